Source: an optimization exercise on an open RTL-to-GDS flow (aim: small area, a short achievable clock period and few clock cycles per item). Production flows keep margins and buffers that such runs may drop.
Where RTL was checked, it was by simulation tests only, not by an equivalence proof against the original.
Runs are listed by start time; runs that overlapped did not see each other's results, and the first one shown may already differ from the original design.
Some runs may be left out. An edit can pass the tests and still lose a function that they never use.
Function not checked in runs 3 and 4: the RTL went through the layout flow alone.

File: flow/config.mk
export PLATFORM = sky130hd
export DESIGN_NAME = cifrari_perm
export DESIGN_NICKNAME = cifrari_perm
export VERILOG_FILES = /design/flow/design.v
export SDC_FILE = /design/flow/constraint.sdc
export NUM_CORES = 4
export LEC_CHECK = 0
export CAP_MARGIN = 40
export CORE_MARGIN = 2
export CORE_UTILIZATION = 30
export PLACE_DENSITY = 0.5
export SETUP_SLACK_MARGIN = 0.3
export SLEW_MARGIN = 40
File: flow/run.sh
#!/bin/bash
# synth_recipe.tcl (not shown) runs the flow's synth.tcl, then flattens the netlist and writes it again
# the make line also repeats each setting of config.mk as NAME=value (left out here)
make -C /OpenROAD-flow-scripts/flow DESIGN_CONFIG=/design/flow/config.mk WORK_HOME=/design/flow/orfs CLKGATE_MAP_FILE= SYNTH_SCRIPT=/design/flow/synth_recipe.tcl finish
File: flow/constraint.sdc
create_clock -name core_clock -period 14.5 [get_ports {clk}]
set_input_delay 2.9000 -clock core_clock [delete_from_list [all_inputs] [get_ports {clk}]]
set_output_delay 2.9000 -clock core_clock [all_outputs]
set_load 0.01 [all_outputs]
File: flow/design.v
module cifrari_mix (
    input  wire [31:0] a_in,
    input  wire [31:0] b_in,
    input  wire [31:0] c_in,
    input  wire [31:0] d_in,
    output wire [31:0] a_out,
    output wire [31:0] b_out,
    output wire [31:0] c_out,
    output wire [31:0] d_out
);
    wire [31:0] a1 = a_in + b_in;
    wire [31:0] b1 = b_in - c_in;
    wire [31:0] c1 = {c_in[20:0], c_in[31:21]};    
    wire [31:0] d1 = d_in ^ a1;
    wire [31:0] a2 = a1 - c1;
    wire [31:0] b2 = {b1[14:0], b1[31:15]};        
    wire [31:0] c2 = c1 ^ d1;
    wire [31:0] d2 = d1 + b2;
    wire [31:0] a3 = {a2[18:0], a2[31:19]};        
    wire [31:0] b3 = b2 ^ d2;
    wire [31:0] c3 = c2 + a3;
    wire [31:0] d3 = d2 - c3;
    wire [31:0] a4 = a3 ^ d3;
    wire [31:0] b4 = b3 + c3;
    wire [31:0] c4 = c3 - b4;
    wire [31:0] d4 = {d3[24:0], d3[31:25]};        
    assign a_out = a4;
    assign b_out = b4;
    assign c_out = c4;
    assign d_out = d4;
endmodule
module cifrari_perm (
    input  wire         clk,
    input  wire         rst,
    input  wire         in_valid,
    output wire         in_ready,
    input  wire [511:0] in_block,
    output wire         out_valid,
    output wire [511:0] out_block
);
    reg  [31:0] x [0:15];
    reg         busy;
    reg         diag;       
    reg  [4:0]  rnd;        
    reg         done;
    wire [31:0] mix_a [0:3];
    wire [31:0] mix_b [0:3];
    wire [31:0] mix_c [0:3];
    wire [31:0] mix_d [0:3];
    wire [31:0] res_a [0:3];
    wire [31:0] res_b [0:3];
    wire [31:0] res_c [0:3];
    wire [31:0] res_d [0:3];
    reg  [31:0] nxt [0:15];
    genvar g;
    generate
        for (g = 0; g < 4; g = g + 1) begin : lane
            assign mix_a[g] = x[g];
            assign mix_b[g] = diag ? x[4  + ((g + 1) % 4)] : x[4  + g];
            assign mix_c[g] = diag ? x[8  + ((g + 2) % 4)] : x[8  + g];
            assign mix_d[g] = diag ? x[12 + ((g + 3) % 4)] : x[12 + g];
            cifrari_mix u_mix (
                .a_in (mix_a[g]), .b_in (mix_b[g]),
                .c_in (mix_c[g]), .d_in (mix_d[g]),
                .a_out(res_a[g]), .b_out(res_b[g]),
                .c_out(res_c[g]), .d_out(res_d[g])
            );
        end
    endgenerate
    integer i;
    always @(*) begin
        for (i = 0; i < 16; i = i + 1)
            nxt[i] = 32'd0;      
        for (i = 0; i < 4; i = i + 1) begin
            nxt[i] = res_a[i];
            if (diag) begin
                nxt[4  + ((i + 1) % 4)] = res_b[i];
                nxt[8  + ((i + 2) % 4)] = res_c[i];
                nxt[12 + ((i + 3) % 4)] = res_d[i];
            end else begin
                nxt[4  + i] = res_b[i];
                nxt[8  + i] = res_c[i];
                nxt[12 + i] = res_d[i];
            end
        end
    end
    wire accept = in_valid && !busy;
    always @(posedge clk) begin
        if (rst) begin
            busy <= 1'b0;
            diag <= 1'b0;
            rnd  <= 5'd0;
            done <= 1'b0;
        end else begin
            done <= 1'b0;
            if (accept) begin
                busy <= 1'b1;
                diag <= 1'b0;
                rnd  <= 5'd0;
            end else if (busy) begin
                diag <= ~diag;
                if (diag) begin
                    if (rnd == 5'd19) begin
                        busy <= 1'b0;
                        done <= 1'b1;
                    end else begin
                        rnd <= rnd + 5'd1;
                    end
                end
            end
        end
    end
    integer j;
    always @(posedge clk) begin
        if (accept) begin
            for (j = 0; j < 16; j = j + 1)
                x[j] <= in_block[32*j +: 32];
        end else if (busy) begin
            for (j = 0; j < 16; j = j + 1)
                x[j] <= nxt[j];
        end
    end
    assign in_ready  = !busy;
    assign out_valid = done;
    genvar k;
    generate
        for (k = 0; k < 16; k = k + 1) begin : pack
            assign out_block[32*k +: 32] = x[k];
        end
    endgenerate
endmodule
==> summary.md, run 1 <==
| Metric | Value |
|---|---|
| Mean Syn Cell Area | `between 8 and 9 µm²` |
| DR vias/cell | `approximately 5.9` |
| DRC violation total after the first TritonRoute iteration | `between 10000 and 15000` |
| Layout Cells excl Fill | `15800` |
| Top cell by count, worst path | `buf_4` |
| Hold Crit Class | `reg -> reg` |
| Critical-path top delay cell | `xnor2_1` |
| Post-cts hold buffer count | `0` |
| First-pass GRT wire length | `a little over 800000 µm` |
| Overflow after GRT | `0` |
| Starting density of the core | `0.302` |
| Most frequent cells in the layout | `buf_4, clkdlybuf4s50_1, ha_1` |
| Outcome | `no timing/DRC/antenna violations` |
| IO buf count | `approximately 1000` |
| Rows | `about 190` |
| Dpl ws | `around 0.065 ns` |
| Fmax | `~0.07 GHz` |
| Maximum root-to-sink buffer count | `4` |
| CP max FO | `4` |
| Slew headroom | `0.294` |
| Net count, final | `13600` |
| DRC Markers | `0` |
| Syn Inst Count | `roughly 10000` |
| Setup slack, reg-to-reg | `about 0.57 ns` |
| H-tree depth | `3` |
| Placed insts | `around 16000` |
| Number of synthesized flops with an enable pin | `just over 500` |
| Worst Max-Slew Pin Slew | `roughly 1.0 ns` |
| Layout area overhead | `38.3%` |
| Unrepaired setup endpoints after global routing | `yes` |
| R2r worst-path depth | `61` |
| Yosys warnings | `5` |
| Area after DPL | `approximately 110000 µm²` |
| Core area | `about 270000 µm²` |
| FF-to-FF Start | `diag$_SDFFE_PP0P_` |
| CP max stage delay | `roughly 0.6 ns` |
| Hold_sp | `rnd[1]$_SDFFE_PP0P_` |
| Proportion of synthesized area in mux cells | `0.0753` |
| Post-Syn Nets | `11200` |
| Distinct cells, synth | `134` |
| Chip height | `~520 µm` |
| Fin area | `111000 µm²` |
| Worst-Skew Late Latency | `~0.86 ns` |
| GPL Wtd Cong | `~1.1` |
| Share of layout cells above drive strength 1 | `0.187` |
| Initial antenna violation count | `120` |
| Slew Viols, Final | `0` |
| Die Width | `521 µm` |
| CP required | `15.04 ns` |
| Final min period | `approximately 14 ns` |
| Post-synthesis compound-gate area fraction | `0.226` |
| TritonCTS clock tree | `built` |
| Post-synthesis xor/xnor area fraction | `0.160` |
| Largest family of logic cells by synthesized area | `compound AO/OA/AOI/OAI gates` |
| Seq/Total Area, Yosys | `0.194` |
| Element type at the critical path end | `register` |
| Worst Hold Depth | `2` |
| Register area | `15500 µm²` |
| Final worst slack | `approximately 0.57 ns` |
| Setup Viol. Count Final | `0` |
| WL/cell | `just over 40 µm` |
| Synth Cell Area | `around 80000 µm²` |
| Final-report hold violation count | `0` |
| Largest net degree at the start of global routing | `155` |
| IO Pins | `1029` |
| Pre-Repair DR Iteration Count | `6` |
| Critical path class | `reg -> reg` |
| Multi-input gate area | `roughly 64000 µm²` |
| Async SR Flop Fraction | `0` |
| Seq cells post-synth | `520` |
| Die footprint | `about 270000 µm²` |
| Antenna viol nets, final | `0` |
| Fin crit share | `0.961` |
| Final setup skew | `~0.074 ns` |
| Commonest non-fill, non-tap cell in the layout | `buf_4` |
| Total Wirelength | `between 600000 and 700000 µm` |
| Post-synthesis adder-cell area fraction | `0.156` |
| Dominant synthesized flop cell | `edfxtp_1` |
| Data arrival time of the worst path | `~14 ns` |
| Max_cap viols | `0` |
| Clock Pin Slew Worst Setup and Hold Paths | `about 0.06 ns` |
| Reg-to-reg endpoint | `x[9][31]$_DFFE_PP_` |
| Num CTS Buffers | `80` |
| Aggregate global-route resource usage | `0.452` |
| CTS Sinks | `520` |
| Post-DP HPWL | `roughly 570000 µm` |
| Fillcell total | `27000` |
| Hold path endpoint | `rnd[1]$_SDFFE_PP0P_` |
| Final core utilization | `0.418` |
| CP startpoint kind | `register` |
| CTS root buf | `clkbuf_16` |
| Routed vias | `roughly 94000` |
| Simple-Gate Fraction of Synth Area | `0.155` |
| Vias in the first global route | `85600` |
==> worst max-delay path: cells and delay by family, from the launching register on <==
| kind | cells | cell delay (ns) |
|---|---|---|
| compound gates | 27 | 5.48 |
| simple gates | 11 | 2.27 |
| buf+inv | 13 | 2.02 |
| fa+ha+maj | 5 | 1.79 |
| xor+xnor | 4 | 1.03 |
| mux | 1 | 0.53 |
| flops | 1 | 0.43 |
==> cells in the mapped netlist (116+ instances only) <==
cell      count  area [µm²]
xnor2_1     979        8570
ha_1        933       11700
nor2_1      927        3480
nand2_1     835        3130
a21oi_1     797        3990
o21ai_0     704        3520
edfxtp_1    512       15400
inv_1       455        1710
mux2i_1     423        4230
xor2_1      409        3580
a21o_1      294        2210
clkbuf_1    193         724
mux2_2      159        1790
nor3_1      151         756
nand3_1     139         696
o21a_1      129         968
o21bai_1    122         916
nand2b_1    120         751
nor2b_1     116         726
==> layout make-up <==
cell class                 instances  area share
sequential                       520       0.140
multi-input combinational       8520       0.579
clock inverter                    41     0.00302
timing repair buffer            2562       0.203
clock buffer                      93      0.0187
tap                             3533      0.0399
inverter                         460      0.0157
antenna                           53     0.00120
==> routing by layer <==
metal / vias to the layer above / global-route usage / routed length, µm
met5: - / 0 / 578
met4: 76 / 0.289 / 48000
met3: 1042 / 0.155 / 81100
met2: 6208 / 0.593 / 239000
met1: 46300 / 0.619 / 273000
li1: 40200 / - / -
==> how the worst max path moves through the flow <==
stage | to | slack [ns] | startpoint
after CTS | x[11][30]$_DFFE_PP_ | 0.30 | diag$_SDFFE_PP0P_
after floorplan | x[9][30]$_DFFE_PP_ | 0.44 | diag$_SDFFE_PP0P_
after global routing | x[9][31]$_DFFE_PP_ | 0.22 | diag$_SDFFE_PP0P_
after global placement | x[10][22]$_DFFE_PP_ | -0.35 | diag$_SDFFE_PP0P_
final | x[9][31]$_DFFE_PP_ | 0.57 | diag$_SDFFE_PP0P_
after detailed placement | x[10][22]$_DFFE_PP_ | 0.06 | diag$_SDFFE_PP0P_
==> kinds of logic (layout without fill, tap and decap cells) <==
family,Yosys count,after routing
multiplexers,583,583
flip-flops,520,520
other,0,53
AO/OA/AOI/OAI,2816,2816
AND/OR/NAND/NOR,2714,2714
adder cells (fa/ha/maj),984,984
XOR/XNOR,1423,1423
buffers and inverters,708,3156
==> flip-flops by register name, summed over array words and instances, names as in the netlist <==
name  flops
x       512
rnd       5
busy      1
diag      1
done      1
==> stage by stage <==
| stage | setup TNS, ns | hold WS, ns |
|---|---|---|
| 2_1_floorplan | 0 | 0.471 |
| 3_3_place_gp | -0.973 | 0.487 |
| 3_5_place_dp | 0 | 0.517 |
| 4_1_cts | 0 | 0.538 |
| 5_1_grt | 0 | 0.599 |
| 6_report | 0 | 0.536 |
==> timing repair <==
action / in CTS / in global routing
pin swaps: 0 / 12
cloned: 0 / 2
resized for setup: 7 / 112
endpoints found under the setup margin: 20 / 99
setup buffers: 0 / 3
Testbench counts, summed over its fixed seeds: cycles 21,000, items 512.
Power of run 1 is not shown: default switching activity piles up to over one toggle a cycle in this logic, so the estimate is an artifact.
==> run 2, diff against run 1 <==
==> flow/design.v (replaced) <==
module cifrari_perm (
    input  wire         clk,
    input  wire         rst,
    input  wire         in_valid,
    output wire         in_ready,
    input  wire [511:0] in_block,
    output wire         out_valid,
    output wire [511:0] out_block
);
    function automatic [31:0] rotl11(input [31:0] v); rotl11 = {v[20:0], v[31:21]}; endfunction
    function automatic [31:0] rotl17(input [31:0] v); rotl17 = {v[14:0], v[31:15]}; endfunction
    function automatic [31:0] rotl13(input [31:0] v); rotl13 = {v[18:0], v[31:19]}; endfunction
    function automatic [31:0] rotl7 (input [31:0] v); rotl7  = {v[24:0], v[31:25]}; endfunction
    reg  [511:0] r1;           
    reg  [511:0] r2;           
    reg          busy1, busy2, done1;
    reg  [5:0]   cnt1, cnt2;   
    wire [511:0] s1;           
    wire [511:0] s2;           
    wire [511:0] p2;           
    genvar g, r, j;
    generate
        for (g = 0; g < 4; g = g + 1) begin : mix
            wire [31:0] a  = r1[32*(g     ) +: 32];
            wire [31:0] b  = r1[32*(g +  4) +: 32];
            wire [31:0] c  = r1[32*(g +  8) +: 32];
            wire [31:0] d  = r1[32*(g + 12) +: 32];
            wire [31:0] a1 = a + b;
            wire [31:0] c1 = rotl11(c);
            wire [31:0] d1 = d ^ a1;
            wire [31:0] nc = ~c1;
            wire [31:0] cs = a ^ b ^ nc;
            wire [31:0] cc = (a & b) | (a & nc) | (b & nc);
            wire [31:0] a2 = cs + {cc[30:0], 1'b1};
            wire [31:0] b2 = rotl17(b - c);
            wire [31:0] c2 = c1 ^ d1;
            wire [31:0] d2 = d1 + b2;
            wire [31:0] a3 = rotl13(a2);
            wire [31:0] c3 = c2 + a3;
            assign s1[32*(g     ) +: 32] = a3;
            assign s1[32*(g +  4) +: 32] = b2;
            assign s1[32*(g +  8) +: 32] = c3;
            assign s1[32*(g + 12) +: 32] = d2;
            wire [31:0] ya = r2[32*(g     ) +: 32];
            wire [31:0] yb = r2[32*(g +  4) +: 32];
            wire [31:0] yc = r2[32*(g +  8) +: 32];
            wire [31:0] yd = r2[32*(g + 12) +: 32];
            wire [31:0] b3 = yb ^ yd;
            wire [31:0] d3 = yd - yc;
            assign s2[32*(g     ) +: 32] = ya ^ d3;
            assign s2[32*(g +  4) +: 32] = b3 + yc;
            assign s2[32*(g +  8) +: 32] = 32'd0 - b3;
            assign s2[32*(g + 12) +: 32] = rotl7(d3);
        end
        for (r = 0; r < 4; r = r + 1) begin : prow
            for (j = 0; j < 4; j = j + 1) begin : pcol
                assign p2[32*(4*r + j) +: 32] = s2[32*(4*r + ((r - j + 4) % 4)) +: 32];
            end
        end
    endgenerate
    wire free2 = !busy2;
    always @(posedge clk) begin
        r2 <= s1;
        r1 <= free2 ? in_block : p2;
    end
    always @(posedge clk) begin
        if (rst) begin
            busy1 <= 1'b0;
            busy2 <= 1'b0;
            done1 <= 1'b0;
        end else begin
            busy2 <= busy1 && !done1;
            busy1 <= free2 ? in_valid : busy2;
            done1 <= busy2 && (cnt2 == 6'd39);
        end
    end
    always @(posedge clk) begin
        cnt2 <= cnt1;
        cnt1 <= free2 ? 6'd0 : cnt2 + 6'd1;
    end
    assign in_ready  = free2;
    assign out_valid = done1;
    assign out_block = r1;
endmodule
==> run 2 against run 1 <==
Non-clock buffer count down 1446. Core utilization down 3.7 points. Wire length down 21%. Maximum frequency up 67%. Area after synthesis down 1.6%. Sequential cell count up 519. Register-to-register slack better by 5.6 ns. Clock-buffer cell count up 83.
==> summary.md, run 2 <==
| Metric | Value |
|---|---|
| Outcome | `no timing/DRC/antenna violations` |
| CTS root buf | `clkbuf_16` |
| Async SR Flop Fraction | `0` |
| Starting density of the core | `0.301` |
| First-pass GRT wire length | `650000 µm` |
| Share of layout cells above drive strength 1 | `0.0773` |
| Aggregate global-route resource usage | `0.365` |
| Yosys warnings | `1` |
| CP max stage delay | `about 0.62 ns` |
| CP required | `between 15 and 20 ns` |
| Reg-to-reg endpoint | `r2[313]$_DFF_P_` |
| Seq cells post-synth | `1039` |
| Slew Viols, Final | `0` |
| Worst-Skew Late Latency | `around 0.85 ns` |
| CTS Sinks | `1039` |
| IO buf count | `between 1000 and 1500` |
| Mean Syn Cell Area | `8.57 µm²` |
| Maximum root-to-sink buffer count | `3` |
| Worst Setup EP | `r2[313]$_DFF_P_` |
| Dominant synthesized flop cell | `dfxtp_1` |
| Post-cts hold buffer count | `0` |
| Overflow after GRT | `0` |
| Net count, final | `between 10000 and 15000` |
| Slew headroom | `0.337` |
| Levels on crit path | `31` |
| TritonCTS clock tree | `built` |
| Antenna viol nets, final | `0` |
| Synth area leader | `dfxtp_1` |
| Synth Cell Area | `a little under 80000 µm²` |
| H-tree depth | `4` |
| Seq/Total Area, Yosys | `0.264` |
| Final-report hold violation count | `0` |
| CP max FO | `6` |
| Syn Inst Count | `a little over 9000` |
| Fin area | `roughly 100000 µm²` |
| Commonest non-fill, non-tap cell in the layout | `dfxtp_1` |
| Data arrival time of the worst path | `just over 9 ns` |
| Num CTS Buffers | `approximately 140` |
| Vias in the first global route | `72600` |
| Rows | `approximately 190` |
| Element type at the critical path end | `register` |
| Worst path top cell family by delay | `compound AO/OA/AOI/OAI gates` |
| Post-Syn Nets | `10700` |
| Fin crit share | `0.576` |
| DR vias/cell | `5.40` |
| Hold Crit Class | `reg -> reg` |
| DRC violation total after the first TritonRoute iteration | `7738` |
| Setup Viol. Count Final | `0` |
| Total Wirelength | `just over 500000 µm` |
| Die footprint | `~270000 µm²` |
| CP startpoint | `r1[161]$_DFF_P_` |
| Setup_tns | `0 ns` |
| Distinct cells, synth | `102` |
| Clock Pin Slew Worst Setup and Hold Paths | `0.06 ns` |
| Final setup skew | `0.0353 ns` |
| Core area | `approximately 260000 µm²` |
| Synth top cells by count | `dfxtp_1, xnor2_1, inv_1, a21oi_1, ha_1` |
| Post-DP HPWL | `approximately 440000 µm` |
| Critical path class | `reg -> reg` |
| Initial antenna violation count | `91` |
| Most frequent cells in the layout | `dfxtp_1, clkdlybuf4s50_1, inv_1` |
| FF-to-FF Start | `r1[161]$_DFF_P_` |
| Chip height | `about 520 µm` |
| Worst Max-Slew Pin Slew | `slightly below 1 ns` |
| Final min period | `8.35 ns` |
| WL/cell | `35.9 µm` |
| Yosys top cell area share | `0.264` |
| Fmax | `between 0.1 and 0.15 GHz` |
| Largest net degree at the start of global routing | `180` |
| Count leader, synth | `dfxtp_1` |
| Pre-Repair DR Iteration Count | `8` |
| Routed vias | `76000` |
| Layout area overhead | `26.6%` |
| Biggest regs | `r1: 512 flops, r2: 512 flops` |
| Unrepaired setup endpoints after global routing | `no` |
| DRC Markers | `0` |
| WP buf/inv | `3` |
| # resized after CTS | `0` |
| Top cell by count, worst path | `o21ai_0` |
| IO Pins | `1029` |
| Number of synthesized flops with an enable pin | `0` |
| Die Width | `between 500 and 600 µm` |
| CP startpoint kind | `register` |
| GPL Wtd Cong | `1.04` |
| R2r worst-path depth | `31` |
| Critical-path top delay cell | `a31oi_1` |
| Area after DPL | `approximately 95000 µm²` |
| Top cells by area, synth | `dfxtp_1, ha_1, xnor2_1, a21oi_1, xor2_1` |
| Max_cap viols | `0` |
| Setup slack, reg-to-reg | `around 6 ns` |
| Post-CTS setup buffer count | `0` |
run 2: cell type report:
class	instances	area [µm²]
Antenna cell	127	318
Clock buffer	176	3850
Inverter	992	3720
Sequential cell	1039	20800
Tap cell	3515	4400
Clock inverter	77	950
Multi-Input combinational cell	7020	54800
Timing Repair Buffer	1116	11000
Fill cell	26900	162000
run 2: kinds of logic after synthesis:
kind of cell             Yosys count  share of synthesized area
flip-flops                      1039                      0.264
adder cells (fa/ha/maj)         1018                      0.176
multiplexers                     242                     0.0345
AND/OR/NAND/NOR                 1938                      0.117
buffers and inverters           1135                     0.0542
AO/OA/AOI/OAI                   2376                      0.191
XOR/XNOR                        1446                      0.164
run 2: worst min path at each step:
stage	start	to	cells past startpoint
2_1_floorplan	cnt1[0]$_SDFF_PN0_	cnt2[0]$_DFF_P_	0
3_3_place_gp	cnt1[1]$_SDFF_PN0_	cnt2[1]$_DFF_P_	0
3_5_place_dp	cnt1[5]$_SDFF_PN0_	cnt2[5]$_DFF_P_	0
4_1_cts	cnt1[5]$_SDFF_PN0_	cnt2[5]$_DFF_P_	0
5_1_grt	cnt1[5]$_SDFF_PN0_	cnt2[5]$_DFF_P_	0
6_report	cnt1[5]$_SDFF_PN0_	cnt2[5]$_DFF_P_	0
run 2: routing by layer:
metal  up-vias  GRT usage  wire length [µm]
met4        30      0.253             39000
li1      34100          -                 -
met1     37300      0.470            214000
met3       827     0.0707             37600
met5         -          0               202
met2      3704      0.548            214000
run 2: through the flow:
| stage | util | cells | hold WS, ns | setup slack (ns) |
|---|---|---|---|---|
| floorplan | - | 9194 | 0.310 | 7.78 |
| global placement | 0.358 | 13700 | 0.311 | 6.33 |
| detailed placement | 0.361 | 13700 | 0.312 | 6.35 |
| CTS | 0.380 | 13900 | 0.326 | 6.33 |
| global route | 0.381 | 14000 | 0.331 | 5.39 |
| finish | 0.381 | 14100 | 0.327 | 6.15 |
run 2: worst reg2reg max path: cells and delay by family (launching register included):
kind                     cells  cell delay (ns)
XOR/XNOR                     2             0.44
AND/OR/NAND/NOR              5             0.77
flip-flops                   1             0.51
buffers and inverters        3             0.29
AO/OA/AOI/OAI               18             4.94
adder cells (fa/ha/maj)      3             1.29
Testbench counts for the RTL of run 2, summed over its fixed seeds: cycles 21,000, items 512.
Power of run 2 is left out for the same reason.
==> run 3, diff against run 2 <==
==> flow/design.v (replaced) <==
module cifrari_add32 (
    input  wire [31:0] a,
    input  wire [31:0] b,
    input  wire        ci,
    output wire [31:0] s
);
    wire [31:0] p = a ^ b;
    wire [31:0] g0 = a & b;
    wire [31:0] gl [0:5];
    wire [31:0] pl [0:5];
    assign gl[0] = {g0[31:1], g0[0] | (p[0] & ci)};
    assign pl[0] = p;
    genvar k, i;
    generate
        for (k = 0; k < 5; k = k + 1) begin : lvl
            for (i = 0; i < 32; i = i + 1) begin : bit_
                if ((i >> k) & 1) begin : comb
                    localparam integer J = ((i >> k) << k) - 1;
                    assign gl[k+1][i] = gl[k][i] | (pl[k][i] & gl[k][J]);
                    assign pl[k+1][i] = pl[k][i] & pl[k][J];
                end else begin : pass
                    assign gl[k+1][i] = gl[k][i];
                    assign pl[k+1][i] = pl[k][i];
                end
            end
        end
    endgenerate
    assign s = p ^ {gl[5][30:0], ci};
endmodule
module cifrari_perm (
    input  wire         clk,
    input  wire         rst,
    input  wire         in_valid,
    output wire         in_ready,
    input  wire [511:0] in_block,
    output wire         out_valid,
    output wire [511:0] out_block
);
    function automatic [31:0] rotl11(input [31:0] v); rotl11 = {v[20:0], v[31:21]}; endfunction
    function automatic [31:0] rotl17(input [31:0] v); rotl17 = {v[14:0], v[31:15]}; endfunction
    function automatic [31:0] rotl13(input [31:0] v); rotl13 = {v[18:0], v[31:19]}; endfunction
    function automatic [31:0] rotl7 (input [31:0] v); rotl7  = {v[24:0], v[31:25]}; endfunction
    reg  [511:0] r1;           
    reg  [511:0] r2;           
    reg  [511:0] r3;           
    reg          busy1, busy2, busy3, done1;
    reg          rdy;          
    reg  [5:0]   cnt1, cnt2, cnt3;   
    wire [511:0] s1, s2, s3;   
    wire [511:0] p3;           
    genvar g, r, j;
    generate
        for (g = 0; g < 4; g = g + 1) begin : mix
            wire [31:0] a  = r1[32*(g     ) +: 32];
            wire [31:0] b  = r1[32*(g +  4) +: 32];
            wire [31:0] c  = r1[32*(g +  8) +: 32];
            wire [31:0] d  = r1[32*(g + 12) +: 32];
            wire [31:0] a1, a2, b1;
            cifrari_add32 u_a1 (.a(a), .b(b), .ci(1'b0), .s(a1));
            wire [31:0] c1 = rotl11(c);
            wire [31:0] d1 = d ^ a1;
            wire [31:0] nc = ~c1;
            wire [31:0] cs = a ^ b ^ nc;
            wire [31:0] cc = (a & b) | (a & nc) | (b & nc);
            cifrari_add32 u_a2 (.a(cs), .b({cc[30:0], 1'b0}), .ci(1'b1), .s(a2));
            cifrari_add32 u_b1 (.a(b), .b(~c), .ci(1'b1), .s(b1));
            assign s1[32*(g     ) +: 32] = rotl13(a2);
            assign s1[32*(g +  4) +: 32] = rotl17(b1);
            assign s1[32*(g +  8) +: 32] = c1 ^ d1;
            assign s1[32*(g + 12) +: 32] = d1;
            wire [31:0] xa = r2[32*(g     ) +: 32];
            wire [31:0] xb = r2[32*(g +  4) +: 32];
            wire [31:0] xc = r2[32*(g +  8) +: 32];
            wire [31:0] xd = r2[32*(g + 12) +: 32];
            wire [31:0] d2, c3;
            cifrari_add32 u_d2 (.a(xd), .b(xb), .ci(1'b0), .s(d2));
            cifrari_add32 u_c3 (.a(xc), .b(xa), .ci(1'b0), .s(c3));
            assign s2[32*(g     ) +: 32] = xa;
            assign s2[32*(g +  4) +: 32] = xb ^ d2;
            assign s2[32*(g +  8) +: 32] = c3;
            assign s2[32*(g + 12) +: 32] = d2;
            wire [31:0] ya = r3[32*(g     ) +: 32];
            wire [31:0] yb = r3[32*(g +  4) +: 32];
            wire [31:0] yc = r3[32*(g +  8) +: 32];
            wire [31:0] yd = r3[32*(g + 12) +: 32];
            wire [31:0] d3, b4, c4;
            cifrari_add32 u_d3 (.a(yd), .b(~yc), .ci(1'b1), .s(d3));
            cifrari_add32 u_b4 (.a(yb), .b(yc), .ci(1'b0), .s(b4));
            cifrari_add32 u_c4 (.a(~yb), .b(32'd0), .ci(1'b1), .s(c4));
            assign s3[32*(g     ) +: 32] = ya ^ d3;
            assign s3[32*(g +  4) +: 32] = b4;
            assign s3[32*(g +  8) +: 32] = c4;
            assign s3[32*(g + 12) +: 32] = rotl7(d3);
        end
        for (r = 0; r < 4; r = r + 1) begin : prow
            for (j = 0; j < 4; j = j + 1) begin : pcol
                assign p3[32*(4*r + j) +: 32] = s3[32*(4*r + ((r - j + 4) % 4)) +: 32];
            end
        end
    endgenerate
    wire free3 = !busy3;
    always @(posedge clk) begin
        r2 <= s1;
        r3 <= s2;
        r1 <= free3 ? in_block : p3;
    end
    always @(posedge clk) begin
        if (rst) begin
            busy1 <= 1'b0;
            busy2 <= 1'b0;
            rdy   <= 1'b1;
            busy3 <= 1'b0;
            done1 <= 1'b0;
        end else begin
            busy2 <= busy1 && !done1;
            busy3 <= busy2;
            rdy   <= !busy2;
            busy1 <= free3 ? in_valid : busy3;
            done1 <= busy3 && (cnt3 == 6'd39);
        end
    end
    always @(posedge clk) begin
        cnt2 <= cnt1;
        cnt3 <= cnt2;
        cnt1 <= free3 ? 6'd0 : cnt3 + 6'd1;
    end
    assign in_ready  = rdy;
    assign out_valid = done1;
    assign out_block = r1;
endmodule
==> flow/flow/run.sh (new file) <==
#!/bin/bash
set -euo pipefail
MARGIN=10.5
bash standard.sh SETUP_SLACK_MARGIN=$MARGIN finish > standard.log 2>&1
==> flow/standard.sh (new file) <==
#!/bin/bash
# synth_recipe.tcl (not shown) runs the flow's synth.tcl, then flattens the netlist and writes it again
# the make line also repeats each setting of config.mk as NAME=value (left out here)
make -C /OpenROAD-flow-scripts/flow DESIGN_CONFIG=/design/flow/config.mk WORK_HOME=/design/flow/orfs CLKGATE_MAP_FILE= SYNTH_SCRIPT=/design/flow/synth_recipe.tcl "${@:-finish}"
removed: flow/run.sh
==> run 3 against run 2 <==
Still clean. Setup slack improved by 3.9 ns. Maximum frequency rose by 86%. Wire length rose by 0.65%. Final cell count is 2.1% lower. Register-to-register slack better by 4.3 ns. Hold slack got worse by 0.0050 ns. Global-route usage fell by 1.3 points. Via count down 7.6%. First-iteration DRC count decreased by 13%. Highest routed layer unchanged.
==> summary.md, run 3 <==
| Metric | Value |
|---|---|
| Outcome | `no timing/DRC/antenna violations` |
| CTS Sinks | `roughly 1600` |
| Worst Max-Slew Pin Slew | `1.03 ns` |
| Yosys top cell area share | `0.379` |
| Synth top cells by count | `dfxtp_1, inv_1, xnor2_1, ha_1, a21oi_1` |
| CP max stage delay | `roughly 0.51 ns` |
| Clock Pin Slew Worst Setup and Hold Paths | `around 0.060 ns` |
| FF-to-FF Start | `r2[75]$_DFF_P_` |
| Slew Viols, Final | `0` |
| Layout Cells excl Fill | `around 14000` |
| DR vias/cell | `around 5.1` |
| Hold path endpoint | `r3[19]$_DFF_P_` |
| Data arrival time of the worst path | `between 1.5 and 2 ns` |
| Initial antenna violation count | `143` |
| Reg-to-reg endpoint | `r3[351]$_DFF_P_` |
| Routed vias | `about 70000` |
| Yosys warnings | `2` |
| Biggest regs | `r1: 512 flops, r2: 512 flops, r3: 512 flops` |
| Fmax | `between 0.2 and 0.25 GHz` |
| Num CTS Buffers | `about 200` |
| Core area | `approximately 270000 µm²` |
| First-pass GRT wire length | `642000 µm` |
| Maximum root-to-sink buffer count | `4` |
| Dominant synthesized flop cell | `dfxtp_1` |
| Share of layout cells above drive strength 1 | `0.246` |
| Final-report hold violation count | `0` |
| Setup slack, reg-to-reg | `10.40 ns` |
| Commonest non-fill, non-tap cell in the layout | `dfxtp_1` |
| Fin crit share | `0.310` |
| Dpl ws | `between 9 and 10 ns` |
| Fillcell total | `about 27000` |
| Rows | `approximately 190` |
| Hold Crit Class | `reg -> reg` |
| IO Pins | `1029` |
| WL/cell | `roughly 37 µm` |
| Largest net degree at the start of global routing | `just under 70` |
| H-tree depth | `4` |
| Unrepaired setup endpoints after global routing | `yes` |
| Antenna viol nets, final | `0` |
| GPL Wtd Cong | `approximately 1.0` |
| DRC Markers | `0` |
| Critical-path top delay cell | `dfxtp_4` |
| Element type at the critical path end | `output port` |
| Synth area leader | `dfxtp_1` |
| Final worst slack | `roughly 10 ns` |
| CP required | `~12 ns` |
| Die footprint | `approximately 280000 µm²` |
| Distinct cells, synth | `85` |
| Async SR Flop Fraction | `0` |
| Synth Cell Area | `a little over 80000 µm²` |
| Net count, final | `~11000` |
| Layout area overhead | `36.0%` |
| Critical path class | `reg -> out` |
| Total Wirelength | `508000 µm` |
| Worst path top cell family by delay | `flip-flops` |
| Worst-Skew Late Latency | `roughly 0.9 ns` |
| Starting density of the core | `0.301` |
| CP startpoint kind | `register` |
| Aggregate global-route resource usage | `0.352` |
| Seq/Total Area, Yosys | `0.379` |
| Mean Syn Cell Area | `around 10 µm²` |
| CTS root buf | `clkbuf_16` |
| Max_cap viols | `0` |
| Most frequent cells in the layout | `dfxtp_1, inv_1, ha_1` |
| Register area | `about 33000 µm²` |
| CP max FO | `3` |
| Worst Hold Depth | `0` |
| Count leader, synth | `dfxtp_1` |
| Final min period | `4.49 ns` |
| WP buf/inv | `1` |
| Top cells by area, synth | `dfxtp_1, ha_1, xnor2_1, fa_1, inv_1` |
| Setup_tns | `0 ns` |
| Syn Inst Count | `about 8000` |
| Placed insts | `~13000` |
| TritonCTS clock tree | `built` |
| R2r worst-path depth | `11` |
| Slew headroom | `0.308` |
| Worst path cell trace | `buf_6` |
| Overflow after GRT | `0` |
| Number of synthesized flops with an enable pin | `0` |
| Setup Viol. Count Final | `0` |
| Final setup skew | `between 0.06 and 0.07 ns` |
| Chip height | `roughly 530 µm` |
| Die Width | `528 µm` |
| Pre-Repair DR Iteration Count | `7` |
| IO buf count | `about 1000` |
| Vias in the first global route | `67900` |
| Seq cells post-synth | `1559` |
| Post-Syn Nets | `9762` |
| Multi-input gate area | `47900 µm²` |
| Hold_sp | `r2[19]$_DFF_P_` |
| DRC violation total after the first TritonRoute iteration | `around 6700` |
| Post-DP HPWL | `437000 µm` |
run 3: cell count changes after synthesis, moves of 67 or more:
cell,change
dfxtp_1,+520
a21oi_1,-436
xnor2_1,-127
clkbuf_1,-67
mux2_2,+92
a21o_1,-128
nor2_1,-320
o21ai_0,-99
nand2_1,-141
fa_1,+112
run 3: repair_timing:
action | in CTS | in global routing
gates resized for setup | 3863 | 73
endpoints found under the setup margin | 642 | 619
setup buffers | 465 | 33
pin swaps | 5 | 15
hold buffers | 0 | 0
run 3: logic make-up (layout without fill, tap and decap cells):
kind of cell               Yosys count  after routing  synth area share
muxes                              331            331            0.0453
adders and majority gates         1121           1121             0.195
other                                0            187                 0
DFF                               1559           1559             0.379
AOI/OAI and AO/OA                 1433           1433             0.111
and+or+nand+nor                   1293           1293            0.0797
xor gates and xnor gates          1281           1281             0.139
buffers and inverters             1108           2973            0.0508
run 3: metal layers:
layer	wire length, µm	GRT usage	up-vias
li1	-	-	31000
met1	218000	0.465	35000
met2	215000	0.523	3388
met3	40300	0.0760	797
met4	34100	0.209	64
met5	390	0	-
run 3: final cells by class:
type / count / share of cell area
diodes: 187 / 0.00418
clock buffers: 263 / 0.0503
clock inverters: 101 / 0.0108
inverters: 1024 / 0.0344
multi-input cells: 5459 / 0.428
flip-flops and latches: 1559 / 0.295
well taps: 3589 / 0.0401
repair buffers: 1585 / 0.137
run 3: metrics by stage:
| stage | utilization | hold slack [ns] | area [µm²] |
|---|---|---|---|
| after floorplan | - | 0.310 | 82200 |
| after global placement | 0.356 | 0.311 | 97200 |
| after detailed placement | 0.357 | 0.312 | 97600 |
| after CTS | 0.406 | 0.317 | 111000 |
| after global routing | 0.409 | 0.316 | 112000 |
| final | 0.410 | 0.322 | 112000 |
run 3: worst max path at each step:
stage	startpoint	end	cells past startpoint
2_1_floorplan	r1[96]$_DFF_P_	r2[108]$_DFF_P_	14
3_3_place_gp	r3[416]$_DFF_P_	r1[113]$_DFF_P_	14
3_5_place_dp	r1[128]$_DFF_P_	r2[11]$_DFF_P_	14
4_1_cts	r1[249]$_DFF_P_	out_block[249]	1
5_1_grt	r1[249]$_DFF_P_	out_block[249]	1
6_report	r1[421]$_DFF_P_	out_block[421]	1
Power of run 3 is not shown: the default activity estimate is doubtful for this run.
==> run 4, diff against run 3 <==
==> flow/flow/run.sh (replaced) <==
#!/bin/bash
set -euo pipefail
MARGIN=10.5
bash standard.sh SETUP_SLACK_MARGIN=$MARGIN \
    "BUFFER_PORTS_ARGS=-buffer_cell sky130_fd_sc_hd__buf_1" \
    finish > standard.log 2>&1
--- a/flow/config.mk
+++ b/flow/config.mk
@@ -9,4 +9,5 @@
 export CORE_MARGIN = 2
-export CORE_UTILIZATION = 30
-export PLACE_DENSITY = 0.5
+export CORE_UTILIZATION = 50
+export CTS_BUF_LIST = sky130_fd_sc_hd__clkbuf_8
+export PLACE_DENSITY = 0.6
 export SETUP_SLACK_MARGIN = 0.3
==> run 4 against run 3 <==
Non-clock buffer count is 31 higher. Register-to-register slack improved by 0.05 ns. Largest cell class unchanged. Highest routed layer unchanged. Final cell count down 10%. Via count grew 4.4%. Maximum frequency decreased by 2.9%. Synthesized cell count is the same.
==> summary.md, run 4 <==
| Metric | Value |
|---|---|
| Commonest non-fill, non-tap cell in the layout | `inv_1` |
| Worst Max-Slew Pin Slew | `1.00 ns` |
| Share of layout cells above drive strength 1 | `0.250` |
| Die Width | `~410 µm` |
| CP max stage delay | `roughly 0.49 ns` |
| Synth area leader | `dfxtp_1` |
| Die footprint | `168000 µm²` |
| Register area | `approximately 33000 µm²` |
| Layout area overhead | `28.2%` |
| IO buf count | `1028` |
| Data arrival time of the worst path | `~1.7 ns` |
| Count leader, synth | `dfxtp_1` |
| Most frequent cells in the layout | `inv_1, dfxtp_1, ha_1` |
| Clock Pin Slew Worst Setup and Hold Paths | `0.06 ns` |
| Hold Crit Class | `reg -> reg` |
| Antenna viol nets, final | `0` |
| Post-cts hold buffer count | `0` |
| Unrepaired setup endpoints after global routing | `yes` |
| Biggest regs | `r1: 512 flops, r2: 512 flops, r3: 512 flops` |
| Num CTS Buffers | `291` |
| Yosys top cell area share | `0.379` |
| Top cells by area, synth | `dfxtp_1, ha_1, xnor2_1, fa_1, inv_1` |
| Fin crit share | `0.319` |
| Levels on crit path | `1` |
| Layout Cells excl Fill | `between 10000 and 15000` |
| Maximum root-to-sink buffer count | `4` |
| Slew headroom | `0.329` |
| IO Pins | `roughly 1000` |
| Worst path cell trace | `buf_6` |
| Final-report hold violation count | `0` |
| Rows | `approximately 150` |
| Starting density of the core | `0.504` |
| Post-Syn Nets | `between 9000 and 10000` |
| Element type at the critical path end | `output port` |
| Slew Viols, Final | `0` |
| Max_cap viols | `0` |
| CP required | `around 12 ns` |
| Seq/Total Area, Yosys | `0.379` |
| Aggregate global-route resource usage | `0.506` |
| DR vias/cell | `about 6` |
| Mean Syn Cell Area | `slightly above 10 µm²` |
| WP buf/inv | `1` |
| Chip height | `410 µm` |
| DRC Markers | `0` |
| Critical path class | `reg -> out` |
| Largest net degree at the start of global routing | `88` |
| Final min period | `about 4.6 ns` |
| Dominant synthesized flop cell | `dfxtp_1` |
| Seq cells post-synth | `about 1600` |
| Syn Inst Count | `a little over 8000` |
| CP max FO | `2` |
| Overflow after GRT | `0` |
| Total Wirelength | `~440000 µm` |
| Post-DP HPWL | `roughly 360000 µm` |
| GPL Wtd Cong | `~1.1` |
| Number of synthesized flops with an enable pin | `0` |
| Yosys warnings | `2` |
| Core area | `163000 µm²` |
| Worst-Skew Late Latency | `roughly 1.1 ns` |
| Synth Cell Area | `between 80000 and 90000 µm²` |
| Vias in the first global route | `between 70000 and 80000` |
| Multi-input gate area | `47800 µm²` |
| TritonCTS clock tree | `built` |
| Final setup skew | `~0.086 ns` |
| Setup Viol. Count Final | `0` |
| Placed insts | `11300` |
| CTS root buf | `clkbuf_8` |
| Fmax | `0.216 GHz` |
| Pre-Repair DR Iteration Count | `6` |
| First-pass GRT wire length | `~570000 µm` |
| Net count, final | `~12000` |
| Worst Hold Depth | `0` |
| Fillcell total | `13400` |
| H-tree depth | `5` |
| Critical-path top delay cell | `dfxtp_4` |
| DRC violation total after the first TritonRoute iteration | `between 8000 and 9000` |
| Worst path top cell family by delay | `flip-flops` |
| Initial antenna violation count | `97` |
| WL/cell | `approximately 35 µm` |
| Distinct cells, synth | `85` |
| Routed vias | `roughly 73000` |
| Synth top cells by count | `dfxtp_1, inv_1, xnor2_1, ha_1, a21oi_1` |
| Setup_tns | `0 ns` |
| R2r worst-path depth | `12` |
| Outcome | `no timing/DRC/antenna violations` |
| CP startpoint kind | `register` |
| Async SR Flop Fraction | `0` |
| Final hold slack | `0.326 ns` |
| CTS Sinks | `roughly 1600` |
-- run 4: cells by family after synthesis --
family | count (synthesis) | share of synthesized area
compound gates | 1433 | 0.111
flops | 1559 | 0.379
fa+ha+maj | 1121 | 0.195
simple gates | 1293 | 0.0797
mux | 331 | 0.0453
xor+xnor | 1281 | 0.139
buf+inv | 1108 | 0.0508
-- run 4: worst register-to-register path, delay by kind of cell (launching register included) --
kind | cells | cell delay [ns]
DFF | 1 | 0.35
buffers and inverters | 2 | 0.29
adders and majority gates | 1 | 0.23
AOI/OAI and AO/OA | 7 | 2.11
xor gates and xnor gates | 2 | 0.90
-- run 4: path summary, 6_finish.rpt --
check	from	to	slack (ns)
max	r1[387]$_DFF_P_	out_block[387]	9.87
min	cnt2[4]$_DFF_P_	cnt3[4]$_DFF_P_	0.33
max reg2reg	r1[172]$_DFF_P_	r2[309]$_DFF_P_	10.45
min reg2reg	cnt2[4]$_DFF_P_	cnt3[4]$_DFF_P_	0.33
-- run 4: repair_timing --
item                        CTS  global route
setup endpoints to repair   591           631
setup buffers               499            47
cloned                        0             0
pin swaps                     1            13
resized for setup          2097            70
hold endpoints to repair      0             0
-- run 4: layer usage --
layer,wire [µm],global-route usage,share of wire,up-vias
li1,-,-,-,31100
met1,159000,0.610,0.36,35400
met2,176000,0.718,0.40,5254
met3,48700,0.135,0.11,1614
met4,54000,0.503,0.12,34
met5,208,0,0.00047,-
-- run 4: stage by stage --
stage	setup WS [ns]	instance area [µm²]	util
after floorplan	11.01	82200	-
after global placement	9.89	88900	0.545
after detailed placement	9.93	89200	0.547
after CTS	9.88	104000	0.640
after global routing	9.87	105000	0.646
final	9.87	105000	0.646
-- run 4: layout make-up --
| type | count | share of cell area |
|---|---|---|
| antenna | 70 | 0.00166 |
| clock buffer | 361 | 0.0471 |
| clock inverter | 116 | 0.00687 |
| inverter | 1024 | 0.0365 |
| multi-input combinational | 5459 | 0.453 |
| sequential | 1559 | 0.313 |
| tap | 2175 | 0.0258 |
| timing repair buffer | 1616 | 0.116 |
Power of run 4 is not shown: the default activity estimate is doubtful for this run.
==> run 5, diff against run 4 <==
--- a/flow/design.v
+++ b/flow/design.v
@@ -78,4 +78,4 @@
             assign s2[32*(g     ) +: 32] = xa;
-            assign s2[32*(g +  4) +: 32] = xb ^ d2;
-            assign s2[32*(g +  8) +: 32] = c3;
+            assign s2[32*(g +  4) +: 32] = ~(xb ^ d2);
+            assign s2[32*(g +  8) +: 32] = ~c3;
             assign s2[32*(g + 12) +: 32] = d2;
@@ -85,8 +85,8 @@
             wire [31:0] yd = r3[32*(g + 12) +: 32];
-            wire [31:0] d3, b4, c4;
-            cifrari_add32 u_d3 (.a(yd), .b(~yc), .ci(1'b1), .s(d3));
-            cifrari_add32 u_b4 (.a(yb), .b(yc), .ci(1'b0), .s(b4));
-            cifrari_add32 u_c4 (.a(~yb), .b(32'd0), .ci(1'b1), .s(c4));
+            wire [31:0] d3, nb4, c4;
+            cifrari_add32 u_d3 (.a(yd), .b(yc), .ci(1'b1), .s(d3));
+            cifrari_add32 u_b4 (.a(yb), .b(yc), .ci(1'b1), .s(nb4));
+            cifrari_add32 u_c4 (.a(yb), .b(32'd0), .ci(1'b1), .s(c4));
             assign s3[32*(g     ) +: 32] = ya ^ d3;
-            assign s3[32*(g +  4) +: 32] = b4;
+            assign s3[32*(g +  4) +: 32] = ~nb4;
             assign s3[32*(g +  8) +: 32] = c4;
--- a/flow/flow/run.sh
+++ b/flow/flow/run.sh
@@ -2,3 +2,3 @@
 set -euo pipefail
-MARGIN=10.5
+MARGIN=10.0
 bash standard.sh SETUP_SLACK_MARGIN=$MARGIN \
--- a/flow/config.mk
+++ b/flow/config.mk
@@ -10,3 +10,4 @@
 export CORE_UTILIZATION = 50
-export CTS_BUF_LIST = sky130_fd_sc_hd__clkbuf_8
+export CTS_CLUSTER_DIAMETER = 80
+export CTS_CLUSTER_SIZE = 20
 export PLACE_DENSITY = 0.6
==> run 5 against run 4 <==
Still clean on timing, DRC and antenna. First-iteration DRC count shrank 7.4%. Synthesized cell count grew 1.5%. Register-to-register slack lost 0.34 ns. Hold slack improved by 0.0047 ns. Clock-buffer cell count fell by 238. Final cell count shrank 6.4%. Die area fell by 0.68%. Global-route usage shrank 3.6 points. Critical path type unchanged. Critical endpoint is now out_block[241].
==> summary.md, run 5 <==
| Metric | Value |
|---|---|
| Outcome | `no timing/DRC/antenna violations` |
| CP startpoint kind | `register` |
| Distinct cells, synth | `77` |
| Element type at the critical path end | `output port` |
| CP max stage delay | `0.59 ns` |
| Starting density of the core | `0.503` |
| Count leader, synth | `dfxtp_1` |
| Final worst slack | `between 9 and 10 ns` |
| Top cells by area, synth | `dfxtp_1, ha_1, xnor2_1, fa_1, inv_1` |
| CP startpoint | `r1[241]$_DFF_P_` |
| Data arrival time of the worst path | `about 1.6 ns` |
| Share of layout cells above drive strength 1 | `0.0756` |
| Chip height | `408 µm` |
| Antenna viol nets, final | `0` |
| Setup_tns | `0 ns` |
| Fin crit share | `0.313` |
| Max_cap viols | `0` |
| Critical-path top delay cell | `dfxtp_1` |
| Multi-input gate area | `about 47000 µm²` |
| Die footprint | `between 150000 and 200000 µm²` |
| Largest net degree at the start of global routing | `88` |
| Num CTS Buffers | `between 100 and 150` |
| Mean Syn Cell Area | `~10 µm²` |
| Final min period | `between 4 and 5 ns` |
| Dominant synthesized flop cell | `dfxtp_1` |
| Synth top cells by count | `dfxtp_1, xnor2_1, inv_1, ha_1, nor2_1` |
| Final setup skew | `about 0.042 ns` |
| DR vias/cell | `between 5 and 6` |
| Commonest non-fill, non-tap cell in the layout | `dfxtp_1` |
| Core area | `162000 µm²` |
| Biggest regs | `r1: 512 flops, r2: 512 flops, r3: 512 flops` |
| Total Wirelength | `405000 µm` |
| WL/cell | `roughly 35 µm` |
| Hold_sp | `cnt1[4]$_SDFF_PN0_` |
| Fillcell total | `approximately 15000` |
| Dpl ws | `roughly 10 ns` |
| Hold Crit Class | `reg -> reg` |
| Net count, final | `11000` |
| DRC Markers | `0` |
| Fmax | `0.220 GHz` |
| Post-DP HPWL | `about 350000 µm` |
| Rows | `roughly 150` |
| Worst-Skew Late Latency | `slightly below 0.8 ns` |
| Layout area overhead | `13.1%` |
| Initial antenna violation count | `62` |
| Yosys top cell area share | `0.382` |
| Setup Viol. Count Final | `0` |
| CP max FO | `4` |
| Clock Pin Slew Worst Setup and Hold Paths | `around 0.08 ns` |
| Routed vias | `68800` |
| Seq cells post-synth | `about 1600` |
| Aggregate global-route resource usage | `0.470` |
| Worst Max-Slew Pin Slew | `slightly above 1 ns` |
| Area after DPL | `between 80000 and 90000 µm²` |
| IO Pins | `between 1000 and 1500` |
| IO buf count | `around 1000` |
| Post-Syn Nets | `approximately 9900` |
| Post-CTS setup buffer count | `0` |
| Slew headroom | `0.308` |
| Worst path cell trace | `buf_2` |
| Fin area | `92400 µm²` |
| TritonCTS clock tree | `built` |
| DRC violation total after the first TritonRoute iteration | `~8000` |
| Final-report hold violation count | `0` |
| Worst path top cell family by delay | `flip-flops` |
| Async SR Flop Fraction | `0` |
| CP required | `approximately 12 ns` |
| Syn Inst Count | `roughly 8200` |
| Pre-Repair DR Iteration Count | `7` |
| Synth area leader | `dfxtp_1` |
| First-pass GRT wire length | `530000 µm` |
| Post-cts hold buffer count | `0` |
| Seq/Total Area, Yosys | `0.382` |
| Number of synthesized flops with an enable pin | `0` |
| Register area | `31500 µm²` |
| Overflow after GRT | `0` |
| Yosys warnings | `2` |
| CTS Sinks | `1559` |
| Synth Cell Area | `a little over 80000 µm²` |
| Critical path class | `reg -> out` |
| Vias in the first global route | `between 60000 and 70000` |
| WP buf/inv | `1` |
| Most frequent cells in the layout | `dfxtp_1, buf_1, inv_1` |
| FF-to-FF Start | `r3[224]$_DFF_P_` |
| CTS root buf | `clkbuf_16` |
| GPL Wtd Cong | `between 1 and 1.5` |
| Slew Viols, Final | `0` |
| Unrepaired setup endpoints after global routing | `no` |
| Die Width | `408 µm` |
| H-tree depth | `3` |
| Maximum root-to-sink buffer count | `3` |
[run 5: changes by cell type in the layout (fill, tap and decap cells not counted), moves of 141 or more]
cell | before | now
buf_6 | 513 | 3
buf_4 | 577 | 21
dfxtp_4 | 444 | 11
nor2_1 | 411 | 644
dfxtp_1 | 1045 | 1386
buf_1 | 514 | 1007
mux2_2 | 328 | 187
inv_1 | 1089 | 936
clkbuf_8 | 361 | 4
[run 5: path summary, 6_finish.rpt]
kind / endpoint / slack (ns) / cells past startpoint
max: out_block[241] / 9.96 / 1
min: cnt2[4]$_DFF_P_ / 0.33 / 0
max reg2reg: r1[205]$_DFF_P_ / 10.11 / 13
min reg2reg: cnt2[4]$_DFF_P_ / 0.33 / 0
[run 5: cells by family after synthesis]
kind of cell / Yosys count / synth area share
AO/OA/AOI/OAI: 1537 / 0.118
XOR/XNOR: 1286 / 0.142
adder cells (fa/ha/maj): 1121 / 0.196
buffers and inverters: 1032 / 0.0474
flip-flops: 1559 / 0.382
multiplexers: 189 / 0.0260
AND/OR/NAND/NOR: 1520 / 0.0879
[run 5: repair_timing]
| action | 4_1_cts | 5_1_grt |
|---|---|---|
| endpoints found under the hold margin | 0 | 0 |
| pin swaps | 0 | 0 |
| gates resized for setup | 195 | 10 |
| endpoints found under the setup margin | 183 | 10 |
[run 5: stage by stage]
stage / hold slack [ns] / std cells / util
after detailed placement: 0.312 / 11400 / 0.544
after CTS: 0.331 / 11600 / 0.568
final: 0.331 / 11600 / 0.569
after global routing: 0.338 / 11600 / 0.568
after global placement: 0.310 / 11400 / 0.543
after floorplan: 0.310 / 8244 / -
[run 5: routing by layer]
metal  routed length [µm]  track usage
met5                  189            0
met4                41000        0.390
met3                44100        0.114
met2               163000        0.674
met1               156000        0.598
[run 5: final cells by class]
cell class                      count  share of cell area
Tap cell                         2175              0.0295
Timing Repair Buffer             1053              0.0442
Multi-Input combinational cell   5653               0.508
Antenna cell                       33            0.000894
Sequential cell                  1559               0.340
Clock buffer                      123              0.0312
Clock inverter                     58             0.00770
Inverter                          937              0.0381
Testbench counts for the RTL of run 5, summed over its fixed seeds: cycles 21,640, items 512.
Power of run 5 is not shown: the default activity estimate is doubtful for this run.
==> run 6, diff against run 5 <==
--- a/flow/flow/run.sh
+++ b/flow/flow/run.sh
@@ -2,3 +2,3 @@
 set -euo pipefail
-MARGIN=10.0
+MARGIN=10.15
 bash standard.sh SETUP_SLACK_MARGIN=$MARGIN \
--- a/flow/config.mk
+++ b/flow/config.mk
@@ -9,6 +9,6 @@
 export CORE_MARGIN = 2
-export CORE_UTILIZATION = 50
+export CORE_UTILIZATION = 60
 export CTS_CLUSTER_DIAMETER = 80
 export CTS_CLUSTER_SIZE = 20
-export PLACE_DENSITY = 0.6
+export PLACE_DENSITY = 0.7
 export SETUP_SLACK_MARGIN = 0.3
==> run 6 against run 5 <==
Cell area down 0.70%. Hold slack better by 0.0029 ns. Wire length shrank 5.2%. Global-route usage increased by 6.5 points. Still clean on timing, DRC and antenna. Clock skew decreased by 0.012 ns. Critical path depth unchanged. Via count is 1.7% higher. First-iteration DRC count increased by 16%. Core utilization grew 11 points. Area after synthesis is the same.
==> summary.md, run 6 <==
| Metric | Value |
|---|---|
| Count leader, synth | `dfxtp_1` |
| Worst-Skew Late Latency | `between 0.7 and 0.8 ns` |
| Seq/Total Area, Yosys | `0.382` |
| Clock Pin Slew Worst Setup and Hold Paths | `0.09 ns` |
| Core area | `about 140000 µm²` |
| Chip height | `roughly 370 µm` |
| Yosys top cell area share | `0.382` |
| Pre-Repair DR Iteration Count | `8` |
| Yosys warnings | `2` |
| Max_cap viols | `0` |
| Total Wirelength | `384000 µm` |
| TritonCTS clock tree | `built` |
| Fin crit share | `0.303` |
| Worst path top cell family by delay | `flip-flops` |
| Distinct cells, synth | `77` |
| GPL Wtd Cong | `approximately 1.1` |
| CP required | `around 12 ns` |
| Dominant synthesized flop cell | `dfxtp_1` |
| Slew headroom | `0.302` |
| Final min period | `4.39 ns` |
| Vias in the first global route | `66100` |
| Number of synthesized flops with an enable pin | `0` |
| Maximum root-to-sink buffer count | `3` |
| Rows | `135` |
| Final worst slack | `10.11 ns` |
| Antenna viol nets, final | `0` |
| Outcome | `no timing/DRC/antenna violations` |
| IO Pins | `between 1000 and 1500` |
| Slew Viols, Final | `0` |
| IO buf count | `1028` |
| Synth area leader | `dfxtp_1` |
| Layout area overhead | `12.3%` |
| CP max FO | `3` |
| Critical path class | `reg -> out` |
| Aggregate global-route resource usage | `0.535` |
| Biggest regs | `r1: 512 flops, r2: 512 flops, r3: 512 flops` |
| First-pass GRT wire length | `between 500000 and 600000 µm` |
| Post-Syn Nets | `approximately 10000` |
| Worst path cell trace | `buf_2` |
| Starting density of the core | `0.604` |
| Fillcell total | `10700` |
| Critical-path top delay cell | `dfxtp_4` |
| Initial antenna violation count | `65` |
| Element type at the critical path end | `output port` |
| Num CTS Buffers | `95` |
| Final setup skew | `approximately 0.030 ns` |
| Die footprint | `approximately 140000 µm²` |
| Routed vias | `approximately 70000` |
| Commonest non-fill, non-tap cell in the layout | `dfxtp_1` |
| Dpl ws | `a little under 10 ns` |
| Syn Inst Count | `between 8000 and 9000` |
| Largest net degree at the start of global routing | `139` |
| DRC violation total after the first TritonRoute iteration | `roughly 9000` |
| Final-report hold violation count | `0` |
| Mean Syn Cell Area | `9.91 µm²` |
| CTS Sinks | `~1600` |
| Setup slack, reg-to-reg | `10.23 ns` |
| Post-DP HPWL | `approximately 330000 µm` |
| WP buf/inv | `1` |
| Top cells by area, synth | `dfxtp_1, ha_1, xnor2_1, fa_1, inv_1` |
| H-tree depth | `3` |
| Unrepaired setup endpoints after global routing | `yes` |
| Setup Viol. Count Final | `0` |
| Worst Max-Slew Pin Slew | `roughly 1.0 ns` |
| CP startpoint kind | `register` |
| CTS root buf | `clkbuf_16` |
| Share of layout cells above drive strength 1 | `0.0931` |
| Synth Cell Area | `just over 80000 µm²` |
| Overflow after GRT | `0` |
| Hold Crit Class | `reg -> reg` |
| DR vias/cell | `approximately 6.3` |
| Seq cells post-synth | `1559` |
| Synth top cells by count | `dfxtp_1, xnor2_1, inv_1, ha_1, nor2_1` |
| DRC Markers | `0` |
| Most frequent cells in the layout | `dfxtp_1, buf_1, inv_1` |
| WL/cell | `between 30 and 40 µm` |
| Async SR Flop Fraction | `0` |
| Data arrival time of the worst path | `1.49 ns` |
| CP max stage delay | `approximately 0.53 ns` |
| Fmax | `roughly 0.23 GHz` |
| Die Width | `about 370 µm` |
| Setup_tns | `0 ns` |
| Net count, final | `approximately 11000` |
run 6: final timing paths:
kind / cells past startpoint / end / from
min reg2reg: 0 / cnt2[4]$_DFF_P_ / cnt1[4]$_SDFF_PN0_
min: 0 / cnt2[4]$_DFF_P_ / cnt1[4]$_SDFF_PN0_
max reg2reg: 13 / r3[382]$_DFF_P_ / r2[352]$_DFF_P_
max: 1 / out_block[320] / r1[320]$_DFF_P_
run 6: layout make-up:
type	count	area, µm²	area share
antenna	37	92.6	0.00101
clock buffer	100	2430	0.0265
clock inverter	29	347	0.00378
inverter	937	3520	0.0384
multi-input combinational	5653	46900	0.511
sequential	1559	31900	0.348
tap	1781	2230	0.0243
timing repair buffer	1065	4320	0.0470
run 6: repair_timing:
item | 4_1_cts | 5_1_grt
pin swaps | 0 | 2
endpoints found under the setup margin | 365 | 25
resized for setup | 535 | 20
setup buffers | 15 | 4
hold buffers | 0 | 0
run 6: per-layer routing:
layer	GRT usage	vias to the layer above	wire [µm]
met5	0	-	276
met4	0.541	44	48000
li1	-	29800	-
met1	0.628	33400	134000
met3	0.189	1553	52400
met2	0.740	5185	150000
run 6: kinds of logic (layout without fill, tap and decap cells):
family	Yosys count	count (layout)	synth area share
DFF	1559	1559	0.382
AOI/OAI and AO/OA	1537	1537	0.118
and+or+nand+nor	1520	1520	0.0879
xor gates and xnor gates	1286	1286	0.142
adders and majority gates	1121	1121	0.196
buffers and inverters	1032	2131	0.0474
muxes	189	189	0.0260
other	0	37	0
run 6: metrics by stage:
stage | hold slack, ns | utilization | area (µm²) | cells
2_1_floorplan | 0.310 | - | 81700 | 8244
3_3_place_gp | 0.310 | 0.647 | 87600 | 11000
3_5_place_dp | 0.314 | 0.649 | 87700 | 11000
4_1_cts | 0.333 | 0.676 | 91500 | 11100
5_1_grt | 0.338 | 0.678 | 91700 | 11100
6_report | 0.334 | 0.678 | 91800 | 11200
Power of run 6 is not shown: the default activity estimate is doubtful for this run.
==> run 7, diff against run 6 <==
--- a/flow/design.v
+++ b/flow/design.v
@@ -57,15 +57,10 @@
             wire [31:0] d  = r1[32*(g + 12) +: 32];
-            wire [31:0] a1, a2, b1;
+            wire [31:0] nc = ~c;
+            wire [31:0] a1, b1;
             cifrari_add32 u_a1 (.a(a), .b(b), .ci(1'b0), .s(a1));
-            wire [31:0] c1 = rotl11(c);
-            wire [31:0] d1 = d ^ a1;
-            wire [31:0] nc = ~c1;
-            wire [31:0] cs = a ^ b ^ nc;
-            wire [31:0] cc = (a & b) | (a & nc) | (b & nc);
-            cifrari_add32 u_a2 (.a(cs), .b({cc[30:0], 1'b0}), .ci(1'b1), .s(a2));
-            cifrari_add32 u_b1 (.a(b), .b(~c), .ci(1'b1), .s(b1));
-            assign s1[32*(g     ) +: 32] = rotl13(a2);
+            cifrari_add32 u_b1 (.a(b), .b(nc), .ci(1'b1), .s(b1));
+            assign s1[32*(g     ) +: 32] = a1;
             assign s1[32*(g +  4) +: 32] = rotl17(b1);
-            assign s1[32*(g +  8) +: 32] = c1 ^ d1;
-            assign s1[32*(g + 12) +: 32] = d1;
+            assign s1[32*(g +  8) +: 32] = rotl11(nc);        
+            assign s1[32*(g + 12) +: 32] = d ^ a1;            
             wire [31:0] xa = r2[32*(g     ) +: 32];
@@ -74,8 +69,8 @@
             wire [31:0] xd = r2[32*(g + 12) +: 32];
-            wire [31:0] d2, c3;
-            cifrari_add32 u_d2 (.a(xd), .b(xb), .ci(1'b0), .s(d2));
-            cifrari_add32 u_c3 (.a(xc), .b(xa), .ci(1'b0), .s(c3));
-            assign s2[32*(g     ) +: 32] = xa;
-            assign s2[32*(g +  4) +: 32] = ~(xb ^ d2);
-            assign s2[32*(g +  8) +: 32] = ~c3;
+            wire [31:0] a2, d2;
+            cifrari_add32 u_a2 (.a(xa), .b(xc), .ci(1'b1), .s(a2));    
+            cifrari_add32 u_d2 (.a(xd), .b(xb), .ci(1'b0), .s(d2));    
+            assign s2[32*(g     ) +: 32] = ~rotl13(a2);       
+            assign s2[32*(g +  4) +: 32] = ~(xb ^ d2);        
+            assign s2[32*(g +  8) +: 32] = xc ^ xd;           
             assign s2[32*(g + 12) +: 32] = d2;
@@ -85,7 +80,11 @@
             wire [31:0] yd = r3[32*(g + 12) +: 32];
+            wire [31:0] ds = yd ^ yc ^ ya;
+            wire [31:0] dc = (yd & yc) | (yd & ya) | (yc & ya);
+            wire [31:0] bs = yb ^ yc ^ ya;
+            wire [31:0] bc = (yb & yc) | (yb & ya) | (yc & ya);
             wire [31:0] d3, nb4, c4;
-            cifrari_add32 u_d3 (.a(yd), .b(yc), .ci(1'b1), .s(d3));
-            cifrari_add32 u_b4 (.a(yb), .b(yc), .ci(1'b1), .s(nb4));
+            cifrari_add32 u_d3 (.a(ds), .b({dc[30:0], 1'b1}), .ci(1'b1), .s(d3));
+            cifrari_add32 u_b4 (.a(bs), .b({bc[30:0], 1'b1}), .ci(1'b1), .s(nb4));
             cifrari_add32 u_c4 (.a(yb), .b(32'd0), .ci(1'b1), .s(c4));
-            assign s3[32*(g     ) +: 32] = ya ^ d3;
+            assign s3[32*(g     ) +: 32] = ~(ya ^ d3);
             assign s3[32*(g +  4) +: 32] = ~nb4;
--- a/flow/flow/run.sh
+++ b/flow/flow/run.sh
@@ -2,3 +2,3 @@
 set -euo pipefail
-MARGIN=10.15
+MARGIN=10.1
 bash standard.sh SETUP_SLACK_MARGIN=$MARGIN \
==> run 7 against run 6 <==
Still clean on timing, DRC and antenna. Sequential share of layout area is 1.1 points higher. Global-route usage is 1.9 points higher. Wire length is 2.2% lower. Via count is 6.8% lower. Sequential cell count stayed put. Core utilization is 0.34 points higher. First-iteration DRC count is 2.9% lower. Die area is 4.7% lower. Synthesized cell count is 10% lower. Clock-buffer cell count is 2 higher. Cell area is 4.1% lower. Final cell count is 7.7% lower. Critical path type unchanged. Highest routed layer unchanged.
==> summary.md, run 7 <==
| Metric | Value |
|---|---|
| Chip height | `~360 µm` |
| Area after DPL | `84000 µm²` |
| Clock Pin Slew Worst Setup and Hold Paths | `0.09 ns` |
| Slew Viols, Final | `0` |
| CTS Sinks | `1559` |
| Layout area overhead | `13.2%` |
| Aggregate global-route resource usage | `0.554` |
| Critical-path top delay cell | `dfxtp_4` |
| Seq/Total Area, Yosys | `0.401` |
| Net count, final | `~10000` |
| Die footprint | `approximately 130000 µm²` |
| Die Width | `~360 µm` |
| Fmax | `about 0.22 GHz` |
| Yosys warnings | `2` |
| IO Pins | `1029` |
| Seq cells post-synth | `1559` |
| Syn Inst Count | `about 7400` |
| Final hold slack | `0.330 ns` |
| Share of layout cells above drive strength 1 | `0.0934` |
| Num CTS Buffers | `95` |
| Max_cap viols | `0` |
| Unrepaired setup endpoints after global routing | `yes` |
| Worst-Skew Late Latency | `between 0.7 and 0.8 ns` |
| Synth top cells by count | `dfxtp_1, ha_1, xnor2_1, inv_1, nor2_1` |
| Commonest non-fill, non-tap cell in the layout | `dfxtp_1` |
| Slew headroom | `0.281` |
| DR vias/cell | `6.33` |
| Final core utilization | `0.682` |
| Post-cts hold buffer count | `0` |
| Number of synthesized flops with an enable pin | `0` |
| Worst path cell trace | `buf_12 -> buf_6` |
| Dominant synthesized flop cell | `dfxtp_1` |
| Biggest regs | `r1: 512 flops, r2: 512 flops, r3: 512 flops` |
| Top cells by area, synth | `dfxtp_1, ha_1, fa_1, xnor2_1, xor2_1` |
| DRC Markers | `0` |
| WL/cell | `~36 µm` |
| Starting density of the core | `0.602` |
| H-tree depth | `3` |
| CP max stage delay | `around 0.47 ns` |
| Routed vias | `between 60000 and 70000` |
| Mean Syn Cell Area | `between 10 and 15 µm²` |
| Outcome | `no timing/DRC/antenna violations` |
| Element type at the critical path end | `output port` |
| Largest net degree at the start of global routing | `120` |
| Maximum root-to-sink buffer count | `3` |
| Hold Crit Class | `reg -> reg` |
| Core area | `129000 µm²` |
| Final min period | `around 4.4 ns` |
| Async SR Flop Fraction | `0` |
| IO buf count | `about 1000` |
| Antenna viol nets, final | `0` |
| Setup Viol. Count Final | `0` |
| Final-report hold violation count | `0` |
| Data arrival time of the worst path | `1.55 ns` |
| DRC violation total after the first TritonRoute iteration | `8980` |
| Setup_tns | `0 ns` |
| Fin area | `between 80000 and 90000 µm²` |
| TritonCTS clock tree | `built` |
| Synth Cell Area | `77800 µm²` |
| Critical path class | `reg -> out` |
| Rows | `roughly 130` |
| Synth area leader | `dfxtp_1` |
| Count leader, synth | `dfxtp_1` |
| Distinct cells, synth | `68` |
| Pre-Repair DR Iteration Count | `8` |
| Yosys top cell area share | `0.401` |
| Most frequent cells in the layout | `dfxtp_1, buf_1, ha_1` |
| First-pass GRT wire length | `about 500000 µm` |
| CP max FO | `2` |
| CTS root buf | `clkbuf_16` |
| Overflow after GRT | `0` |
| CP required | `between 10 and 15 ns` |
| Fin crit share | `0.307` |
| CP startpoint kind | `register` |
| GPL Wtd Cong | `1.14` |
| Worst Max-Slew Pin Slew | `~1.1 ns` |
| Total Wirelength | `376000 µm` |
| Initial antenna violation count | `90` |
| Fillcell total | `about 10000` |
| Post-Syn Nets | `between 9000 and 10000` |
| Post-DP HPWL | `~320000 µm` |
| Final setup skew | `0.0414 ns` |
| Vias in the first global route | `61600` |
-- run 7: cell types whose count changed in the layout (fill, tap and decap cells not counted), sizes merged, moves of 61 or more --
cell   change
mux2      +61
xnor2    -258
nor2     -104
ha       -116
inv      -335
a21oi    -122
fa        +96
xor2     +164
-- run 7: worst paths after layout --
path / from / to / slack [ns] / cells past startpoint
setup / recovery: r1[157]$_DFF_P_ / out_block[157] / 10.05 / 2
hold / removal: cnt2[2]$_DFF_P_ / cnt3[2]$_DFF_P_ / 0.33 / 0
setup reg to reg: r3[193]$_DFF_P_ / r1[287]$_DFF_P_ / 10.08 / 12
hold reg to reg: cnt2[2]$_DFF_P_ / cnt3[2]$_DFF_P_ / 0.33 / 0
-- run 7: logic make-up (layout without fill, tap and decap cells) --
group	count (synthesis)	in the layout	synth area share
compound gates	1285	1285	0.103
xor+xnor	1176	1176	0.134
fa+ha+maj	1101	1101	0.212
buf+inv	689	1791	0.0332
flops	1559	1559	0.401
mux	249	249	0.0360
other cells	0	70	0
simple gates	1327	1327	0.0809
-- run 7: cell type report --
cell class | instances | area (µm²) | share of cell area
Antenna cell | 70 | 175 | 0.00199
Sequential cell | 1559 | 31600 | 0.359
Clock inverter | 28 | 457 | 0.00519
Multi-Input combinational cell | 5138 | 44700 | 0.507
Clock buffer | 102 | 2450 | 0.0279
Timing Repair Buffer | 1062 | 4230 | 0.0481
Tap cell | 1742 | 2180 | 0.0248
Inverter | 599 | 2250 | 0.0255
-- run 7: routing by layer --
layer  part of all wire  vias up  wire length, µm  global-route usage
li1                   -    27000                -                   -
met1               0.35    31500           130000               0.659
met2               0.39     5062           146000               0.756
met3               0.14     1525            53400               0.212
met4               0.12       52            45600               0.536
met5            0.00096        -              359                   0
-- run 7: stage by stage --
stage | setup slack [ns] | cells
6_report | 10.05 | 10300
5_1_grt | 10.05 | 10200
4_1_cts | 10.09 | 10200
3_5_place_dp | 9.68 | 10100
3_3_place_gp | 9.72 | 10100
2_1_floorplan | 10.91 | 7386
-- run 7: critical path, delay by kind of cell, from the launching register on --
kind	cells	cell delay [ns]
buffers and inverters	2	0.29
DFF	1	0.47
-- run 7: what timing repair did --
action / 4_1_cts / 5_1_grt
setup buffers: 8 / 3
endpoints found under the hold margin: 0 / 0
resized for setup: 297 / 53
setup endpoints to repair: 277 / 100
pin swaps: 0 / 1
Testbench counts for the RTL of run 7, summed over its fixed seeds: cycles 21,640, items 512.
Power of run 7 is left out: the tool's default activity adds up to more than one toggle a clock period on the data nets, which glitch-free logic cannot reach.
==> run 8, diff against run 7 <==
--- a/flow/flow/run.sh
+++ b/flow/flow/run.sh
@@ -2,3 +2,3 @@
 set -euo pipefail
-MARGIN=10.1
+MARGIN=10.3
 bash standard.sh SETUP_SLACK_MARGIN=$MARGIN \
--- a/flow/config.mk
+++ b/flow/config.mk
@@ -9,6 +9,6 @@
 export CORE_MARGIN = 2
-export CORE_UTILIZATION = 60
+export CORE_UTILIZATION = 65
 export CTS_CLUSTER_DIAMETER = 80
 export CTS_CLUSTER_SIZE = 20
-export PLACE_DENSITY = 0.7
+export PLACE_DENSITY = 0.75
 export SETUP_SLACK_MARGIN = 0.3
==> run 8 against run 7 <==
Area after synthesis unchanged. Final cell count decreased by 0.45%. Critical path depth increased by 12. Sequential cell count unchanged. Clock-buffer cell count decreased by 3. Non-clock buffer count increased by 150. Via count increased by 2.4%. Setup slack improved by 0.044 ns. Hold slack got worse by 0.0025 ns. Die area decreased by 7.6%. Synthesized cell count unchanged. Global-route usage increased by 2.9 points. Critical path type is now reg -> reg.
==> summary.md, run 8 <==
| Metric | Value |
|---|---|
| Outcome | `no timing/DRC/antenna violations` |
| Hold Crit Class | `reg -> reg` |
| Share of layout cells above drive strength 1 | `0.159` |
| First-pass GRT wire length | `between 400000 and 500000 µm` |
| Yosys top cell area share | `0.401` |
| Mean Syn Cell Area | `between 10 and 15 µm²` |
| Fmax | `around 0.23 GHz` |
| Net count, final | `10200` |
| Starting density of the core | `0.657` |
| Worst Hold Depth | `0` |
| Fin crit share | `0.304` |
| Unrepaired setup endpoints after global routing | `yes` |
| Post-synthesis adder-cell area fraction | `0.212` |
| Final core utilization | `0.759` |
| Distinct cells, synth | `68` |
| Slew Viols, Final | `0` |
| Dominant synthesized flop cell | `dfxtp_1` |
| Fin area | `89800 µm²` |
| Post-synthesis xor/xnor area fraction | `0.134` |
| IO Pins | `1029` |
| Pre-Repair DR Iteration Count | `6` |
| Worst Max-Slew Pin Slew | `a little over 1 ns` |
| CP startpoint kind | `register` |
| Slew headroom | `0.309` |
| Reg-to-reg endpoint | `r1[251]$_DFF_P_` |
| Layout area overhead | `15.4%` |
| Rows | `~130` |
| Total Wirelength | `around 370000 µm` |
| Syn Inst Count | `7386` |
| Die footprint | `about 120000 µm²` |
| Critical path class | `reg -> reg` |
| Final setup skew | `between 0.02 and 0.025 ns` |
| Setup slack, reg-to-reg | `about 10 ns` |
| Fillcell total | `approximately 8000` |
| IO buf count | `1028` |
| Hold_sp | `cnt1[1]$_SDFF_PN0_` |
| Proportion of synthesized area in mux cells | `0.0360` |
| Routed vias | `66800` |
| Aggregate global-route resource usage | `0.583` |
| DRC violation total after the first TritonRoute iteration | `~10000` |
| TritonCTS clock tree | `built` |
| Vias in the first global route | `63600` |
| Simple-Gate Fraction of Synth Area | `0.0809` |
| Synth top cells by count | `dfxtp_1, ha_1, xnor2_1, inv_1, nor2_1` |
| Chip height | `between 300 and 400 µm` |
| Commonest non-fill, non-tap cell in the layout | `dfxtp_1` |
| Worst-Skew Late Latency | `roughly 0.73 ns` |
| Final min period | `4.40 ns` |
| Die Width | `350 µm` |
| Core area | `~120000 µm²` |
| Synth area leader | `dfxtp_1` |
| Post-synthesis compound-gate area fraction | `0.103` |
| Post-Syn Nets | `9002` |
| Clock Pin Slew Worst Setup and Hold Paths | `0.09 ns` |
| Area after DPL | `around 84000 µm²` |
| Num CTS Buffers | `90` |
| Overflow after GRT | `0` |
| Final-report hold violation count | `0` |
| Data arrival time of the worst path | `about 5 ns` |
| Number of synthesized flops with an enable pin | `0` |
| Initial antenna violation count | `75` |
| Synth Cell Area | `77800 µm²` |
| CP max FO | `3` |
| H-tree depth | `3` |
| Largest family of logic cells by synthesized area | `adder cells` |
| DRC Markers | `0` |
| Setup Viol. Count Final | `0` |
| Seq cells post-synth | `~1600` |
| Top cells by area, synth | `dfxtp_1, ha_1, fa_1, xnor2_1, xor2_1` |
| Async SR Flop Fraction | `0` |
| CTS root buf | `clkbuf_16` |
| Most frequent cells in the layout | `dfxtp_1, ha_1, buf_1` |
| DR vias/cell | `6.51` |
| GPL Wtd Cong | `about 1.1` |
| Biggest regs | `r1: 512 flops, r2: 512 flops, r3: 512 flops` |
| R2r worst-path depth | `14` |
| FF-to-FF Start | `r3[192]$_DFF_P_` |
| Seq/Total Area, Yosys | `0.401` |
| Hold path endpoint | `cnt2[1]$_DFF_P_` |
| CTS Sinks | `around 1600` |
| Count leader, synth | `dfxtp_1` |
| Yosys warnings | `2` |
| Maximum root-to-sink buffer count | `3` |
| Setup_tns | `0 ns` |
| Antenna viol nets, final | `0` |
| Element type at the critical path end | `register` |
| Largest net degree at the start of global routing | `141` |
| WL/cell | `between 30 and 40 µm` |
| Post-DP HPWL | `between 300000 and 400000 µm` |
| Max_cap viols | `0` |
| CP required | `around 15 ns` |
==> run 8: worst max path at each step <==
stage	startpoint	endpoint	slack [ns]	cells past startpoint
global placement	r1[96]$_DFF_P_	r2[510]$_DFF_P_	10.14	14
CTS	r1[126]$_DFF_P_	out_block[126]	10.15	1
finish	r3[192]$_DFF_P_	r1[251]$_DFF_P_	10.10	14
global route	r1[126]$_DFF_P_	out_block[126]	10.18	1
detailed placement	r1[32]$_DFF_P_	r2[441]$_DFF_P_	9.99	14
floorplan	r3[108]$_DFF_P_	r1[390]$_DFF_P_	10.91	15
==> run 8: layout make-up <==
cell class                      count  area, µm²  area share
Multi-Input combinational cell   5138      44400       0.495
Sequential cell                  1559      32400       0.361
Timing Repair Buffer             1212       6120      0.0682
Clock buffer                       99       2360      0.0263
Inverter                          599       2250      0.0250
Tap cell                         1600       2000      0.0223
Clock inverter                     10        118     0.00131
Antenna cell                       37       92.6     0.00103
==> run 8: kinds of logic after synthesis <==
| group | count (synthesis) |
|---|---|
| AO/OA/AOI/OAI | 1285 |
| XOR/XNOR | 1176 |
| adder cells (fa/ha/maj) | 1101 |
| buffers and inverters | 689 |
| flip-flops | 1559 |
| multiplexers | 249 |
| AND/OR/NAND/NOR | 1327 |
==> run 8: per-stage QoR <==
step | setup WS [ns] | std cells | hold WS, ns
global route | 10.18 | 10200 | 0.337
finish | 10.10 | 10300 | 0.328
CTS | 10.15 | 10200 | 0.328
floorplan | 10.91 | 7386 | 0.310
global placement | 10.14 | 9943 | 0.311
detailed placement | 9.99 | 9943 | 0.313
==> run 8: per-layer routing <==
layer,routed length [µm],track usage,part of all wire
met4,49000,0.606,0.13
met5,494,0.0200,0.0013
met1,120000,0.670,0.33
met3,56200,0.237,0.15
met2,141000,0.791,0.38
==> run 8: worst max-delay path: stages (launching register included) <==
cell       delay, ns
dfxtp_1         0.39
inv_1           0.31
fa_1            0.49
ha_1            0.23
nor2b_1         0.16
o21ai_0         0.17
a21boi_0        0.34
o2111ai_2       0.25
a21oi_1         0.48
o21ai_1         0.19
nand2_1         0.20
o21ai_0         0.09
nor2b_1         0.14
xnor2_1         0.67
a21oi_1         0.16
==> run 8: what timing repair did <==
action | 4_1_cts | 5_1_grt
hold endpoints to repair | 0 | 0
setup buffers | 149 | 16
hold buffers | 0 | 0
pin swaps | 0 | 5
setup endpoints to repair | 453 | 217
resized for setup | 1037 | 130
Power of run 8 is left out for the same reason.
==> run 9, diff against run 8 <==
--- a/flow/design.v
+++ b/flow/design.v
@@ -72,3 +72,3 @@
             cifrari_add32 u_d2 (.a(xd), .b(xb), .ci(1'b0), .s(d2));    
-            assign s2[32*(g     ) +: 32] = ~rotl13(a2);       
+            assign s2[32*(g     ) +: 32] = rotl13(a2);        
             assign s2[32*(g +  4) +: 32] = ~(xb ^ d2);        
@@ -76,3 +76,4 @@
             assign s2[32*(g + 12) +: 32] = d2;
-            wire [31:0] ya = r3[32*(g     ) +: 32];
+            wire [31:0] pa = r3[32*(g     ) +: 32];
+            wire [31:0] ya = ~pa;
             wire [31:0] yb = r3[32*(g +  4) +: 32];
@@ -88,3 +89,3 @@
             cifrari_add32 u_c4 (.a(yb), .b(32'd0), .ci(1'b1), .s(c4));
-            assign s3[32*(g     ) +: 32] = ~(ya ^ d3);
+            assign s3[32*(g     ) +: 32] = pa ^ d3;
             assign s3[32*(g +  4) +: 32] = ~nb4;
==> run 9 against run 8 <==
First-iteration DRC count is 4.7% higher. Core utilization is 0.85 points higher. Critical path depth is 13 lower. Non-clock buffer count is 118 higher. Wire length is 5.2% higher. Sequential cell count stayed put. Clock-buffer cell count is 2 lower. Cell area is 5.3% higher. Final cell count is 8.8% higher. Critical path type is now reg -> out. Critical endpoint is now out_block[159]. Highest routed layer unchanged.
==> summary.md, run 9 <==
| Metric | Value |
|---|---|
| Antenna viol nets, final | `0` |
| Final core utilization | `0.767` |
| Routed vias | `around 71000` |
| Most Crowded Layer GR | `met2` |
| DR vias/cell | `between 6 and 7` |
| Largest net degree at the start of global routing | `around 140` |
| Synth top cells by count | `dfxtp_1, inv_1, ha_1, xnor2_1, nor2_1` |
| Layout Cells excl Fill | `11200` |
| Worst-Skew Late Latency | `about 0.8 ns` |
| IO buf count | `between 1000 and 1500` |
| Worst Max-Slew Pin Slew | `1.08 ns` |
| Final setup skew | `about 0.054 ns` |
| Critical path class | `reg -> out` |
| Rows | `129` |
| IO Pins | `slightly above 1000` |
| CP max FO | `2` |
| CTS Sinks | `1559` |
| Pre-Repair DR Iteration Count | `9` |
| Final-report hold violation count | `0` |
| Chip height | `between 300 and 400 µm` |
| Setup Viol. Count Final | `0` |
| Element type at the critical path end | `output port` |
| Commonest non-fill, non-tap cell in the layout | `inv_1` |
| Post-DP HPWL | `320000 µm` |
| CTS root buf | `clkbuf_16` |
| Initial antenna violation count | `88` |
| Unrepaired setup endpoints after global routing | `yes` |
| Maximum root-to-sink buffer count | `3` |
| First-pass GRT wire length | `510000 µm` |
| Yosys warnings | `2` |
| Fin crit share | `0.305` |
| TritonCTS clock tree | `built` |
| Worst path cell trace | `buf_6` |
| Hold Crit Class | `reg -> reg` |
| GPL Wtd Cong | `about 1.2` |
| Met2 Use GR | `0.795` |
| Aggregate global-route resource usage | `0.592` |
| R2r worst-path depth | `12` |
| Overflow after GRT | `0` |
| Biggest regs | `r1: 512 flops, r2: 512 flops, r3: 512 flops` |
| H-tree depth | `3` |
| Distinct cells, synth | `85` |
| Seq/Total Area, Yosys | `0.387` |
| CP required | `11.60 ns` |
| Most frequent cells in the layout | `inv_1, dfxtp_1, ha_1` |
| Post-Syn Nets | `around 10000` |
| Final min period | `between 4 and 5 ns` |
| Syn Inst Count | `a little over 8000` |
| Net count, final | `between 10000 and 15000` |
| Yosys top cell area share | `0.387` |
| CP startpoint kind | `register` |
| Dominant synthesized flop cell | `dfxtp_1` |
| Critical-path top delay cell | `dfxtp_4` |
| Slew headroom | `0.272` |
| Total Wirelength | `about 390000 µm` |
| Grt met3 use | `0.278` |
| Starting density of the core | `0.653` |
| Post-cts hold buffer count | `0` |
| DRC violation total after the first TritonRoute iteration | `~11000` |
| Number of synthesized flops with an enable pin | `0` |
| Vias in the first global route | `about 67000` |
| Share of layout cells above drive strength 1 | `0.172` |
| Levels on crit path | `1` |
| GRT met1 Usage | `0.665` |
| Core area | `~120000 µm²` |
| DRC Markers | `0` |
| Mean Syn Cell Area | `slightly below 10 µm²` |
| WL/cell | `roughly 35 µm` |
| Placed insts | `approximately 11000` |
| Slew Viols, Final | `0` |
| CP max stage delay | `0.55 ns` |
| Synth Cell Area | `just over 80000 µm²` |
| Layout area overhead | `17.4%` |
| Setup_tns | `0 ns` |
| Async SR Flop Fraction | `0` |
| Top cells by area, synth | `dfxtp_1, ha_1, fa_1, xnor2_1, inv_1` |
| Fmax | `around 0.23 GHz` |
| Clock Pin Slew Worst Setup and Hold Paths | `around 0.090 ns` |
| Die Width | `~360 µm` |
| Worst Hold Depth | `0` |
| Data arrival time of the worst path | `between 1.5 and 2 ns` |
| Max_cap viols | `0` |
| Synth area leader | `dfxtp_1` |
| Count leader, synth | `dfxtp_1` |
| Worst path top cell family by delay | `flip-flops` |
| Num CTS Buffers | `90` |
| Outcome | `no timing/DRC/antenna violations` |
| Die footprint | `127000 µm²` |
| Seq cells post-synth | `1559` |
| WP buf/inv | `1` |
==> run 9: area by class of cell <==
cell class	instances	area [µm²]
diodes	64	160
flip-flops and latches	1559	32600
fillers	8372	28700
inverters	1197	4500
repair buffers	1330	7890
well taps	1637	2050
clock inverters	19	223
multi-input cells	5257	44800
clock buffers	97	2330
==> run 9: final timing paths <==
path                   startpoint         endpoint  slack [ns]
hold / removal    cnt2[4]$_DFF_P_  cnt3[4]$_DFF_P_        0.32
setup reg to reg    r3[2]$_DFF_P_   r1[22]$_DFF_P_       10.27
hold reg to reg   cnt2[4]$_DFF_P_  cnt3[4]$_DFF_P_        0.32
setup / recovery  r1[159]$_DFF_P_   out_block[159]       10.08
==> run 9: per-stage QoR <==
| stage | setup WS, ns | hold slack, ns | instance area (µm²) |
|---|---|---|---|
| floorplan | 11.05 | 0.310 | 80600 |
| global placement | 9.90 | 0.310 | 86300 |
| detailed placement | 9.96 | 0.316 | 86400 |
| CTS | 10.14 | 0.325 | 93700 |
| global route | 10.13 | 0.327 | 94400 |
| finish | 10.08 | 0.322 | 94600 |
==> run 9: kinds of logic after synthesis <==
logic type,Yosys count,synth area share
AOI/OAI and AO/OA,1374,0.106
xor gates and xnor gates,1173,0.130
adders and majority gates,1101,0.205
buffers and inverters,1304,0.0609
DFF,1559,0.387
muxes,181,0.0253
and+or+nand+nor,1428,0.0851
==> run 9: repair_timing <==
item	in CTS	in global routing
endpoints found under the setup margin	456	253
setup buffers	248	27
pin swaps	1	3
gates resized for setup	1341	150
==> run 9: metal layers <==
metal | share of wire | routed length (µm)
met2 | 0.38 | 146000
met4 | 0.13 | 52000
met1 | 0.32 | 124000
met3 | 0.16 | 63300
met5 | 0.00098 | 379
Testbench counts for the RTL of run 9, summed over its fixed seeds: cycles 21,640, items 512.
Power of run 9 is left out for the same reason.
==> run 10, diff against run 9 <==
--- a/flow/design.v
+++ b/flow/design.v
@@ -72,3 +72,3 @@
             cifrari_add32 u_d2 (.a(xd), .b(xb), .ci(1'b0), .s(d2));    
-            assign s2[32*(g     ) +: 32] = rotl13(a2);        
+            assign s2[32*(g     ) +: 32] = ~rotl13(a2);       
             assign s2[32*(g +  4) +: 32] = ~(xb ^ d2);        
@@ -76,4 +76,3 @@
             assign s2[32*(g + 12) +: 32] = d2;
-            wire [31:0] pa = r3[32*(g     ) +: 32];
-            wire [31:0] ya = ~pa;
+            wire [31:0] ya = r3[32*(g     ) +: 32];
             wire [31:0] yb = r3[32*(g +  4) +: 32];
@@ -89,3 +88,3 @@
             cifrari_add32 u_c4 (.a(yb), .b(32'd0), .ci(1'b1), .s(c4));
-            assign s3[32*(g     ) +: 32] = pa ^ d3;
+            assign s3[32*(g     ) +: 32] = ~(ya ^ d3);
             assign s3[32*(g +  4) +: 32] = ~nb4;
--- a/flow/flow/run.sh
+++ b/flow/flow/run.sh
@@ -2,3 +2,3 @@
 set -euo pipefail
-MARGIN=10.3
+MARGIN=10.2
 bash standard.sh SETUP_SLACK_MARGIN=$MARGIN \
--- a/flow/config.mk
+++ b/flow/config.mk
@@ -9,6 +9,6 @@
 export CORE_MARGIN = 2
-export CORE_UTILIZATION = 65
+export CORE_UTILIZATION = 55
 export CTS_CLUSTER_DIAMETER = 80
 export CTS_CLUSTER_SIZE = 20
-export PLACE_DENSITY = 0.75
+export PLACE_DENSITY = 0.65
 export SETUP_SLACK_MARGIN = 0.3
==> run 10 against run 9 <==
Still clean on timing, DRC and antenna. Wire length shrank 3.6%. Setup slack better by 0.091 ns. Non-clock buffer count shrank 228. Final cell count shrank 6.2%. Core utilization shrank 13 points. Die area is 14% higher. Critical path type unchanged. Largest cell class unchanged.
==> summary.md, run 10 <==
| Metric | Value |
|---|---|
| Layout Cells excl Fill | `10500` |
| Unrepaired setup endpoints after global routing | `yes` |
| Antenna viol nets, final | `0` |
| Syn Inst Count | `roughly 7400` |
| Worst path top cell family by delay | `flip-flops` |
| Synth area leader | `dfxtp_1` |
| Seq cells post-synth | `~1600` |
| Worst Max-Slew Pin Slew | `around 1.1 ns` |
| Layout area overhead | `14.7%` |
| Reg-to-reg endpoint | `r1[246]$_DFF_P_` |
| R2r worst-path depth | `14` |
| Post-Syn Nets | `9002` |
| Routed vias | `approximately 64000` |
| H-tree depth | `3` |
| Pre-Repair DR Iteration Count | `6` |
| Share of layout cells above drive strength 1 | `0.117` |
| Slew headroom | `0.275` |
| FF-to-FF Start | `r3[64]$_DFF_P_` |
| Placed insts | `between 10000 and 15000` |
| CP max stage delay | `about 0.52 ns` |
| Biggest regs | `r1: 512 flops, r2: 512 flops, r3: 512 flops` |
| Worst path cell trace | `buf_6` |
| Setup slack, reg-to-reg | `slightly above 10 ns` |
| Rows | `138` |
| DR vias/cell | `about 6` |
| Top cells by area, synth | `dfxtp_1, ha_1, fa_1, xnor2_1, xor2_1` |
| DRC Markers | `0` |
| Most frequent cells in the layout | `dfxtp_1, buf_1, ha_1` |
| IO buf count | `~1000` |
| Async SR Flop Fraction | `0` |
| Largest net degree at the start of global routing | `between 90 and 100` |
| Count leader, synth | `dfxtp_1` |
| Hold_sp | `cnt1[4]$_SDFF_PN0_` |
| Element type at the critical path end | `output port` |
| Starting density of the core | `0.552` |
| Post-DP HPWL | `~320000 µm` |
| CTS root buf | `clkbuf_16` |
| Fillcell total | `around 12000` |
| Core area | `~140000 µm²` |
| DRC violation total after the first TritonRoute iteration | `roughly 8400` |
| Synth top cells by count | `dfxtp_1, ha_1, xnor2_1, inv_1, nor2_1` |
| CP startpoint kind | `register` |
| Fmax | `0.231 GHz` |
| Hold path endpoint | `cnt2[4]$_DFF_P_` |
| Worst Hold Depth | `0` |
| Data arrival time of the worst path | `between 1 and 1.5 ns` |
| WL/cell | `around 36 µm` |
| GPL Wtd Cong | `about 1.1` |
| Setup_tns | `0 ns` |
| CP required | `between 10 and 15 ns` |
| IO Pins | `between 1000 and 1500` |
| Net count, final | `roughly 10000` |
| Multi-input gate area | `between 40000 and 50000 µm²` |
| Synth Cell Area | `77800 µm²` |
| Initial antenna violation count | `71` |
| Fin crit share | `0.299` |
| Register area | `~32000 µm²` |
| First-pass GRT wire length | `488000 µm` |
| TritonCTS clock tree | `built` |
| Final-report hold violation count | `0` |
| Commonest non-fill, non-tap cell in the layout | `dfxtp_1` |
| Critical path class | `reg -> out` |
| Vias in the first global route | `~60000` |
| Area after DPL | `84200 µm²` |
| Clock Pin Slew Worst Setup and Hold Paths | `approximately 0.090 ns` |
| Fin area | `89300 µm²` |
| Distinct cells, synth | `~70` |
| Aggregate global-route resource usage | `0.501` |
| Worst-Skew Late Latency | `about 0.75 ns` |
| Chip height | `approximately 380 µm` |
| CP max FO | `2` |
| Dominant synthesized flop cell | `dfxtp_1` |
| Yosys warnings | `2` |
| Max_cap viols | `0` |
| CTS Sinks | `1559` |
| Final min period | `4.33 ns` |
| Maximum root-to-sink buffer count | `3` |
| Slew Viols, Final | `0` |
| Num CTS Buffers | `99` |
| Hold Crit Class | `reg -> reg` |
| Final setup skew | `0.0352 ns` |
| Die Width | `380 µm` |
| WP buf/inv | `1` |
| Mean Syn Cell Area | `between 10 and 15 µm²` |
| Outcome | `no timing/DRC/antenna violations` |
| Seq/Total Area, Yosys | `0.401` |
| Overflow after GRT | `0` |
| Setup Viol. Count Final | `0` |
| Yosys top cell area share | `0.401` |
| Number of synthesized flops with an enable pin | `0` |
| Total Wirelength | `~370000 µm` |
| Critical-path top delay cell | `dfxtp_4` |
| Die footprint | `roughly 140000 µm²` |
[run 10: through the flow]
stage	hold WS, ns	utilization	setup slack (ns)
after detailed placement	0.312	0.598	9.69
after global routing	0.333	0.633	10.13
final	0.319	0.633	10.17
after global placement	0.310	0.596	9.63
after floorplan	0.310	-	10.91
after CTS	0.329	0.630	10.16
[run 10: how the worst max path moves through the flow]
stage	startpoint	endpoint	slack (ns)	cells after the start
after floorplan	r3[108]$_DFF_P_	r1[390]$_DFF_P_	10.91	15
after global placement	r1[193]$_DFF_P_	r2[478]$_DFF_P_	9.63	13
after detailed placement	r3[66]$_DFF_P_	r1[90]$_DFF_P_	9.69	13
after CTS	r1[187]$_DFF_P_	out_block[187]	10.16	1
after global routing	r3[11]$_DFF_P_	r1[191]$_DFF_P_	10.13	13
final	r1[125]$_DFF_P_	out_block[125]	10.17	1
[run 10: cell families after synthesis]
kind of cell / Yosys count / synth area share
compound gates: 1285 / 0.103
xor+xnor: 1176 / 0.134
fa+ha+maj: 1101 / 0.212
buf+inv: 689 / 0.0332
flops: 1559 / 0.401
mux: 249 / 0.0360
simple gates: 1327 / 0.0809
[run 10: per-layer routing]
layer,vias to the layer above,routed length (µm),part of all wire,GRT usage
met5,-,253,0.00068,0
met4,32,34900,0.094,0.385
met3,923,54700,0.15,0.196
met2,4530,143000,0.38,0.672
met1,31000,140000,0.37,0.642
li1,27100,-,-,-
[run 10: timing repair]
| item | in CTS | in global routing |
|---|---|---|
| pin swaps | 0 | 6 |
| resized for setup | 593 | 60 |
| hold buffers | 0 | 0 |
| gates cloned | 0 | 0 |
| endpoints found under the setup margin | 385 | 109 |
| setup buffers | 37 | 6 |
[run 10: area by class of cell]
type	count	area share
antenna	32	0.000897
clock buffer	110	0.0293
clock inverter	37	0.00528
inverter	599	0.0252
multi-input combinational	5138	0.502
sequential	1559	0.359
tap	1890	0.0265
timing repair buffer	1102	0.0524
Testbench counts for the RTL of run 10, summed over its fixed seeds: cycles 21,640, items 512.
Power of run 10 is left out for the same reason.

## re-timing with driven ports
The flow's constraints put no driver on any port. The routed layouts listed below were extracted and timed again, unchanged, in two steps. Step 1 sets driving cells, clkbuf_16 on the clock port and buf_2 on the other inputs (assumed; they add their load-dependent delay and slew). Step 2 moves the port delays by t, midway between the first and last clock arrival at a register: inputs arrive t later, outputs are due t later. That takes back most of the time a late clock gives input paths. Three values: ideal, step 1, step 2; two values: the first two.
run	t (ns)	slack for setup (ns)	worst setup path after step 2	worst register clock-pin slew, ns	pins driven straight from the clock port
run 1	0.914	0.566 / 0.566 / 0.566	register to register	0.07 / 0.07	1
run 2	0.932	6.147 / 6.147 / 6.147	register to register	0.07 / 0.07	1
run 3	0.972	10.007 / 9.897 / 9.952	input to register	0.07 / 0.07	1
run 4	1.139	9.873 / 9.775 / 10.450	register to register	0.07 / 0.07	1
run 5	0.837	9.962 / 9.870 / 10.112	register to register	0.10 / 0.10	1
run 6	0.839	10.107 / 10.013 / 10.232	register to register	0.09 / 0.09	1
run 7	0.848	10.053 / 9.965 / 10.080	register to register	0.09 / 0.09	1
run 8	0.809	10.096 / 10.056 / 10.096	register to register	0.10 / 0.10	1
run 9	0.865	10.078 / 9.984 / 10.004	input to register	0.09 / 0.09	1
run 10	0.829	10.169 / 10.077 / 10.203	register to register	0.09 / 0.09	1
After both steps every run listed still meets setup and hold. For run 9, which loses most, drivers alone change the setup slack by -0.094 ns; drivers and shift together by -0.074 ns.
